Source: an optimization exercise on an open RTL-to-GDS flow (aim: small area). Production flows keep margins and buffers that such runs may drop. RTL that was checked went through simulation tests only; none was proved equivalent to the original. The runs stand in the order in which they began. Some may have run side by side, so a run need not build on the results above it, and the first need not be the original design. Some runs may be left out. An edit can pass the tests and still lose a function that they never use. The RTL of run 5 was laid out without a check of its function. No driver is modelled on the clock port, so clocking that relies on it looks cheaper here than on a real chip.

$ cat design/flow/run.sh
#!/bin/bash
# synth_recipe.tcl (not shown) runs the flow's synth.tcl, then flattens the netlist and writes it again
# the make line also repeats each setting of config.mk as NAME=value (left out here)
make -C /OpenROAD-flow-scripts/flow DESIGN_CONFIG=/design/flow/config.mk WORK_HOME=/design/flow/orfs CLKGATE_MAP_FILE= SYNTH_SCRIPT=/design/flow/synth_recipe.tcl finish
$ cat design/flow/config.mk
export PLATFORM = sky130hd
export DESIGN_NAME = fhp
export DESIGN_NICKNAME = fhp
export VERILOG_FILES = /design/flow/design.v
export SDC_FILE = /design/flow/constraint.sdc
export NUM_CORES = 4
export LEC_CHECK = 0
export CAP_MARGIN = 20
export CORE_MARGIN = 2
export CORE_UTILIZATION = 40
export SLEW_MARGIN = 20
$ cat design/flow/constraint.sdc
create_clock -name core_clock -period 12.0 [get_ports {clk}]
set_input_delay 2.4000 -clock core_clock [delete_from_list [all_inputs] [get_ports {clk}]]
set_output_delay 2.4000 -clock core_clock [all_outputs]
set_load 0.01 [all_outputs]
$ cat design/flow/design.v
`default_nettype none
module fhp (
    input  wire        clk,
    input  wire        rst_n,          
    input  wire        fb_we,
    input  wire [6:0]  fb_addr,
    input  wire [7:0]  fb_wdata,
    input  wire        flen_we,
    input  wire [7:0]  flen_wdata,
    input  wire        cmd_valid,
    input  wire        cmd_mode,       
    input  wire [7:0]  cmd_label,
    input  wire [7:0]  rd_addr,
    output reg  [31:0] rd_data,
    output wire        done,
    output reg         report_valid
);
    localparam [2:0] PS_IDLE = 3'd0, PS_L2 = 3'd1, PS_L3 = 3'd2, PS_L4 = 3'd3,
                     PS_DONE = 3'd4;
    localparam [1:0] L2_NONE = 2'd0, L2_OK = 2'd1, L2_REJECTED = 2'd2;
    localparam [2:0] L3_NONE = 3'd0, L3_IPV4 = 3'd1, L3_IPV6 = 3'd2, L3_ARP = 3'd3,
                     L3_UNSUPPORTED = 3'd4, L3_MALFORMED = 3'd5;
    localparam [2:0] L4_NONE = 3'd0, L4_TCP = 3'd1, L4_UDP = 3'd2,
                     L4_UNSUPPORTED = 3'd3, L4_MALFORMED = 3'd4;
    localparam [1:0] SUM_NA = 2'd0, SUM_V4 = 2'd1, SUM_V6 = 2'd2;
    localparam [15:0] ETYPE_IPV4 = 16'h0800, ETYPE_IPV6 = 16'h86DD,
                      ETYPE_ARP  = 16'h0806;
    localparam [7:0]  PROTO_TCP = 8'd6, PROTO_UDP = 8'd17;
    reg [7:0] fb [0:127];
    reg [7:0] flen;
    always @(posedge clk) begin
        if (fb_we)
            fb[fb_addr] <= fb_wdata;
    end
    always @(posedge clk) begin
        if (flen_we)
            flen <= flen_wdata;
    end
    reg [2:0]   ps;
    reg [6:0]   off;
    reg [7:0]   l4key;
    reg         mode;
    reg [7:0]   label;
    reg [1:0]   l2_status;
    reg [2:0]   l3_status;
    reg [2:0]   l4_status;
    reg [1:0]   sum_kind;
    reg [127:0] sum_src;
    reg [127:0] sum_dst;
    reg [47:0]  eth_dst;
    reg [47:0]  eth_src;
    reg [15:0]  ethertype;
    reg [3:0]   ip4_ihl;
    reg [15:0]  ip4_totlen;
    reg [7:0]   ip4_proto;
    reg [31:0]  ip4_src;
    reg [31:0]  ip4_dst;
    reg [15:0]  ip6_plen;
    reg [7:0]   ip6_nh;
    reg [127:0] ip6_src;
    reg [127:0] ip6_dst;
    reg [15:0]  arp_htype;
    reg [7:0]   arp_palen;
    reg [15:0]  arp_oper;
    reg [47:0]  arp_sha;
    reg [31:0]  arp_spa;
    reg [47:0]  arp_tha;
    reg [31:0]  arp_tpa;
    reg [15:0]  l4_sport;
    reg [15:0]  l4_dport;
    assign done = (ps == PS_DONE);
    wire [7:0] avail = flen - {1'b0, off};
    wire [3:0] v4_ihl  = fb[14][3:0];
    wire [5:0] v4_hlen = {v4_ihl, 2'b00};
    wire       v4_ok   = (avail >= 8'd20) && (v4_ihl >= 4'd5) &&
                         ({2'b00, v4_hlen} <= avail);
    wire       v6_ok   = (avail >= 8'd40);
    wire       arp_ok  = (avail >= 8'd28);
    wire       tcp_ok  = (avail >= 8'd20);
    wire       udp_ok  = (avail >= 8'd8);
    wire [15:0] l4_sport_rd = {fb[off], fb[off + 7'd1]};
    wire [15:0] l4_dport_rd = {fb[off + 7'd2], fb[off + 7'd3]};
    wire cmd_accept = cmd_valid && ((ps == PS_IDLE) || (ps == PS_DONE));
    always @(posedge clk or negedge rst_n) begin
        if (!rst_n) begin
            ps           <= PS_IDLE;
            off          <= 7'd0;
            mode         <= 1'b0;
            l2_status    <= L2_NONE;
            l3_status    <= L3_NONE;
            l4_status    <= L4_NONE;
            sum_kind     <= SUM_NA;
            sum_src      <= 128'd0;
            sum_dst      <= 128'd0;
            report_valid <= 1'b0;
        end else begin
            report_valid <= 1'b0;
            case (ps)
                PS_IDLE, PS_DONE: begin
                    if (cmd_accept) begin
                        mode      <= cmd_mode;
                        l2_status <= L2_NONE;
                        l3_status <= L3_NONE;
                        l4_status <= L4_NONE;
                        sum_kind  <= SUM_NA;
                        sum_src   <= 128'd0;
                        sum_dst   <= 128'd0;
                        ps        <= PS_L2;
                        off       <= 7'd0;
                    end
                end
                PS_L2: begin
                    if (flen < 8'd14) begin
                        l2_status    <= L2_REJECTED;
                        ps           <= PS_DONE;
                        report_valid <= mode;
                    end else begin
                        l2_status <= L2_OK;
                        ps        <= PS_L3;
                        off       <= 7'd14;
                    end
                end
                PS_L3: begin
                    case (ethertype)
                        ETYPE_IPV4: begin
                            if (v4_ok) begin
                                l3_status <= L3_IPV4;
                                sum_kind  <= SUM_V4;
                                sum_src   <= {96'd0, fb[26], fb[27], fb[28], fb[29]};
                                sum_dst   <= {96'd0, fb[30], fb[31], fb[32], fb[33]};
                                ps        <= PS_L4;
                                off       <= 7'd14 + {1'b0, v4_hlen};
                            end else begin
                                l3_status    <= L3_MALFORMED;
                                ps           <= PS_DONE;
                                report_valid <= mode;
                            end
                        end
                        ETYPE_IPV6: begin
                            if (v6_ok) begin
                                l3_status <= L3_IPV6;
                                sum_kind  <= SUM_V6;
                                sum_src   <= {fb[22], fb[23], fb[24], fb[25],
                                              fb[26], fb[27], fb[28], fb[29],
                                              fb[30], fb[31], fb[32], fb[33],
                                              fb[34], fb[35], fb[36], fb[37]};
                                sum_dst   <= {fb[38], fb[39], fb[40], fb[41],
                                              fb[42], fb[43], fb[44], fb[45],
                                              fb[46], fb[47], fb[48], fb[49],
                                              fb[50], fb[51], fb[52], fb[53]};
                                ps        <= PS_L4;
                                off       <= 7'd54;
                            end else begin
                                l3_status    <= L3_MALFORMED;
                                ps           <= PS_DONE;
                                report_valid <= mode;
                            end
                        end
                        ETYPE_ARP: begin
                            if (arp_ok) begin
                                l3_status <= L3_ARP;
                                sum_kind  <= SUM_V4;
                                sum_src   <= {96'd0, fb[28], fb[29], fb[30], fb[31]};
                                sum_dst   <= {96'd0, fb[38], fb[39], fb[40], fb[41]};
                            end else begin
                                l3_status <= L3_MALFORMED;
                            end
                            ps           <= PS_DONE;
                            report_valid <= mode;
                        end
                        default: begin
                            l3_status    <= L3_UNSUPPORTED;
                            ps           <= PS_DONE;
                            report_valid <= mode;
                        end
                    endcase
                end
                PS_L4: begin
                    case (l4key)
                        PROTO_TCP: l4_status <= tcp_ok ? L4_TCP : L4_MALFORMED;
                        PROTO_UDP: l4_status <= udp_ok ? L4_UDP : L4_MALFORMED;
                        default:   l4_status <= L4_UNSUPPORTED;
                    endcase
                    ps           <= PS_DONE;
                    report_valid <= mode;
                end
                default: ps <= PS_IDLE;
            endcase
        end
    end
    always @(posedge clk) begin
        if (cmd_accept)
            label <= cmd_label;
        if (ps == PS_L2 && flen >= 8'd14) begin
            eth_dst   <= {fb[0], fb[1], fb[2], fb[3], fb[4], fb[5]};
            eth_src   <= {fb[6], fb[7], fb[8], fb[9], fb[10], fb[11]};
            ethertype <= {fb[12], fb[13]};
        end
        if (ps == PS_L3 && ethertype == ETYPE_IPV4 && v4_ok) begin
            ip4_ihl    <= v4_ihl;
            ip4_totlen <= {fb[16], fb[17]};
            ip4_proto  <= fb[23];
            ip4_src    <= {fb[26], fb[27], fb[28], fb[29]};
            ip4_dst    <= {fb[30], fb[31], fb[32], fb[33]};
            l4key      <= fb[23];
        end
        if (ps == PS_L3 && ethertype == ETYPE_IPV6 && v6_ok) begin
            ip6_plen <= {fb[18], fb[19]};
            ip6_nh   <= fb[20];
            ip6_src  <= {fb[22], fb[23], fb[24], fb[25], fb[26], fb[27], fb[28], fb[29],
                         fb[30], fb[31], fb[32], fb[33], fb[34], fb[35], fb[36], fb[37]};
            ip6_dst  <= {fb[38], fb[39], fb[40], fb[41], fb[42], fb[43], fb[44], fb[45],
                         fb[46], fb[47], fb[48], fb[49], fb[50], fb[51], fb[52], fb[53]};
            l4key    <= fb[20];
        end
        if (ps == PS_L3 && ethertype == ETYPE_ARP && arp_ok) begin
            arp_htype <= {fb[14], fb[15]};
            arp_palen <= fb[19];
            arp_oper  <= {fb[20], fb[21]};
            arp_sha   <= {fb[22], fb[23], fb[24], fb[25], fb[26], fb[27]};
            arp_spa   <= {fb[28], fb[29], fb[30], fb[31]};
            arp_tha   <= {fb[32], fb[33], fb[34], fb[35], fb[36], fb[37]};
            arp_tpa   <= {fb[38], fb[39], fb[40], fb[41]};
        end
        if (ps == PS_L4 && ((l4key == PROTO_TCP && tcp_ok) ||
                            (l4key == PROTO_UDP && udp_ok))) begin
            l4_sport <= l4_sport_rd;
            l4_dport <= l4_dport_rd;
        end
    end
    reg [127:0] rd_reg;
    always @(*) begin
        case (rd_addr[7:2])
            6'd1:  rd_reg = {120'd0, flen};
            6'd2:  rd_reg = {125'd0, ps};
            6'd3:  rd_reg = {121'd0, off};
            6'd4:  rd_reg = {120'd0, l4key};
            6'd5:  rd_reg = {127'd0, mode};
            6'd6:  rd_reg = {120'd0, label};
            6'd7:  rd_reg = {126'd0, l2_status};
            6'd8:  rd_reg = {125'd0, l3_status};
            6'd9:  rd_reg = {125'd0, l4_status};
            6'd10: rd_reg = {126'd0, sum_kind};
            6'd11: rd_reg = sum_src;
            6'd12: rd_reg = sum_dst;
            6'd13: rd_reg = {80'd0, eth_dst};
            6'd14: rd_reg = {80'd0, eth_src};
            6'd15: rd_reg = {112'd0, ethertype};
            6'd16: rd_reg = {124'd0, ip4_ihl};
            6'd17: rd_reg = {112'd0, ip4_totlen};
            6'd18: rd_reg = {120'd0, ip4_proto};
            6'd19: rd_reg = {96'd0, ip4_src};
            6'd20: rd_reg = {96'd0, ip4_dst};
            6'd21: rd_reg = {112'd0, ip6_plen};
            6'd22: rd_reg = {120'd0, ip6_nh};
            6'd23: rd_reg = ip6_src;
            6'd24: rd_reg = ip6_dst;
            6'd25: rd_reg = {112'd0, arp_htype};
            6'd26: rd_reg = {120'd0, arp_palen};
            6'd27: rd_reg = {112'd0, arp_oper};
            6'd28: rd_reg = {80'd0, arp_sha};
            6'd29: rd_reg = {96'd0, arp_spa};
            6'd30: rd_reg = {80'd0, arp_tha};
            6'd31: rd_reg = {96'd0, arp_tpa};
            6'd32: rd_reg = {112'd0, l4_sport};
            6'd33: rd_reg = {112'd0, l4_dport};
            default: rd_reg = 128'd0;    
        endcase
        case (rd_addr[1:0])
            2'd0: rd_data = rd_reg[31:0];
            2'd1: rd_data = rd_reg[63:32];
            2'd2: rd_data = rd_reg[95:64];
            default: rd_data = rd_reg[127:96];
        endcase
    end
endmodule
`default_nettype wire
==> notes.md, run 1 <==
status=complete, no violations; Placer Congestion=0.944; Synth top cells by count=1764 x edfxtp_1, 464 x mux4_2, 364 x a22oi_1; Ports=79; final setup fails=0; worst skew pair latency=0.87 ns; num rows=172; Final WS setup=about 2.2 ns; CP startpoint kind=input port; Die Footprint=between 0.2 and 0.25 sq mm; Slew headroom=15.6%; vias per cell=6.81; RSZ-0062 raised after global routing=no; Starting Density=40.2%; Max Cap Viol=0; DR vias=56800; Mapped Area=0.0883 sq mm; die height=474 um; drt drc=0; total CTS buffers=approximately 210; Fillers=18700; crit-path max FO=28; Layout Nets=5343; pins over their slew limit=0; Primary FF master, synth=edfxtp_1; Gate Count Post-Synth=about 5200; largest net degree at the start of global routing=132; Max Root-Sink Buffers=3; initial DRC count=between 9000 and 10000; register area share after synthesis=between 60 and 70%; Die Wd=approximately 470 um; sequential cell area=0.0599 sq mm; postcts setup bufs=0; Placed Cells=7943; worst path required time=~9.6 ns; critical path endpoint category=output pin; Core Area=~0.22 sq mm; fin crit share=about four fifths; layout cell share with drive strength beyond 1=21.1%; initial antenna violation count=32; Routed Antenna Nets=0; Clock Sink Count=around 2000; Unique masters post-synth=65; Hold Crit Class=flip-flop to flip-flop; first-pass GRT wire length=about 440 mm; fmax=102 MHz; WL/cell=38.1 um; hold buffer count at CTS=0; Worst Setup Path Type=input port to output pin; multi-input logic area=0.0272 sq mm; non-filler cells, final=8346; largest area contributor in the netlist=edfxtp_1; R2R setup slack=5.83 ns; root buf cell=clkbuf_16; vias in the first global route=54500; largest cells by area after synthesis=edfxtp_1 60%, mux4_2 12%, dfrtp_1 7.8%; H-tree levels=4; IO buf count=78; CTS tree=built; area grow syn2layout=13.5%; Overall Global Routing Usage=between 20% and 30%; clock slew at reported path FFs=roughly 0.060 ns; arrival time of the worst setup path=~7.4 ns; met1 WL=~120 mm; met3 routed WL=44.4 mm; Worst-Margin Slew=1.27 ns; Mapped Nets=5285; Final Hold Violating Endpoints=0; metal2 WL=139 mm; Post-synth EDFFs=1764; Yosys top cell area share=about three fifths; post_cts resized=0; Max Used Layer=met5; final wirelength=318 mm; Yosys reg bits=2041; skew final=about 0.055 ns; first drt pass iteration count=8; total number of yosys warnings=1; HPWL after DPL=roughly 200 mm; Overflow after GRT=0; post-synthesis area per instance=between 15 and 20 sq um; Setup Slack @ Placement=2.37 ns; Setup Total Neg Slack=0 ns; most frequent cell after synthesis=edfxtp_1; fin crit period=~9.8 ns; Synth async-reset ratio=13.6%
## path summary, 6_finish.rpt
check                           start           end  cells past startpoint
max reg2reg                    off[3]   sum_src[29]                     14
max in group asynchronous       rst_n        off[4]                      3
min reg2reg                  fb[7][3]   eth_src[35]                      0
max                        rd_addr[3]    rd_data[0]                     10
min                          fb[7][3]   eth_src[35]                      0
min in group asynchronous       rst_n  sum_src[121]                      1
## placed cells by master (no fill, tap or decap), drive strengths merged, types with 10 or more instances in the layout
cell / Yosys / layout
a22o: 210 / 210
clkinvlp: 0 / 13
inv: 20 / 28
a221o: 14 / 14
bufinv: 0 / 25
buf: 120 / 178
nor2b: 13 / 13
a211oi: 18 / 18
o221ai: 128 / 128
clkbuf: 282 / 281
edfxtp: 1764 / 1764
mux4: 464 / 464
a222oi: 49 / 49
nand4: 54 / 54
mux2i: 268 / 268
nor2: 206 / 206
and3: 16 / 16
a2111oi: 13 / 13
a221oi: 36 / 36
a22oi: 364 / 364
a21oi: 215 / 215
o22ai: 66 / 66
nand3: 107 / 107
nor4: 10 / 10
clkdlybuf4s50: 0 / 69
mux2: 75 / 75
clkinv: 2 / 73
o21ai: 23 / 23
dfrtp: 277 / 277
nor3: 115 / 115
nand2: 194 / 194
ha: 12 / 12
## state kept, by name, indices dropped and copies added (netlist names), 16 cells and up
register    cells
arp_oper       16
ip4_totlen     16
arp_spa        32
l4_sport       16
l4_dport       16
arp_htype      16
ip4_src        32
fb           1024
ethertype      16
arp_tpa        32
ip6_dst       128
sum_dst       128
eth_src        48
eth_dst        48
sum_src       128
ip6_src       128
arp_tha        48
ip4_dst        32
arp_sha        48
ip6_plen       16
## layer usage
metal  track usage (%)  vias to the layer above
li1                  -                    22100
met1              37.9                    29600
met2              41.0                     4284
met3              9.43                      781
met4              11.8                       28
met5                 0                        -
## layout make-up
class,count,area share [%]
multi-input cells,2762,27.1
clock buffers,281,5.82
repair buffers,247,2.17
clock inverters,117,1.47
diodes,5,0.0125
flip-flops and latches,2041,59.8
inverters,22,0.0849
well taps,2871,3.58
## kinds of logic (layout without fill, tap and decap cells)
family                     after synthesis  in the layout  share of synthesized area [%]
DFF                                   2041           2041                           67.8
xor gates and xnor gates                 9              9                         0.0893
muxes                                  807            807                           15.9
other                                    0              5                              0
AOI/OAI and AO/OA                     1173           1173                           9.95
and+or+nand+nor                        760            760                           4.02
adders and majority gates               13             13                          0.193
buffers and inverters                  424            667                           1.99
## metrics by stage
stage | utilization (%) | hold slack [ns] | instance area, sq um
2_1_floorplan | - | 0.439 | 88300
3_3_place_gp | 42.3 | 0.450 | 92900
6_report | 45.7 | 0.459 | 100000
4_1_cts | 45.7 | 0.458 | 100000
3_5_place_dp | 42.3 | 0.457 | 92900
5_1_grt | 45.7 | 0.464 | 100000
## worst max-delay path: stages
cell,delay (ns)
clkdlybuf4s50_1,1.01
nand4b_1,0.59
nor3_2,0.51
buf_4,0.74
a22oi_1,0.21
nand2_1,0.09
or3_1,0.12
nor3_1,0.05
nor3_1,0.94
clkdlybuf4s50_1,0.71
Power of run 1 is not shown: the default activity estimate is doubtful for this run.
==> run 2: changes to the inputs <==
==> design/flow/design.v (replaced) <==
`default_nettype none
module fhp (
    input  wire        clk,
    input  wire        rst_n,          
    input  wire        fb_we,
    input  wire [6:0]  fb_addr,
    input  wire [7:0]  fb_wdata,
    input  wire        flen_we,
    input  wire [7:0]  flen_wdata,
    input  wire        cmd_valid,
    input  wire        cmd_mode,       
    input  wire [7:0]  cmd_label,
    input  wire [7:0]  rd_addr,
    output reg  [31:0] rd_data,
    output wire        done,
    output reg         report_valid
);
    localparam integer NFB = 78;       
    reg [8*NFB-1:0] fb;                
    reg [7:0]       flen;
    genvar g;
    generate
        for (g = 0; g < NFB; g = g + 1) begin : g_fb
            always @(posedge clk)
                if (fb_we && fb_addr == g)
                    fb[8*g +: 8] <= fb_wdata;
        end
    endgenerate
    always @(posedge clk)
        if (flen_we)
            flen <= flen_wdata;
    wire [15:0] etype = {fb[12*8 +: 8], fb[13*8 +: 8]};
    wire [3:0]  ihl = fb[14*8 +: 4];
    wire        is4 = (etype == 16'h0800);
    wire        is6 = (etype == 16'h86DD);
    wire        isa = (etype == 16'h0806);
    wire [6:0]  off4 = 7'd14 + {1'b0, ihl, 2'b00};
    wire        rej  = (flen < 8'd14);
    wire        ok4  = (ihl >= 4'd5) && ({1'b0, off4} <= flen);
    wire        ok6  = (flen >= 8'd54);
    wire        oka  = (flen >= 8'd42);
    wire [2:0]  l3_d = is4 ? (ok4 ? 3'd1 : 3'd5) :
                       is6 ? (ok6 ? 3'd2 : 3'd5) :
                       isa ? (oka ? 3'd3 : 3'd5) : 3'd4;
    wire [6:0]  offd = is4 ? off4 : 7'd54;
    wire [7:0]  key  = is4 ? fb[23*8 +: 8] : fb[20*8 +: 8];
    wire        tcp_ok = ({1'b0, offd} + 8'd20 <= flen);
    wire        udp_ok = ({1'b0, offd} + 8'd8  <= flen);
    wire [2:0]  l4_d = (key == 8'd6)  ? (tcp_ok ? 3'd1 : 3'd4) :
                       (key == 8'd17) ? (udp_ok ? 3'd2 : 3'd4) : 3'd3;
    reg [31:0] port4;
    integer k;
    always @(*) begin
        port4 = {fb[34*8 +: 8], fb[35*8 +: 8], fb[36*8 +: 8], fb[37*8 +: 8]};
        for (k = 6; k < 16; k = k + 1)
            if (ihl == k)
                port4 = {fb[(14+4*k)*8 +: 8], fb[(15+4*k)*8 +: 8],
                         fb[(16+4*k)*8 +: 8], fb[(17+4*k)*8 +: 8]};
    end
    reg       busy;                    
    reg [1:0] l2_status;
    reg [2:0] l3_status;
    reg [2:0] l4_status;
    reg       mode;
    reg [7:0] label;
    wire cmd_accept = cmd_valid && !busy;
    assign done = !busy && (l2_status != 2'd0);
    always @(posedge clk or negedge rst_n) begin
        if (!rst_n) begin
            busy         <= 1'b0;
            mode         <= 1'b0;
            l2_status    <= 2'd0;
            l3_status    <= 3'd0;
            l4_status    <= 3'd0;
            report_valid <= 1'b0;
        end else begin
            busy         <= cmd_accept;
            report_valid <= busy && mode;
            if (cmd_accept)
                mode <= cmd_mode;
            if (busy) begin
                l2_status <= rej ? 2'd2 : 2'd1;
                l3_status <= rej ? 3'd0 : l3_d;
                l4_status <= (!rej && (l3_d == 3'd1 || l3_d == 3'd2)) ? l4_d : 3'd0;
            end
        end
    end
    always @(posedge clk)
        if (cmd_accept)
            label <= cmd_label;
    wire [8*54-1:0] s;
    function [7:0] S(input integer b);
        S = s[8*b +: 8];
    endfunction
    generate
        for (g = 0; g < 54; g = g + 1) begin : g_snap
            if (g != 21) begin : g_slot
                wire [7:0] d;
                if (g >= 14 && g <= 17)
                    assign d = is6 ? fb[8*(g+40) +: 8] : fb[8*g +: 8];
                else if (g == 18)
                    assign d = isa ? fb[8*21 +: 8] : fb[8*18 +: 8];
                else if (g >= 34 && g <= 37)
                    assign d = is4 ? port4[8*(37-g) +: 8] : fb[8*g +: 8];
                else
                    assign d = fb[8*g +: 8];
                reg  [7:0] q;
                always @(posedge clk)
                    if (busy)
                        q <= d;
                assign s[8*g +: 8] = q;
            end else begin : g_none
                assign s[8*g +: 8] = 8'd0;
            end
        end
    endgenerate
    wire v4 = (l3_status == 3'd1);
    wire v6 = (l3_status == 3'd2);
    wire ar = (l3_status == 3'd3);
    wire [1:0]   sum_kind = (v4 || ar) ? 2'd1 : v6 ? 2'd2 : 2'd0;
    wire [127:0] sum_src  = v6 ? {S(22), S(23), S(24), S(25), S(26), S(27), S(28), S(29),
                                  S(30), S(31), S(32), S(33), S(34), S(35), S(36), S(37)} :
                            v4 ? {96'd0, S(26), S(27), S(28), S(29)} :
                            ar ? {96'd0, S(28), S(29), S(30), S(31)} : 128'd0;
    wire [127:0] sum_dst  = v6 ? {S(38), S(39), S(40), S(41), S(42), S(43), S(44), S(45),
                                  S(46), S(47), S(48), S(49), S(50), S(51), S(52), S(53)} :
                            v4 ? {96'd0, S(30), S(31), S(32), S(33)} :
                            ar ? {96'd0, S(38), S(39), S(40), S(41)} : 128'd0;
    wire [6:0]   off      = v4 ? 7'd14 + {1'b0, s[14*8 +: 4], 2'b00} :
                            v6 ? 7'd54 :
                            (l3_status != 3'd0) ? 7'd14 : 7'd0;
    wire [7:0]   l4key    = v4 ? S(23) : S(20);
    wire [31:0]  ports    = v4 ? {S(34), S(35), S(36), S(37)} :
                                 {S(14), S(15), S(16), S(17)};
    reg [127:0] rd_reg;
    always @(*) begin
        case (rd_addr[7:2])
            6'd1:  rd_reg = {120'd0, flen};
            6'd2:  rd_reg = {125'd0, done, 2'b00};
            6'd3:  rd_reg = {121'd0, off};
            6'd4:  rd_reg = {120'd0, l4key};
            6'd5:  rd_reg = {127'd0, mode};
            6'd6:  rd_reg = {120'd0, label};
            6'd7:  rd_reg = {126'd0, l2_status};
            6'd8:  rd_reg = {125'd0, l3_status};
            6'd9:  rd_reg = {125'd0, l4_status};
            6'd10: rd_reg = {126'd0, sum_kind};
            6'd11: rd_reg = sum_src;
            6'd12: rd_reg = sum_dst;
            6'd13: rd_reg = {80'd0, S(0), S(1), S(2), S(3), S(4), S(5)};
            6'd14: rd_reg = {80'd0, S(6), S(7), S(8), S(9), S(10), S(11)};
            6'd15: rd_reg = {112'd0, S(12), S(13)};
            6'd16: rd_reg = {124'd0, s[14*8 +: 4]};
            6'd17: rd_reg = {112'd0, S(16), S(17)};
            6'd18: rd_reg = {120'd0, S(23)};
            6'd19: rd_reg = {96'd0, S(26), S(27), S(28), S(29)};
            6'd20: rd_reg = {96'd0, S(30), S(31), S(32), S(33)};
            6'd21: rd_reg = {112'd0, S(18), S(19)};
            6'd22: rd_reg = {120'd0, S(20)};
            6'd23: rd_reg = {S(22), S(23), S(24), S(25), S(26), S(27), S(28), S(29),
                             S(30), S(31), S(32), S(33), S(34), S(35), S(36), S(37)};
            6'd24: rd_reg = {S(38), S(39), S(40), S(41), S(42), S(43), S(44), S(45),
                             S(46), S(47), S(48), S(49), S(50), S(51), S(52), S(53)};
            6'd25: rd_reg = {112'd0, S(14), S(15)};
            6'd26: rd_reg = {120'd0, S(19)};
            6'd27: rd_reg = {112'd0, S(20), S(18)};
            6'd28: rd_reg = {80'd0, S(22), S(23), S(24), S(25), S(26), S(27)};
            6'd29: rd_reg = {96'd0, S(28), S(29), S(30), S(31)};
            6'd30: rd_reg = {80'd0, S(32), S(33), S(34), S(35), S(36), S(37)};
            6'd31: rd_reg = {96'd0, S(38), S(39), S(40), S(41)};
            6'd32: rd_reg = {112'd0, ports[31:16]};
            6'd33: rd_reg = {112'd0, ports[15:0]};
            default: rd_reg = 128'd0;    
        endcase
        case (rd_addr[1:0])
            2'd0: rd_data = rd_reg[31:0];
            2'd1: rd_data = rd_reg[63:32];
            2'd2: rd_data = rd_reg[95:64];
            default: rd_data = rd_reg[127:96];
        endcase
    end
endmodule
`default_nettype wire
==> notes.md, run 2 <==
register with the most flip-flops=fb; total CTS buffers=112 (-47%); largest net degree at the start of global routing=76 (-42%); Max Cap Viol=0 (unchanged); post-synthesis area per instance=15.0 sq um (-11%); status=complete, no violations; Overall Global Routing Usage=33.7% (+5.8 points); Critical Path End=rd_data[9]; CP max stage delay=0.82 ns (-0.19 ns); Clock Sink Count=1075 (-47%); IO buf count=78 (unchanged); Unique masters post-synth=87 (+34%); largest registers=fb: 624 flops, g_snap.g_slot.q: 424 flops; most frequent cell after synthesis=edfxtp_1; skew final=0.0435 ns (-0.0118 ns); critical path endpoint category=output pin; Core Area=0.109 sq mm (-50%); final setup fails=0 (unchanged); Mapped Nets=3014 (-43%); Hold Crit Depth=0 (unchanged); Ports=79 (unchanged); layout cell share with drive strength beyond 1=12.5% (-8.6 points); Slew headroom=22.7% (+7.2 points); commonest non-fill, non-tap cell in the layout=edfxtp_1; most used cell along the critical path=clkdlybuf4s50_1; final core utilization=46.4% (+0.73 points); largest cells by area after synthesis=edfxtp_1 72%, a21oi_1 2.3%, mux2_2 2.1%; Gate Count Post-Synth=2947 (-44%); postcts setup bufs=0 (unchanged); Yosys reg bits=1075 (-47%); Mapped Area=0.0442 sq mm (-50%); Placer Congestion=1.11 (+17%); first-pass GRT wire length=256 mm (-42%); vias in the first global route=28300 (-48%); Die Wd=336 um (-29%); Final Hold Violating Endpoints=0 (unchanged); Setup Total Neg Slack=0 ns (unchanged); pins over their slew limit=0 (unchanged); total number of yosys warnings=1 (unchanged); highest-count cells in the layout ignoring fill and taps=1064 x edfxtp_1, 200 x a21oi_1, 197 x nand2_1, 167 x nor2_1, 116 x a22oi_1; initial antenna violation count=11 (-66%); area grow syn2layout=14.6%; CP startpoint kind=input port; clock slew at reported path FFs=0.07 ns (about the same); Synth async-reset ratio=1.02% (-13 points); Post-synth EDFFs=1064 (-40%); Worst Setup Path Type=input port to output pin; Hold Crit Class=flip-flop to flip-flop; Max Root-Sink Buffers=3 (unchanged); final wirelength=192 mm (-40%); Die Footprint=0.113 sq mm (-50%); Overflow after GRT=0 (unchanged); Routed Antenna Nets=0 (unchanged); first drt pass iteration count=10 (+2); launching point of the worst reg2reg path=busy; arrival time of the worst setup path=7.42 ns (about the same); Starting Density=40.5% (+0.24 points); Worst-Margin Slew=1.16 ns (-0.109 ns); Worst Reg-to-Reg Cells=4 (-10); vias per cell=6.66 (-2.1%); CTS tree=built; H-tree levels=3 (-1); WL/cell=41.8 um (+9.7%); Primary FF master, synth=edfxtp_1; drt drc=0 (unchanged); max reg flops=624 (-39%); Synth top cells by count=1064 x edfxtp_1, 200 x a21oi_1, 197 x nand2_1; crit-path max FO=21 (-25%); hold buffer count at CTS=0 (unchanged); slowest CP cell=clkdlybuf4s50_1; worst path required time=9.60 ns (about the same); num rows=121 (-30%); post_cts resized=0 (unchanged); root buf cell=clkbuf_16; die height=336 um (-29%); fin crit period=9.82 ns (+0.00736 ns); DR vias=30600 (-46%); worst setup path start=rd_addr[4]; worst r2r dst=g_snap[3].g_slot.q[0]; largest area contributor in the netlist=edfxtp_1; RSZ-0062 raised after global routing=no; Layout Nets=3087 (-42%); fmax=102 MHz (about the same); fin crit share=81.8% (about the same); HPWL after DPL=137 mm (-31%); register area share after synthesis=72.9% (+5.1 points); worst path cell trace=clkdlybuf4s50_1, nor4b_4, and3_1, or2_2, and2_1, a22o_1, a21oi_1, a311oi_1, clkdlybuf4s50_1; hold wc startpoint=fb[196]; R2R setup slack=6.96 ns (+1.13 ns); initial DRC count=5703 (-40%); worst skew pair latency=0.74 ns (-0.13 ns); Yosys top cell area share=72.3% (+12 points)
run 2: changes by cell type after synthesis, sizes merged, moves of 157 or more:
cell	delta
dfrtp	-266
a22o	-157
edfxtp	-700
mux4	-463
mux2i	-202
a22oi	-247
clkbuf	-167
run 2: cells by family after synthesis:
logic type | share of synthesized area (%)
DFF | 72.9
AOI/OAI and AO/OA | 13.9
and+or+nand+nor | 6.64
buffers and inverters | 2.07
muxes | 3.71
adders and majority gates | 0.623
xor gates and xnor gates | 0.159
other | 0.00849
run 2: through the flow:
step | cell area (sq um) | hold WS [ns] | setup WS, ns | instances
finish | 50600 | 0.394 | 2.18 | 4598
global route | 50600 | 0.396 | 2.25 | 4594
CTS | 50600 | 0.390 | 2.43 | 4593
detailed placement | 46700 | 0.405 | 2.44 | 4381
global placement | 46600 | 0.400 | 2.53 | 4381
floorplan | 44200 | 0.400 | 3.54 | 2947
run 2: per-layer routing:
metal / GRT usage [%] / vias to the layer above / wire [um]
met2: 47.5 / 2351 / 80300
met5: 0 / - / 0
met3: 8.83 / 339 / 22400
met4: 12.3 / 0 / 7950
li1: - / 12100 / -
met1: 50.0 / 15800 / 81500
run 2: critical path: cells and delay by family:
kind,cells,cell delay [ns]
AND/OR/NAND/NOR,4,2.64
buffers and inverters,2,1.48
AO/OA/AOI/OAI,3,0.86
run 2: worst min path at each step:
stage	endpoint	slack (ns)
CTS	g_snap[29].g_slot.q[3]	0.39
global placement	g_snap[25].g_slot.q[1]	0.40
detailed placement	g_snap[10].g_slot.q[3]	0.40
global route	g_snap[24].g_slot.q[4]	0.40
floorplan	g_snap[0].g_slot.q[0]	0.40
finish	g_snap[24].g_slot.q[4]	0.39
run 2: layout make-up:
class / instances / area (sq um)
Clock inverter: 84 / 1080
Fill cell: 9452 / 58500
Inverter: 28 / 105
Timing Repair Buffer: 154 / 1340
Antenna cell: 4 / 10.0
Sequential cell: 1075 / 32200
Multi-Input combinational cell: 1649 / 11100
Clock buffer: 128 / 2880
Tap cell: 1476 / 1850
Power of run 2 is not shown: the default activity estimate is doubtful for this run.
==> run 3: changes to the inputs <==
--- a/design/flow/design.v
+++ b/design/flow/design.v
@@ -12,5 +12,5 @@
     input  wire [7:0]  cmd_label,
     input  wire [7:0]  rd_addr,
-    output reg  [31:0] rd_data,
+    output wire [31:0] rd_data,
     output wire        done,
     output reg         report_valid
@@ -118,66 +118,160 @@
     wire v6 = (l3_status == 3'd2);
     wire ar = (l3_status == 3'd3);
-    wire [1:0]   sum_kind = (v4 || ar) ? 2'd1 : v6 ? 2'd2 : 2'd0;
-    wire [127:0] sum_src  = v6 ? {S(22), S(23), S(24), S(25), S(26), S(27), S(28), S(29),
-                                  S(30), S(31), S(32), S(33), S(34), S(35), S(36), S(37)} :
-                            v4 ? {96'd0, S(26), S(27), S(28), S(29)} :
-                            ar ? {96'd0, S(28), S(29), S(30), S(31)} : 128'd0;
-    wire [127:0] sum_dst  = v6 ? {S(38), S(39), S(40), S(41), S(42), S(43), S(44), S(45),
-                                  S(46), S(47), S(48), S(49), S(50), S(51), S(52), S(53)} :
-                            v4 ? {96'd0, S(30), S(31), S(32), S(33)} :
-                            ar ? {96'd0, S(38), S(39), S(40), S(41)} : 128'd0;
-    wire [6:0]   off      = v4 ? 7'd14 + {1'b0, s[14*8 +: 4], 2'b00} :
-                            v6 ? 7'd54 :
-                            (l3_status != 3'd0) ? 7'd14 : 7'd0;
-    wire [7:0]   l4key    = v4 ? S(23) : S(20);
-    wire [31:0]  ports    = v4 ? {S(34), S(35), S(36), S(37)} :
-                                 {S(14), S(15), S(16), S(17)};
-    reg [127:0] rd_reg;
-    always @(*) begin
-        case (rd_addr[7:2])
-            6'd1:  rd_reg = {120'd0, flen};
-            6'd2:  rd_reg = {125'd0, done, 2'b00};
-            6'd3:  rd_reg = {121'd0, off};
-            6'd4:  rd_reg = {120'd0, l4key};
-            6'd5:  rd_reg = {127'd0, mode};
-            6'd6:  rd_reg = {120'd0, label};
-            6'd7:  rd_reg = {126'd0, l2_status};
-            6'd8:  rd_reg = {125'd0, l3_status};
-            6'd9:  rd_reg = {125'd0, l4_status};
-            6'd10: rd_reg = {126'd0, sum_kind};
-            6'd11: rd_reg = sum_src;
-            6'd12: rd_reg = sum_dst;
-            6'd13: rd_reg = {80'd0, S(0), S(1), S(2), S(3), S(4), S(5)};
-            6'd14: rd_reg = {80'd0, S(6), S(7), S(8), S(9), S(10), S(11)};
-            6'd15: rd_reg = {112'd0, S(12), S(13)};
-            6'd16: rd_reg = {124'd0, s[14*8 +: 4]};
-            6'd17: rd_reg = {112'd0, S(16), S(17)};
-            6'd18: rd_reg = {120'd0, S(23)};
-            6'd19: rd_reg = {96'd0, S(26), S(27), S(28), S(29)};
-            6'd20: rd_reg = {96'd0, S(30), S(31), S(32), S(33)};
-            6'd21: rd_reg = {112'd0, S(18), S(19)};
-            6'd22: rd_reg = {120'd0, S(20)};
-            6'd23: rd_reg = {S(22), S(23), S(24), S(25), S(26), S(27), S(28), S(29),
-                             S(30), S(31), S(32), S(33), S(34), S(35), S(36), S(37)};
-            6'd24: rd_reg = {S(38), S(39), S(40), S(41), S(42), S(43), S(44), S(45),
-                             S(46), S(47), S(48), S(49), S(50), S(51), S(52), S(53)};
-            6'd25: rd_reg = {112'd0, S(14), S(15)};
-            6'd26: rd_reg = {120'd0, S(19)};
-            6'd27: rd_reg = {112'd0, S(20), S(18)};
-            6'd28: rd_reg = {80'd0, S(22), S(23), S(24), S(25), S(26), S(27)};
-            6'd29: rd_reg = {96'd0, S(28), S(29), S(30), S(31)};
-            6'd30: rd_reg = {80'd0, S(32), S(33), S(34), S(35), S(36), S(37)};
-            6'd31: rd_reg = {96'd0, S(38), S(39), S(40), S(41)};
-            6'd32: rd_reg = {112'd0, ports[31:16]};
-            6'd33: rd_reg = {112'd0, ports[15:0]};
-            default: rd_reg = 128'd0;    
-        endcase
-        case (rd_addr[1:0])
-            2'd0: rd_data = rd_reg[31:0];
-            2'd1: rd_data = rd_reg[63:32];
-            2'd2: rd_data = rd_reg[95:64];
-            default: rd_data = rd_reg[127:96];
-        endcase
-    end
+    wire k4 = l3_status[0];            
+    wire [1:0] sum_kind = {v6, v4 | ar};
+    wire [4:0] ihl3     = s[14*8 +: 4] + 5'd3;
+    wire [6:0] off      = v4 ? {ihl3, 2'b10} :
+                          v6 ? 7'd54 :
+                          (l3_status != 3'd0) ? 7'd14 : 7'd0;
+    wire [255:0] a = 256'd1 << rd_addr;
+    wire [7:0] misc = ({8{a[4]}}  & flen)
+                     | ({8{a[8]}}  & {5'd0, done, 2'b00})
+                     | ({8{a[12]}} & {1'b0, off})
+                     | ({8{a[20]}} & {7'd0, mode})
+                     | ({8{a[24]}} & label)
+                     | ({8{a[28]}} & {6'd0, l2_status})
+                     | ({8{a[32]}} & {5'd0, l3_status})
+                     | ({8{a[36]}} & {5'd0, l4_status})
+                     | ({8{a[40]}} & {6'd0, sum_kind})
+                     | ({8{a[64]}} & {4'd0, s[14*8 +: 4]});
+    wire q0_5 = a[52];
+    wire q0_1 = a[53];
+    wire q0_11 = a[56];
+    wire q0_7 = a[57];
+    wire q0_13 = a[60];
+    wire q0_17 = a[68] | (a[132] & !k4);
+    wire q0_23 = a[72] | a[113] | (a[16] & k4);
+    wire q0_29 = a[76] | a[94] | (a[46] & v6) | (a[44] & v4);
+    wire q0_33 = a[80] | a[93] | a[121] | (a[45] & v6) | (a[48] & v4);
+    wire q0_19 = a[84] | a[104];
+    wire q0_20 = a[88] | (a[16] & !k4);
+    wire q0_37 = a[92] | a[120] | (a[44] & v6) | (a[132] & k4);
+    wire q0_25 = a[95] | (a[47] & v6);
+    wire q0_53 = a[96] | (a[48] & v6);
+    wire q0_49 = a[97] | (a[49] & v6);
+    wire q0_45 = a[98] | (a[50] & v6);
+    wire q0_41 = a[99] | a[124] | (a[51] & v6) | (a[48] & ar);
+    wire q0_15 = a[100] | (a[128] & !k4);
+    wire q0_18 = a[108];
+    wire q0_27 = a[112];
+    wire q0_31 = a[116] | (a[44] & ar);
+    wire q0_35 = (a[128] & k4);
+    wire q1_4 = a[52];
+    wire q1_0 = a[53];
+    wire q1_10 = a[56];
+    wire q1_6 = a[57];
+    wire q1_12 = a[60];
+    wire q1_16 = a[68] | (a[132] & !k4);
+    wire q1_28 = a[76] | a[94] | (a[46] & v6) | (a[44] & v4);
+    wire q1_32 = a[80] | a[93] | a[121] | (a[45] & v6) | (a[48] & v4);
+    wire q1_18 = a[84];
+    wire q1_36 = a[92] | a[120] | (a[44] & v6) | (a[132] & k4);
+    wire q1_24 = a[95] | (a[47] & v6);
+    wire q1_52 = a[96] | (a[48] & v6);
+    wire q1_48 = a[97] | (a[49] & v6);
+    wire q1_44 = a[98] | (a[50] & v6);
+    wire q1_40 = a[99] | a[124] | (a[51] & v6) | (a[48] & ar);
+    wire q1_14 = a[100] | (a[128] & !k4);
+    wire q1_20 = a[108];
+    wire q1_26 = a[112];
+    wire q1_22 = a[113];
+    wire q1_30 = a[116] | (a[44] & ar);
+    wire q1_34 = (a[128] & k4);
+    wire q2_3 = a[52];
+    wire q2_9 = a[56];
+    wire q2_27 = a[76] | a[94] | (a[46] & v6) | (a[44] & v4);
+    wire q2_31 = a[80] | a[93] | (a[45] & v6) | (a[48] & v4);
+    wire q2_35 = a[92] | a[120] | (a[44] & v6);
+    wire q2_23 = a[95] | (a[47] & v6);
+    wire q2_51 = a[96] | (a[48] & v6);
+    wire q2_47 = a[97] | (a[49] & v6);
+    wire q2_43 = a[98] | (a[50] & v6);
+    wire q2_39 = a[99] | a[124] | (a[51] & v6) | (a[48] & ar);
+    wire q2_25 = a[112];
+    wire q2_29 = a[116] | (a[44] & ar);
+    wire q3_2 = a[52];
+    wire q3_8 = a[56];
+    wire q3_26 = a[76] | a[94] | (a[46] & v6) | (a[44] & v4);
+    wire q3_30 = a[80] | a[93] | (a[45] & v6) | (a[48] & v4);
+    wire q3_34 = a[92] | a[120] | (a[44] & v6);
+    wire q3_22 = a[95] | (a[47] & v6);
+    wire q3_50 = a[96] | (a[48] & v6);
+    wire q3_46 = a[97] | (a[49] & v6);
+    wire q3_42 = a[98] | (a[50] & v6);
+    wire q3_38 = a[99] | a[124] | (a[51] & v6) | (a[48] & ar);
+    wire q3_24 = a[112];
+    wire q3_28 = a[116] | (a[44] & ar);
+    assign rd_data[7:0] =
+        ({8{q0_5}} & S(5)) |
+        ({8{q0_1}} & S(1)) |
+        ({8{q0_11}} & S(11)) |
+        ({8{q0_7}} & S(7)) |
+        ({8{q0_13}} & S(13)) |
+        ({8{q0_17}} & S(17)) |
+        ({8{q0_23}} & S(23)) |
+        ({8{q0_29}} & S(29)) |
+        ({8{q0_33}} & S(33)) |
+        ({8{q0_19}} & S(19)) |
+        ({8{q0_20}} & S(20)) |
+        ({8{q0_37}} & S(37)) |
+        ({8{q0_25}} & S(25)) |
+        ({8{q0_53}} & S(53)) |
+        ({8{q0_49}} & S(49)) |
+        ({8{q0_45}} & S(45)) |
+        ({8{q0_41}} & S(41)) |
+        ({8{q0_15}} & S(15)) |
+        ({8{q0_18}} & S(18)) |
+        ({8{q0_27}} & S(27)) |
+        ({8{q0_31}} & S(31)) |
+        ({8{q0_35}} & S(35)) |
+        misc;
+    assign rd_data[15:8] =
+        ({8{q1_4}} & S(4)) |
+        ({8{q1_0}} & S(0)) |
+        ({8{q1_10}} & S(10)) |
+        ({8{q1_6}} & S(6)) |
+        ({8{q1_12}} & S(12)) |
+        ({8{q1_16}} & S(16)) |
+        ({8{q1_28}} & S(28)) |
+        ({8{q1_32}} & S(32)) |
+        ({8{q1_18}} & S(18)) |
+        ({8{q1_36}} & S(36)) |
+        ({8{q1_24}} & S(24)) |
+        ({8{q1_52}} & S(52)) |
+        ({8{q1_48}} & S(48)) |
+        ({8{q1_44}} & S(44)) |
+        ({8{q1_40}} & S(40)) |
+        ({8{q1_14}} & S(14)) |
+        ({8{q1_20}} & S(20)) |
+        ({8{q1_26}} & S(26)) |
+        ({8{q1_22}} & S(22)) |
+        ({8{q1_30}} & S(30)) |
+        ({8{q1_34}} & S(34));
+    assign rd_data[23:16] =
+        ({8{q2_3}} & S(3)) |
+        ({8{q2_9}} & S(9)) |
+        ({8{q2_27}} & S(27)) |
+        ({8{q2_31}} & S(31)) |
+        ({8{q2_35}} & S(35)) |
+        ({8{q2_23}} & S(23)) |
+        ({8{q2_51}} & S(51)) |
+        ({8{q2_47}} & S(47)) |
+        ({8{q2_43}} & S(43)) |
+        ({8{q2_39}} & S(39)) |
+        ({8{q2_25}} & S(25)) |
+        ({8{q2_29}} & S(29));
+    assign rd_data[31:24] =
+        ({8{q3_2}} & S(2)) |
+        ({8{q3_8}} & S(8)) |
+        ({8{q3_26}} & S(26)) |
+        ({8{q3_30}} & S(30)) |
+        ({8{q3_34}} & S(34)) |
+        ({8{q3_22}} & S(22)) |
+        ({8{q3_50}} & S(50)) |
+        ({8{q3_46}} & S(46)) |
+        ({8{q3_42}} & S(42)) |
+        ({8{q3_38}} & S(38)) |
+        ({8{q3_24}} & S(24)) |
+        ({8{q3_28}} & S(28));
 endmodule
 `default_nettype wire
--- a/design/flow/config.mk
+++ b/design/flow/config.mk
@@ -8,4 +8,7 @@
 export CAP_MARGIN = 20
 export CORE_MARGIN = 2
-export CORE_UTILIZATION = 40
+export CORE_UTILIZATION = 65
+export CTS_BUF_LIST = sky130_fd_sc_hd__clkbuf_16
+export CTS_CLUSTER_DIAMETER = 80
+export CTS_CLUSTER_SIZE = 25
 export SLEW_MARGIN = 20
==> notes.md, run 3 <==
status=complete, no violations; total CTS buffers=50 (-55%); Yosys reg bits=1075 (unchanged); Unique masters post-synth=79 (-9.2%); non-filler cells, final=3471 (-25%); DR vias=25600 (-16%); Worst Setup Path Type=input port to output pin; Routed Antenna Nets=0 (unchanged); largest area contributor in the netlist=edfxtp_1; CTS tree=built; Synth top cells by count=1064 x edfxtp_1, 165 x nand2_1, 146 x nor2_1; fin crit period=9.21 ns (-0.608 ns); R2R setup slack=7.81 ns (+0.85 ns); Max Cap Viol=0 (unchanged); commonest non-fill, non-tap cell in the layout=edfxtp_1; pins over their slew limit=0 (unchanged); WL/cell=36.9 um (-12%); Yosys top cell area share=76.5% (+4.2 points); Primary FF master, synth=edfxtp_1; post_cts resized=0 (unchanged); Final Hold Violating Endpoints=0 (unchanged); Setup Total Neg Slack=0 ns (unchanged); largest net degree at the start of global routing=163 (+110%); register area share after synthesis=77.1% (+4.2 points); arrival time of the worst setup path=6.81 ns (-0.61 ns); post-synthesis area per instance=16.3 sq um (+8.6%); Starting Density=66.0% (+26 points); worst setup path start=rd_addr[5]; Worst-Margin Slew=1.18 ns (+0.0200 ns); highest-count cells in the layout ignoring fill and taps=1064 x edfxtp_1, 163 x nand2_1, 138 x nor2_1, 116 x a22oi_1, 98 x o22ai_1; die height=258 um (-23%); Die Footprint=0.0663 sq mm (-41%); CP startpoint kind=input port; Fin Hold WS=0.418 ns (+0.0237 ns); sequential cell area=0.0322 sq mm (about the same); Ports=79 (unchanged); Overall Global Routing Usage=38.9% (+5.2 points); layout cell share with drive strength beyond 1=9.57% (-2.9 points); hold buffer count at CTS=0 (unchanged); Placed Cells=3403 (-22%); IO buf count=78 (unchanged); worst r2r dst=l4_status[0]; final setup fails=0 (unchanged); skew final=0.0218 ns (-0.0218 ns); area grow syn2layout=7.69%; most frequent cell after synthesis=edfxtp_1; Max Root-Sink Buffers=3 (unchanged); Setup Slack @ Placement=2.92 ns (+0.486 ns); Mapped Nets=2636 (-13%); max reg flops=624 (unchanged); HPWL after DPL=89.2 mm (-35%); drt drc=0 (unchanged); first-pass GRT wire length=180 mm (-30%); launching point of the worst reg2reg path=fb[112]; Gate Count Post-Synth=2566 (-13%); fin crit share=76.7% (-5.1 points); root buf cell=clkbuf_16; critical path endpoint category=output pin; Overflow after GRT=0 (unchanged); vias per cell=7.38 (+11%); initial DRC count=4893 (-14%); vias in the first global route=23900 (-15%); Fillers=4068 (-57%); worst skew pair latency=0.65 ns (-0.09 ns); register with the most flip-flops=fb; Final WS setup=2.79 ns (+0.608 ns); Synth async-reset ratio=1.02% (unchanged); num rows=92 (-24%); Worst Reg-to-Reg Cells=16 (+12); H-tree levels=2 (-1); initial antenna violation count=4 (-7); fmax=109 MHz (+6.6%); worst path required time=9.60 ns (about the same); largest registers=fb: 624 flops, g_snap.g_slot.q: 424 flops; largest cells by area after synthesis=edfxtp_1 76%, a22oi_1 2.1%, nand2_1 1.5%; RSZ-0062 raised after global routing=no; Post-synth EDFFs=1064 (unchanged); crit-path max FO=35 (+67%); Hold Crit Class=flip-flop to flip-flop; Placer Congestion=1.02 (-8.1%); Mapped Area=0.0418 sq mm (-5.4%); Core Area=0.0633 sq mm (-42%); Critical Path End=rd_data[14]; postcts setup bufs=0 (unchanged); total number of yosys warnings=1 (unchanged); Clock Sink Count=1075 (unchanged); multi-input logic area=0.00899 sq mm (-19%); Slew headroom=21.3% (-1.4 points); Layout Nets=2680 (-13%); first drt pass iteration count=9 (-1); Die Wd=258 um (-23%); final wirelength=128 mm (-33%); clock slew at reported path FFs=0.09 ns (+0.02 ns)
## run 3: worst min-delay path by stage
stage                       from                      to  cells after the start
after floorplan            fb[0]   g_snap[0].g_slot.q[0]                      0
after global placement    fb[18]   g_snap[2].g_slot.q[2]                      0
after detailed placement   fb[2]   g_snap[0].g_slot.q[2]                      0
after CTS                 fb[82]  g_snap[10].g_slot.q[2]                      0
after global routing      fb[82]  g_snap[10].g_slot.q[2]                      0
final                     fb[27]   g_snap[3].g_slot.q[3]                      0
## run 3: stage by stage
step	util (%)	cell area, sq um
3_5_place_dp	68.8	43600
2_1_floorplan	-	41800
6_report	71.1	45000
3_3_place_gp	68.8	43600
4_1_cts	71.0	45000
5_1_grt	71.1	45000
## run 3: routing by layer
layer | vias to the layer above | part of all wire [%] | track usage (%)
met5 | - | 0.031 | 0
met4 | 6 | 4.2 | 13.5
met3 | 277 | 15 | 11.5
met2 | 2281 | 44 | 55.9
met1 | 12600 | 37 | 57.7
li1 | 10400 | - | -
## run 3: area by class of cell
cell class / count / area share (%)
sequential: 1075 / 71.6
multi-input combinational: 1319 / 20.0
clock buffer: 50 / 2.78
timing repair buffer: 139 / 2.74
tap: 846 / 2.35
clock inverter: 16 / 0.300
inverter: 25 / 0.209
antenna: 1 / 0.00556
## run 3: worst max-delay path, cell delays in order
cell             delay, ns
clkdlybuf4s50_1       0.45
buf_4                 0.34
nor4b_1               0.68
a22oi_1               0.43
o32ai_4               0.35
buf_4                 0.31
nand2b_1              0.70
a221oi_1              0.21
nand3_1               0.31
clkdlybuf4s50_1       0.59
## run 3: logic make-up (layout without fill, tap and decap cells)
family	count (synthesis)	count (layout)	share of synthesized area, %
adders and majority gates	25	25	0.749
buffers and inverters	172	230	1.68
DFF	1075	1075	77.1
muxes	82	82	2.10
and+or+nand+nor	593	593	7.24
xor gates and xnor gates	9	9	0.189
other	0	1	0
AOI/OAI and AO/OA	610	610	10.9
Power of run 3 is not shown: the default activity estimate is doubtful for this run.
==> run 4: changes to the inputs <==
--- a/design/flow/design.v
+++ b/design/flow/design.v
@@ -49,13 +49,14 @@
     wire [2:0]  l4_d = (key == 8'd6)  ? (tcp_ok ? 3'd1 : 3'd4) :
                        (key == 8'd17) ? (udp_ok ? 3'd2 : 3'd4) : 3'd3;
-    reg [31:0] port4;
+    reg [31:0] port_hi;
     integer k;
     always @(*) begin
-        port4 = {fb[34*8 +: 8], fb[35*8 +: 8], fb[36*8 +: 8], fb[37*8 +: 8]};
-        for (k = 6; k < 16; k = k + 1)
-            if (ihl == k)
-                port4 = {fb[(14+4*k)*8 +: 8], fb[(15+4*k)*8 +: 8],
-                         fb[(16+4*k)*8 +: 8], fb[(17+4*k)*8 +: 8]};
+        port_hi = {fb[54*8 +: 8], fb[55*8 +: 8], fb[56*8 +: 8], fb[57*8 +: 8]};
+        for (k = 11; k < 16; k = k + 1)
+            if (is4 && ihl == k)
+                port_hi = {fb[(14+4*k)*8 +: 8], fb[(15+4*k)*8 +: 8],
+                           fb[(16+4*k)*8 +: 8], fb[(17+4*k)*8 +: 8]};
     end
+    wire hi4 = is4 && (ihl >= 4'd10);
     reg       busy;                    
     reg [1:0] l2_status;
@@ -98,9 +99,9 @@
                 wire [7:0] d;
                 if (g >= 14 && g <= 17)
-                    assign d = is6 ? fb[8*(g+40) +: 8] : fb[8*g +: 8];
+                    assign d = is6 ? port_hi[8*(17-g) +: 8] : fb[8*g +: 8];
                 else if (g == 18)
                     assign d = isa ? fb[8*21 +: 8] : fb[8*18 +: 8];
                 else if (g >= 34 && g <= 37)
-                    assign d = is4 ? port4[8*(37-g) +: 8] : fb[8*g +: 8];
+                    assign d = hi4 ? port_hi[8*(37-g) +: 8] : fb[8*g +: 8];
                 else
                     assign d = fb[8*g +: 8];
@@ -119,4 +120,7 @@
     wire ar = (l3_status == 3'd3);
     wire k4 = l3_status[0];            
+    wire [3:0] ihl_s = s[14*8 +: 4];
+    wire [4:0] pp = {ihl_s == 4'd9, ihl_s == 4'd8, ihl_s == 4'd7, ihl_s == 4'd6,
+                     ihl_s == 4'd5 || ihl_s >= 4'd10};
     wire [1:0] sum_kind = {v6, v4 | ar};
     wire [4:0] ihl3     = s[14*8 +: 4] + 5'd3;
@@ -146,15 +150,19 @@
     wire q0_19 = a[84] | a[104];
     wire q0_20 = a[88] | (a[16] & !k4);
-    wire q0_37 = a[92] | a[120] | (a[44] & v6) | (a[132] & k4);
+    wire q0_37 = a[92] | a[120] | (a[44] & v6) | (a[132] & (k4 & pp[0]));
     wire q0_25 = a[95] | (a[47] & v6);
-    wire q0_53 = a[96] | (a[48] & v6);
-    wire q0_49 = a[97] | (a[49] & v6);
-    wire q0_45 = a[98] | (a[50] & v6);
-    wire q0_41 = a[99] | a[124] | (a[51] & v6) | (a[48] & ar);
+    wire q0_53 = a[96] | (a[48] & v6) | (a[132] & (k4 & pp[4]));
+    wire q0_49 = a[97] | (a[49] & v6) | (a[132] & (k4 & pp[3]));
+    wire q0_45 = a[98] | (a[50] & v6) | (a[132] & (k4 & pp[2]));
+    wire q0_41 = a[99] | a[124] | (a[51] & v6) | (a[48] & ar) | (a[132] & (k4 & pp[1]));
     wire q0_15 = a[100] | (a[128] & !k4);
     wire q0_18 = a[108];
     wire q0_27 = a[112];
     wire q0_31 = a[116] | (a[44] & ar);
-    wire q0_35 = (a[128] & k4);
+    wire q0_35 = (a[128] & (k4 & pp[0]));
+    wire q0_39 = (a[128] & (k4 & pp[1]));
+    wire q0_43 = (a[128] & (k4 & pp[2]));
+    wire q0_47 = (a[128] & (k4 & pp[3]));
+    wire q0_51 = (a[128] & (k4 & pp[4]));
     wire q1_4 = a[52];
     wire q1_0 = a[53];
@@ -166,10 +174,10 @@
     wire q1_32 = a[80] | a[93] | a[121] | (a[45] & v6) | (a[48] & v4);
     wire q1_18 = a[84];
-    wire q1_36 = a[92] | a[120] | (a[44] & v6) | (a[132] & k4);
+    wire q1_36 = a[92] | a[120] | (a[44] & v6) | (a[132] & (k4 & pp[0]));
     wire q1_24 = a[95] | (a[47] & v6);
-    wire q1_52 = a[96] | (a[48] & v6);
-    wire q1_48 = a[97] | (a[49] & v6);
-    wire q1_44 = a[98] | (a[50] & v6);
-    wire q1_40 = a[99] | a[124] | (a[51] & v6) | (a[48] & ar);
+    wire q1_52 = a[96] | (a[48] & v6) | (a[132] & (k4 & pp[4]));
+    wire q1_48 = a[97] | (a[49] & v6) | (a[132] & (k4 & pp[3]));
+    wire q1_44 = a[98] | (a[50] & v6) | (a[132] & (k4 & pp[2]));
+    wire q1_40 = a[99] | a[124] | (a[51] & v6) | (a[48] & ar) | (a[132] & (k4 & pp[1]));
     wire q1_14 = a[100] | (a[128] & !k4);
     wire q1_20 = a[108];
@@ -177,5 +185,9 @@
     wire q1_22 = a[113];
     wire q1_30 = a[116] | (a[44] & ar);
-    wire q1_34 = (a[128] & k4);
+    wire q1_34 = (a[128] & (k4 & pp[0]));
+    wire q1_38 = (a[128] & (k4 & pp[1]));
+    wire q1_42 = (a[128] & (k4 & pp[2]));
+    wire q1_46 = (a[128] & (k4 & pp[3]));
+    wire q1_50 = (a[128] & (k4 & pp[4]));
     wire q2_3 = a[52];
     wire q2_9 = a[56];
@@ -225,4 +237,8 @@
         ({8{q0_31}} & S(31)) |
         ({8{q0_35}} & S(35)) |
+        ({8{q0_39}} & S(39)) |
+        ({8{q0_43}} & S(43)) |
+        ({8{q0_47}} & S(47)) |
+        ({8{q0_51}} & S(51)) |
         misc;
     assign rd_data[15:8] =
@@ -247,5 +263,9 @@
         ({8{q1_22}} & S(22)) |
         ({8{q1_30}} & S(30)) |
-        ({8{q1_34}} & S(34));
+        ({8{q1_34}} & S(34)) |
+        ({8{q1_38}} & S(38)) |
+        ({8{q1_42}} & S(42)) |
+        ({8{q1_46}} & S(46)) |
+        ({8{q1_50}} & S(50));
     assign rd_data[23:16] =
         ({8{q2_3}} & S(3)) |
==> notes.md, run 4 <==
status=complete, no violations; final wirelength=130 mm (+1.2%); largest registers=fb: 624 flops, g_snap.g_slot.q: 424 flops; Die Wd=257 um (-0.35%); postcts setup bufs=0 (unchanged); Unique masters post-synth=90 (+14%); initial DRC count=5082 (+3.9%); Ports=79 (unchanged); launching point of the worst reg2reg path=fb[101]; hold wc startpoint=fb[429]; R2R setup slack=7.54 ns (-0.27 ns); Final WS setup=2.27 ns (-0.526 ns); Yosys reg bits=1075 (unchanged); Routed Antenna Nets=0 (unchanged); die height=257 um (-0.35%); Fillers=4010 (-1.4%); fmax=103 MHz (-5.4%); hold buffer count at CTS=0 (unchanged); Primary FF master, synth=edfxtp_1; Mapped Area=0.0415 sq mm (-0.72%); Gate Count Post-Synth=2495 (-2.8%); Overall Global Routing Usage=39.6% (+0.73 points); largest net degree at the start of global routing=179 (+9.8%); largest family of logic cells by synthesized area=compound AO/OA/AOI/OAI gates; Worst Reg-to-Reg Cells=15 (-1); register area share after synthesis=77.7% (+0.56 points); WL/cell=37.9 um (+2.7%); vias per cell=7.42 (+0.45%); Hold Crit Depth=0 (unchanged); area grow syn2layout=7.62% (about the same); fin crit share=81.1% (+4.4 points); Adder-Cell Fraction of Synth Area=0.845% (+0.096 points); most frequent cell after synthesis=edfxtp_1; Synth async-reset ratio=1.02% (unchanged); Setup Slack @ Placement=2.53 ns (-0.393 ns); Setup Total Neg Slack=0 ns (unchanged); Max Cap Viol=0 (unchanged); Worst Hold Endpoint=g_snap[53].g_slot.q[5]; most used cell along the critical path=clkdlybuf4s50_1; first drt pass iteration count=9 (unchanged); layout cell share with drive strength beyond 1=7.46% (-2.1 points); final core utilization=70.8% (-0.30 points); CP max stage delay=1.13 ns (+0.43 ns); worst path required time=9.60 ns (about the same); CP startpoint kind=input port; worst path cell trace=clkdlybuf4s50_1, nor4b_1, and2_0, a22o_1, a221oi_1, nand4_1, nor3_1, nand3_1, clkdlybuf4s50_1; CTS tree=built; num rows=92 (unchanged); skew final=0.0228 ns (+0.00105 ns); Layout Nets=2624 (-2.1%); crit-path max FO=22 (-37%); arrival time of the worst setup path=7.33 ns (+0.52 ns); total CTS buffers=50 (unchanged); Die Footprint=0.0658 sq mm (-0.70%); post_cts resized=0 (unchanged); mux share of post-synthesis cell area=1.27% (-0.83 points); drt drc=0 (unchanged); critical path endpoint category=output pin; Overflow after GRT=0 (unchanged); vias in the first global route=23700 (-0.91%); Placer Congestion=1.04 (+2.1%); Final Hold Violating Endpoints=0 (unchanged); Worst-Margin Slew=1.24 ns (+0.0600 ns); worst skew pair latency=0.66 ns (about the same); xor and xnor area share after synthesis=0.169% (-0.020 points); Slew headroom=17.3% (-4.0 points); fin crit period=9.73 ns (+0.526 ns); commonest non-fill, non-tap cell in the layout=edfxtp_1; worst r2r dst=l4_status[0]; IO buf count=78 (unchanged); register with the most flip-flops=fb; Mapped Nets=2568 (-2.6%); Synth top cells by count=1064 x edfxtp_1, 182 x nand2_1, 141 x nor2_1; Clock Sink Count=1075 (unchanged); pins over their slew limit=0 (unchanged); Core Area=0.0631 sq mm (-0.36%); max reg flops=624 (unchanged); Starting Density=65.8% (-0.23 points); Yosys top cell area share=77.0% (+0.55 points); DR vias=25400 (-0.97%); total number of yosys warnings=1 (unchanged); H-tree levels=2 (unchanged); RSZ-0062 raised after global routing=no; crit-path leading delay family=simple AND/OR/NAND/NOR gates; clock slew at reported path FFs=0.09 ns (about the same); Simple-Gate Fraction of Synth Area=7.51% (+0.27 points); Hold Crit Class=flip-flop to flip-flop; post-synthesis area per instance=16.6 sq um (+2.1%); first-pass GRT wire length=181 mm (+0.66%); largest area contributor in the netlist=edfxtp_1; Worst Setup Path Type=input port to output pin; Buf+Inv Stages, Crit Path=2 (-2); Post-synth EDFFs=1064 (unchanged); final setup fails=0 (unchanged); HPWL after DPL=89.7 mm (+0.59%); largest cells by area after synthesis=edfxtp_1 77%, a22oi_1 2.3%, nand2_1 1.6%; slowest CP cell=clkdlybuf4s50_1; highest-count cells in the layout ignoring fill and taps=1064 x edfxtp_1, 181 x nand2_1, 138 x nor2_1, 127 x a22oi_1, 73 x nand3_1; complex-gate fraction of the synthesized area=10.6% (-0.27 points); Max Root-Sink Buffers=3 (unchanged); root buf cell=clkbuf_16; initial antenna violation count=2 (-2)
run 4: metal layers:
| layer | vias up | part of all wire (%) | global-route usage, % |
|---|---|---|---|
| li1 | 10200 | - | - |
| met1 | 12600 | 37 | 57.2 |
| met2 | 2185 | 44 | 59.1 |
| met3 | 365 | 13 | 8.31 |
| met4 | 2 | 5.8 | 18.0 |
| met5 | - | 0.028 | 0 |
run 4: area by class of cell:
| type | instances | area, sq um | area share (%) |
|---|---|---|---|
| clock inverter | 24 | 173 | 0.387 |
| antenna | 3 | 7.51 | 0.0168 |
| inverter | 33 | 124 | 0.278 |
| tap | 846 | 1060 | 2.37 |
| timing repair buffer | 136 | 1230 | 2.76 |
| sequential | 1075 | 32200 | 72.2 |
| clock buffer | 50 | 1250 | 2.80 |
| multi-input combinational | 1255 | 8560 | 19.2 |
run 4: worst max path at each step:
| stage | start | to | slack, ns | depth (start not counted) |
|---|---|---|---|---|
| 2_1_floorplan | busy | rd_data[2] | 3.09 | 6 |
| 3_3_place_gp | rd_addr[6] | rd_data[14] | 2.44 | 9 |
| 3_5_place_dp | rd_addr[6] | rd_data[7] | 2.53 | 9 |
| 4_1_cts | rd_addr[6] | rd_data[14] | 2.50 | 9 |
| 5_1_grt | rd_addr[6] | rd_data[7] | 2.24 | 9 |
| 6_report | rd_addr[0] | rd_data[7] | 2.27 | 9 |
run 4: metrics by stage:
step | std cells | instance area [sq um] | hold WS (ns)
finish | 3422 | 44600 | 0.419
global route | 3419 | 44600 | 0.426
CTS | 3417 | 44600 | 0.417
detailed placement | 3343 | 43200 | 0.405
global placement | 3343 | 43100 | 0.400
floorplan | 2495 | 41500 | 0.400
run 4: kinds of logic after synthesis:
family | after synthesis
compound gates | 563
xor+xnor | 8
fa+ha+maj | 28
buf+inv | 165
flops | 1075
mux | 51
simple gates | 605
Power of run 4 is not shown: the default activity estimate is doubtful for this run.
==> run 5: changes to the inputs <==
--- a/design/flow/design.v
+++ b/design/flow/design.v
@@ -35,16 +35,14 @@
     wire        is6 = (etype == 16'h86DD);
     wire        isa = (etype == 16'h0806);
-    wire [6:0]  off4 = 7'd14 + {1'b0, ihl, 2'b00};
-    wire        rej  = (flen < 8'd14);
-    wire        ok4  = (ihl >= 4'd5) && ({1'b0, off4} <= flen);
-    wire        ok6  = (flen >= 8'd54);
-    wire        oka  = (flen >= 8'd42);
-    wire [2:0]  l3_d = is4 ? (ok4 ? 3'd1 : 3'd5) :
-                       is6 ? (ok6 ? 3'd2 : 3'd5) :
-                       isa ? (oka ? 3'd3 : 3'd5) : 3'd4;
-    wire [6:0]  offd = is4 ? off4 : 7'd54;
+    wire [3:0]  hl  = is4 ? ihl : is6 ? 4'd10 : 4'd7;
+    wire [7:0]  w   = {1'b0, flen[7:1]} - {3'b000, hl, 1'b0};
+    wire        rej = (flen < 8'd14);
+    wire        l3_ok  = !w[7] && (w[6:0] >= 7'd7) && (!is4 || ihl >= 4'd5);
+    wire        udp_ok = !w[7] && (w[6:0] >= 7'd11);
+    wire        tcp_ok = !w[7] && (w[6:0] >= 7'd17);
+    wire [2:0]  l3_d = !(is4 || is6 || isa) ? 3'd4 :
+                       !l3_ok ? 3'd5 :
+                       is4 ? 3'd1 : is6 ? 3'd2 : 3'd3;
     wire [7:0]  key  = is4 ? fb[23*8 +: 8] : fb[20*8 +: 8];
-    wire        tcp_ok = ({1'b0, offd} + 8'd20 <= flen);
-    wire        udp_ok = ({1'b0, offd} + 8'd8  <= flen);
     wire [2:0]  l4_d = (key == 8'd6)  ? (tcp_ok ? 3'd1 : 3'd4) :
                        (key == 8'd17) ? (udp_ok ? 3'd2 : 3'd4) : 3'd3;
@@ -124,8 +122,8 @@
                      ihl_s == 4'd5 || ihl_s >= 4'd10};
     wire [1:0] sum_kind = {v6, v4 | ar};
-    wire [4:0] ihl3     = s[14*8 +: 4] + 5'd3;
-    wire [6:0] off      = v4 ? {ihl3, 2'b10} :
-                          v6 ? 7'd54 :
-                          (l3_status != 3'd0) ? 7'd14 : 7'd0;
+    wire [4:0] ihl3 = {1'b0, s[14*8 +: 4]} + 5'd3;
+    wire [6:0] off = v4 ? {ihl3, 2'b10} :
+                     v6 ? 7'd54 :
+                     (l3_status != 3'd0) ? 7'd14 : 7'd0;
     wire [255:0] a = 256'd1 << rd_addr;
     wire [7:0] misc = ({8{a[4]}}  & flen)
==> design/flow/flow/run.sh (new file) <==
#!/bin/bash
# Standard layout, with clock tree synthesis told not to add dummy loads.
set -e
export CTS_ARGS="-sink_clustering_enable -repair_clock_nets -sink_clustering_size 25 -sink_clustering_max_diameter 80 -buf_list sky130_fd_sc_hd__clkbuf_16 -dont_use_dummy_load"
cp standard.sh standard.sh.txt 2>/dev/null || true
bash standard.sh > standard.log 2>&1
==> design/flow/standard.sh (new file) <==
#!/bin/bash
# synth_recipe.tcl (not shown) runs the flow's synth.tcl, then flattens the netlist and writes it again
# the make line also repeats each setting of config.mk as NAME=value (left out here)
make -C /OpenROAD-flow-scripts/flow DESIGN_CONFIG=/design/flow/config.mk WORK_HOME=/design/flow/orfs CLKGATE_MAP_FILE= SYNTH_SCRIPT=/design/flow/synth_recipe.tcl "${@:-finish}"
removed: design/flow/run.sh
==> notes.md, run 5 <==
CTS tree=built; initial DRC count=5109 (+0.53%); vias in the first global route=24300 (+2.5%); post_cts resized=0 (unchanged); Layout Nets=2656 (+1.2%); total CTS buffers=50 (unchanged); largest area contributor in the netlist=edfxtp_1; Worst-Margin Slew=1.26 ns (+0.0187 ns); Unique masters post-synth=76 (-16%); Mapped Area=0.0414 sq mm (-0.15%); register with the most flip-flops=fb; Slew headroom=15.2% (-2.1 points); Mapped Nets=2616 (+1.9%); Core Area=0.0631 sq mm (unchanged); Synth async-reset ratio=1.02% (unchanged); Yosys reg bits=1075 (unchanged); Setup Total Neg Slack=0 ns (unchanged); die height=256 um (about the same); critical path endpoint category=output pin; Placer Congestion=1.05 (+1.1%); Hold Crit Class=flip-flop to flip-flop; vias per cell=7.52 (+1.4%); Synth top cells by count=1064 x edfxtp_1, 165 x nor2_1, 150 x nand2_1; crit-path max FO=24 (+9.1%); IO buf count=78 (unchanged); DR vias=25900 (+2.2%); max reg flops=624 (unchanged); final wirelength=136 mm (+4.6%); post-synthesis area per instance=16.2 sq um (-2.8%); drt drc=0 (unchanged); hold buffer count at CTS=0 (unchanged); HPWL after DPL=93.2 mm (+3.9%); Post-synth EDFFs=1064 (unchanged); Max Root-Sink Buffers=3 (unchanged); Ports=79 (unchanged); largest cells by area after synthesis=edfxtp_1 77%, a22oi_1 1.8%, nor2_1 1.5%; largest registers=fb: 624 flops, g_snap.g_slot.q: 424 flops; WL/cell=39.4 um (+3.9%); fin crit share=81.6% (+0.45 points); CP startpoint kind=input port; total number of yosys warnings=1 (unchanged); Routed Antenna Nets=0 (unchanged); initial antenna violation count=6 (+4); Final Hold Violating Endpoints=0 (unchanged); Overall Global Routing Usage=41.6% (+2.0 points); largest net degree at the start of global routing=164 (-8.4%); worst skew pair latency=0.64 ns (-0.02 ns); pins over their slew limit=0 (unchanged); layout cell share with drive strength beyond 1=6.85% (-0.62 points); first-pass GRT wire length=189 mm (+3.9%); RSZ-0062 raised after global routing=no; Worst Setup Path Type=input port to output pin; Clock Sink Count=1075 (unchanged); Overflow after GRT=0 (unchanged); H-tree levels=2 (unchanged); register area share after synthesis=77.8% (+0.12 points); skew final=0.0732 ns (+0.0503 ns); Fillers=4046 (+0.90%); Primary FF master, synth=edfxtp_1; fmax=102 MHz (-0.55%); Starting Density=65.7% (-0.10 points); highest-count cells in the layout ignoring fill and taps=1064 x edfxtp_1, 161 x nor2_1, 150 x nand2_1, 100 x a22oi_1, 84 x nand3_1; first drt pass iteration count=9 (unchanged); Gate Count Post-Synth=2562 (+2.7%); postcts setup bufs=0 (unchanged); arrival time of the worst setup path=7.39 ns (+0.06 ns); num rows=92 (unchanged); commonest non-fill, non-tap cell in the layout=edfxtp_1; Die Footprint=0.0657 sq mm (-0.15%); root buf cell=clkbuf_16; Max Cap Viol=0 (unchanged); Die Wd=256 um (about the same); clock slew at reported path FFs=0.10 ns (about the same); fin crit period=9.79 ns (+0.0542 ns); Yosys top cell area share=77.2% (+0.12 points); area grow syn2layout=7.33%; final setup fails=0 (unchanged); most frequent cell after synthesis=edfxtp_1; worst path required time=9.60 ns (about the same); status=complete, no violations
## run 5: changes by cell type in the layout (fill, tap and decap cells not counted), sizes merged, moves of 31 or more
cell,previous run,this run
a211o,2,51
nand4,27,61
inv,51,19
a22o,62,31
a21oi,32,76
nand2,183,150
## run 5: routing by layer
layer  vias to the layer above  GRT usage [%]  part of all wire (%)
li1                      10300              -                     -
met5                         -              0                 0.035
met3                       441           10.4                    14
met1                     12800           56.7                    35
met4                         8           23.2                   7.3
met2                      2300           62.3                    44
## run 5: kinds of logic after synthesis
kind of cell    count (synthesis)  synth area share [%]
compound gates                555                  9.75
flops                        1075                  77.8
xor+xnor                        5                 0.106
simple gates                  693                  8.97
buf+inv                       169                  1.68
fa+ha+maj                       9                 0.290
mux                            56                  1.39
## run 5: through the flow
step	util (%)	worst slack [ns]	instances	area [sq um]	hold slack [ns]
after floorplan	-	2.86	2562	41400	0.400
after global placement	68.4	2.44	3396	43200	0.400
after detailed placement	68.4	2.35	3396	43200	0.405
after CTS	70.4	2.32	3446	44400	0.386
after global routing	70.5	2.04	3446	44400	0.382
final	70.5	2.21	3447	44400	0.392
## run 5: layout make-up
class                   instances  area (sq um)  share of cell area [%]
repair buffers                138          1230                    2.76
well taps                     846          1060                    2.38
flip-flops and latches       1075         32200                    72.5
multi-input cells            1318          8610                    19.4
clock buffers                  50          1250                    2.82
diodes                          1          2.50                 0.00563
inverters                      19          71.3                   0.160
## run 5: final timing paths
kind	from	to	slack (ns)	cells past startpoint
worst max register to register	fb[96]	l4_status[2]	7.66	11
worst max-delay path	rd_addr[5]	rd_data[5]	2.21	9
worst min-delay path	fb[416]	g_snap[52].g_slot.q[0]	0.39	0
worst min register to register	fb[416]	g_snap[52].g_slot.q[0]	0.39	0
max in group asynchronous	rst_n	busy	9.37	1
min in group asynchronous	rst_n	l3_status[0]	2.13	1
## run 5: critical path, stage by stage
cell and delay, ns:
clkdlybuf4s50_1 1.08, buf_4 0.36, nor4b_2 0.86, a31oi_1 0.42
o22ai_2 1.03, a222oi_1 0.26, and4_1 0.25, nand4_1 0.14
clkdlybuf4s50_1 0.56
Power of run 5 is not shown: the default activity estimate is doubtful for this run.
==> run 6: changes to the inputs <==
--- a/design/flow/design.v
+++ b/design/flow/design.v
@@ -58,5 +58,5 @@
     wire hi4 = is4 && (ihl >= 4'd10);
     reg       busy;                    
-    reg [1:0] l2_status;
+    reg       rejected;                
     reg [2:0] l3_status;
     reg [2:0] l4_status;
@@ -64,10 +64,10 @@
     reg [7:0] label;
     wire cmd_accept = cmd_valid && !busy;
-    assign done = !busy && (l2_status != 2'd0);
+    assign done = !busy && (rejected || l3_status != 3'd0);
     always @(posedge clk or negedge rst_n) begin
         if (!rst_n) begin
             busy         <= 1'b0;
             mode         <= 1'b0;
-            l2_status    <= 2'd0;
+            rejected     <= 1'b0;
             l3_status    <= 3'd0;
             l4_status    <= 3'd0;
@@ -79,5 +79,5 @@
                 mode <= cmd_mode;
             if (busy) begin
-                l2_status <= rej ? 2'd2 : 2'd1;
+                rejected  <= rej;
                 l3_status <= rej ? 3'd0 : l3_d;
                 l4_status <= (!rej && (l3_d == 3'd1 || l3_d == 3'd2)) ? l4_d : 3'd0;
@@ -97,9 +97,11 @@
                 wire [7:0] d;
                 if (g >= 14 && g <= 17)
-                    assign d = is6 ? port_hi[8*(17-g) +: 8] : fb[8*g +: 8];
+                    assign d = (is6 || hi4) ? port_hi[8*(17-g) +: 8] : fb[8*g +: 8];
                 else if (g == 18)
-                    assign d = isa ? fb[8*21 +: 8] : fb[8*18 +: 8];
-                else if (g >= 34 && g <= 37)
-                    assign d = hi4 ? port_hi[8*(37-g) +: 8] : fb[8*g +: 8];
+                    assign d = isa ? fb[8*21 +: 8] : is4 ? fb[8*16 +: 8] : fb[8*18 +: 8];
+                else if (g == 19)
+                    assign d = is4 ? fb[8*17 +: 8] : fb[8*19 +: 8];
+                else if (g == 20)
+                    assign d = {fb[8*20+4 +: 4], is4 ? fb[8*14 +: 4] : fb[8*20 +: 4]};
                 else
                     assign d = fb[8*g +: 8];
@@ -118,9 +120,9 @@
     wire ar = (l3_status == 3'd3);
     wire k4 = l3_status[0];            
-    wire [3:0] ihl_s = s[14*8 +: 4];
-    wire [4:0] pp = {ihl_s == 4'd9, ihl_s == 4'd8, ihl_s == 4'd7, ihl_s == 4'd6,
-                     ihl_s == 4'd5 || ihl_s >= 4'd10};
+    wire [3:0] ihl_s = s[20*8 +: 4];
+    wire [5:0] pp = {ihl_s >= 4'd10, ihl_s == 4'd9, ihl_s == 4'd8, ihl_s == 4'd7,
+                     ihl_s == 4'd6, ihl_s == 4'd5};
     wire [1:0] sum_kind = {v6, v4 | ar};
-    wire [4:0] ihl3 = {1'b0, s[14*8 +: 4]} + 5'd3;
+    wire [4:0] ihl3 = {1'b0, ihl_s} + 5'd3;
     wire [6:0] off = v4 ? {ihl3, 2'b10} :
                      v6 ? 7'd54 :
@@ -132,9 +134,9 @@
                      | ({8{a[20]}} & {7'd0, mode})
                      | ({8{a[24]}} & label)
-                     | ({8{a[28]}} & {6'd0, l2_status})
+                     | ({8{a[28]}} & {6'd0, rejected, l3_status != 3'd0})
                      | ({8{a[32]}} & {5'd0, l3_status})
                      | ({8{a[36]}} & {5'd0, l4_status})
                      | ({8{a[40]}} & {6'd0, sum_kind})
-                     | ({8{a[64]}} & {4'd0, s[14*8 +: 4]});
+                     | ({8{a[64]}} & {4'd0, ihl_s});
     wire q0_5 = a[52];
     wire q0_1 = a[53];
@@ -142,9 +144,8 @@
     wire q0_7 = a[57];
     wire q0_13 = a[60];
-    wire q0_17 = a[68] | (a[132] & !k4);
+    wire q0_19 = a[68] | a[84] | a[104];
     wire q0_23 = a[72] | a[113] | (a[16] & k4);
     wire q0_29 = a[76] | a[94] | (a[46] & v6) | (a[44] & v4);
     wire q0_33 = a[80] | a[93] | a[121] | (a[45] & v6) | (a[48] & v4);
-    wire q0_19 = a[84] | a[104];
     wire q0_20 = a[88] | (a[16] & !k4);
     wire q0_37 = a[92] | a[120] | (a[44] & v6) | (a[132] & (k4 & pp[0]));
@@ -154,5 +155,5 @@
     wire q0_45 = a[98] | (a[50] & v6) | (a[132] & (k4 & pp[2]));
     wire q0_41 = a[99] | a[124] | (a[51] & v6) | (a[48] & ar) | (a[132] & (k4 & pp[1]));
-    wire q0_15 = a[100] | (a[128] & !k4);
+    wire q0_15 = a[100] | (a[128] & (!k4 | pp[5]));
     wire q0_18 = a[108];
     wire q0_27 = a[112];
@@ -163,4 +164,5 @@
     wire q0_47 = (a[128] & (k4 & pp[3]));
     wire q0_51 = (a[128] & (k4 & pp[4]));
+    wire q0_17 = (a[132] & (!k4 | pp[5]));
     wire q1_4 = a[52];
     wire q1_0 = a[53];
@@ -168,8 +170,7 @@
     wire q1_6 = a[57];
     wire q1_12 = a[60];
-    wire q1_16 = a[68] | (a[132] & !k4);
+    wire q1_18 = a[68] | a[84];
     wire q1_28 = a[76] | a[94] | (a[46] & v6) | (a[44] & v4);
     wire q1_32 = a[80] | a[93] | a[121] | (a[45] & v6) | (a[48] & v4);
-    wire q1_18 = a[84];
     wire q1_36 = a[92] | a[120] | (a[44] & v6) | (a[132] & (k4 & pp[0]));
     wire q1_24 = a[95] | (a[47] & v6);
@@ -178,5 +179,5 @@
     wire q1_44 = a[98] | (a[50] & v6) | (a[132] & (k4 & pp[2]));
     wire q1_40 = a[99] | a[124] | (a[51] & v6) | (a[48] & ar) | (a[132] & (k4 & pp[1]));
-    wire q1_14 = a[100] | (a[128] & !k4);
+    wire q1_14 = a[100] | (a[128] & (!k4 | pp[5]));
     wire q1_20 = a[108];
     wire q1_26 = a[112];
@@ -188,4 +189,5 @@
     wire q1_46 = (a[128] & (k4 & pp[3]));
     wire q1_50 = (a[128] & (k4 & pp[4]));
+    wire q1_16 = (a[132] & (!k4 | pp[5]));
     wire q2_3 = a[52];
     wire q2_9 = a[56];
@@ -218,9 +220,8 @@
         ({8{q0_7}} & S(7)) |
         ({8{q0_13}} & S(13)) |
-        ({8{q0_17}} & S(17)) |
+        ({8{q0_19}} & S(19)) |
         ({8{q0_23}} & S(23)) |
         ({8{q0_29}} & S(29)) |
         ({8{q0_33}} & S(33)) |
-        ({8{q0_19}} & S(19)) |
         ({8{q0_20}} & S(20)) |
         ({8{q0_37}} & S(37)) |
@@ -239,4 +240,5 @@
         ({8{q0_47}} & S(47)) |
         ({8{q0_51}} & S(51)) |
+        ({8{q0_17}} & S(17)) |
         misc;
     assign rd_data[15:8] =
@@ -246,8 +248,7 @@
         ({8{q1_6}} & S(6)) |
         ({8{q1_12}} & S(12)) |
-        ({8{q1_16}} & S(16)) |
+        ({8{q1_18}} & S(18)) |
         ({8{q1_28}} & S(28)) |
         ({8{q1_32}} & S(32)) |
-        ({8{q1_18}} & S(18)) |
         ({8{q1_36}} & S(36)) |
         ({8{q1_24}} & S(24)) |
@@ -265,5 +266,6 @@
         ({8{q1_42}} & S(42)) |
         ({8{q1_46}} & S(46)) |
-        ({8{q1_50}} & S(50));
+        ({8{q1_50}} & S(50)) |
+        ({8{q1_16}} & S(16));
     assign rd_data[23:16] =
         ({8{q2_3}} & S(3)) |
==> design/flow/flow/run.sh (replaced) <==
#!/bin/bash
# Layout flow: the standard flow (standard.sh), with two changes.
#  1. Synthesis maps the combinational logic with an area-oriented ABC script
#     (flow/abc_area_rounds.script) in place of ORFS's speed script. Everything
#     else in synthesis is the standard script, so the registers are the same.
#  2. Port buffering uses the smallest buffer, sky130_fd_sc_hd__buf_1.
#  3. Clock tree synthesis adds no dummy loads.
set -euo pipefail
here=$(pwd)

# ORFS scripts folder with the ABC script swapped
mkdir -p "$here/scripts_abc"
for f in "$FLOW_HOME"/scripts/*; do
    ln -sf "$f" "$here/scripts_abc/"
done
rm -f "$here/scripts_abc/abc_speed.script"
cp "$here/flow/abc_area_rounds.script" "$here/scripts_abc/abc_speed.script"

bash standard.sh synth SCRIPTS_DIR="$here/scripts_abc" > "$here/synth.log" 2>&1

export BUFFER_PORTS_ARGS="-buffer_cell sky130_fd_sc_hd__buf_1"
export CTS_ARGS="-sink_clustering_enable -repair_clock_nets -sink_clustering_size 25 -sink_clustering_max_diameter 80 -buf_list sky130_fd_sc_hd__clkbuf_16 -dont_use_dummy_load"
bash standard.sh > "$here/layout.log" 2>&1
==> design/flow/flow/abc_area_rounds.script (new file) <==
strash
dch
&get -n
&dch -f
&nf -a -R 1000
&put
strash
dch
&get -n
&dch -f
&nf -a -R 1000
&put
==> notes.md, run 6 <==
status=complete, no violations; post_cts resized=0 (unchanged); R2R setup slack=7.24 ns (-0.42 ns); Routed Antenna Nets=0 (unchanged); Gate Count Post-Synth=2149 (-16%); largest registers=fb: 624 flops, g_snap.g_slot.q: 424 flops; Layout Nets=2395 (-9.8%); Slew headroom=17.5% (+2.3 points); Worst Reg-to-Reg Cells=16 (+5); worst path required time=9.60 ns (about the same); slowest CP cell=a2111oi_0; die height=249 um (-3.1%); postcts setup bufs=0 (unchanged); Placer Congestion=0.973 (-7.2%); Fin Hold WS=0.388 ns (-0.00392 ns); worst setup path start=rd_addr[0]; pins over their slew limit=0 (unchanged); register area share after synthesis=82.9% (+5.0 points); CTS tree=built; Worst-Margin Slew=1.23 ns (-0.0217 ns); first drt pass iteration count=10 (+1); Yosys reg bits=1074 (-0.093%); largest area contributor in the netlist=edfxtp_1; final wirelength=109 mm (-20%); RSZ-0062 raised after global routing=no; Setup Total Neg Slack=0 ns (unchanged); Placed Cells=3061 (-9.9%); hold buffer count at CTS=0 (unchanged); CP max stage delay=0.70 ns (-0.38 ns); num rows=89 (-3.3%); highest-count cells in the layout ignoring fill and taps=1064 x edfxtp_1, 159 x nand2_1, 131 x nor2_1, 114 x a222oi_1, 104 x o21ai_0; initial antenna violation count=3 (-3); Critical Path End=rd_data[4]; Primary FF master, synth=edfxtp_1; largest net degree at the start of global routing=87 (-47%); CP startpoint kind=input port; Die Wd=249 um (-3.1%); Worst Setup Path Type=input port to output pin; Unique masters post-synth=51 (-33%); initial DRC count=4090 (-20%); Ports=79 (unchanged); non-filler cells, final=3118 (-9.5%); root buf cell=clkbuf_16; Max Root-Sink Buffers=3 (unchanged); H-tree levels=2 (unchanged); worst r2r dst=l4_status[2]; worst path cell trace=buf_1, nor2_1, nand3_1, nor2_2, buf_4, a22o_1, a221oi_1, nand4_1, a2111oi_0, buf_4, nand4_1, buf_1; Die Footprint=0.0618 sq mm (-6.1%); Synth async-reset ratio=0.931% (-0.092 points); drt drc=0 (unchanged); total CTS buffers=49 (-2.0%); layout cell share with drive strength beyond 1=6.03% (-0.82 points); clock slew at reported path FFs=0.09 ns (about the same); DR vias=22700 (-12%); max reg flops=624 (unchanged); area grow syn2layout=8.02%; Core Area=0.0590 sq mm (-6.4%); total number of yosys warnings=1 (unchanged); fin crit period=8.43 ns (-1.36 ns); final setup fails=0 (unchanged); vias in the first global route=21500 (-11%); crit-path max FO=32 (+33%); Max Cap Viol=0 (unchanged); post-synthesis area per instance=18.1 sq um (+12%); HPWL after DPL=73.0 mm (-22%); launching point of the worst reg2reg path=fb[103]; vias per cell=7.28 (-3.2%); largest cells by area after synthesis=edfxtp_1 82%, a222oi_1 2.9%, nand2_1 1.5%; skew final=0.0440 ns (-0.0291 ns); Yosys top cell area share=82.2% (+5.1 points); most frequent cell after synthesis=edfxtp_1; fmax=119 MHz (+16%); register with the most flip-flops=fb; Mapped Nets=2203 (-16%); Overall Global Routing Usage=35.4% (-6.2 points); worst skew pair latency=0.64 ns (about the same); Overflow after GRT=0 (unchanged); Clock Sink Count=1074 (-0.093%); Hold Crit Class=flip-flop to flip-flop; arrival time of the worst setup path=6.03 ns (-1.36 ns); first-pass GRT wire length=156 mm (-17%); Starting Density=65.8% (+0.20 points); critical path endpoint category=output pin; fin crit share=70.2% (-11 points); WL/cell=35.0 um (-11%); Synth top cells by count=1064 x edfxtp_1, 159 x nand2_1, 143 x nor2_1; commonest non-fill, non-tap cell in the layout=edfxtp_1; IO buf count=78 (unchanged); Final Hold Violating Endpoints=0 (unchanged); Post-synth EDFFs=1064 (unchanged); Mapped Area=0.0389 sq mm (-6.2%)
run 6: per-stage QoR:
step / setup slack (ns) / instance area, sq um / utilization (%)
2_1_floorplan: 2.89 / 38900 / -
3_3_place_gp: 3.79 / 40700 / 69.0
3_5_place_dp: 3.67 / 40700 / 69.0
4_1_cts: 3.67 / 41900 / 71.0
5_1_grt: 3.38 / 42000 / 71.1
6_report: 3.57 / 42000 / 71.1
run 6: worst min path at each step:
stage | from | end | cells past startpoint
global route | fb[319] | g_snap[39].g_slot.q[7] | 0
global placement | fb[82] | g_snap[10].g_slot.q[2] | 0
floorplan | fb[0] | g_snap[0].g_slot.q[0] | 0
finish | fb[411] | g_snap[51].g_slot.q[3] | 0
CTS | fb[375] | g_snap[46].g_slot.q[7] | 0
detailed placement | fb[3] | g_snap[0].g_slot.q[3] | 0
run 6: worst max-delay path: cells and delay by family:
kind / cells / cell delay (ns)
AOI/OAI and AO/OA: 3 / 1.54
buffers and inverters: 4 / 1.03
and+or+nand+nor: 5 / 1.04
run 6: routing by layer:
| metal | GRT usage (%) | vias up | share of wire [%] |
|---|---|---|---|
| met4 | 9.75 | 0 | 3.5 |
| met3 | 8.87 | 231 | 14 |
| met5 | 0 | - | 0 |
| met2 | 53.4 | 1854 | 46 |
| met1 | 52.6 | 11300 | 37 |
| li1 | - | 9293 | - |
run 6: final cells by class:
class / instances / area (sq um)
diodes: 6 / 15.0
well taps: 773 / 967
fillers: 3650 / 17000
clock buffers: 49 / 1230
repair buffers: 141 / 813
multi-input cells: 1061 / 6700
inverters: 14 / 52.6
flip-flops and latches: 1074 / 32200
run 6: cells by family after synthesis:
family                     count (synthesis)  share of synthesized area [%]
xor gates and xnor gates                   6                          0.135
buffers and inverters                     14                          0.135
muxes                                     44                           1.14
DFF                                     1074                           82.9
and+or+nand+nor                          475                           5.57
adders and majority gates                  9                          0.309
AOI/OAI and AO/OA                        527                           9.86
Power of run 6 is not shown: the default activity estimate is doubtful for this run.
==> run 7: changes to the inputs <==
--- a/design/flow/flow/run.sh
+++ b/design/flow/flow/run.sh
@@ -20,4 +20,4 @@
 
 export BUFFER_PORTS_ARGS="-buffer_cell sky130_fd_sc_hd__buf_1"
-export CTS_ARGS="-sink_clustering_enable -repair_clock_nets -sink_clustering_size 25 -sink_clustering_max_diameter 80 -buf_list sky130_fd_sc_hd__clkbuf_16 -dont_use_dummy_load"
+export CTS_ARGS="-sink_clustering_enable -repair_clock_nets -sink_clustering_size 30 -sink_clustering_max_diameter 100 -buf_list sky130_fd_sc_hd__clkbuf_16 -dont_use_dummy_load"
 bash standard.sh > "$here/layout.log" 2>&1
--- a/design/flow/config.mk
+++ b/design/flow/config.mk
@@ -8,7 +8,7 @@
 export CAP_MARGIN = 20
 export CORE_MARGIN = 2
-export CORE_UTILIZATION = 65
+export CORE_UTILIZATION = 70
 export CTS_BUF_LIST = sky130_fd_sc_hd__clkbuf_16
-export CTS_CLUSTER_DIAMETER = 80
-export CTS_CLUSTER_SIZE = 25
+export CTS_CLUSTER_DIAMETER = 100
+export CTS_CLUSTER_SIZE = 30
 export SLEW_MARGIN = 20
==> notes.md, run 7 <==
status=complete, no violations; Post-synth EDFFs=1064 (unchanged); register area share after synthesis=82.9% (unchanged); clock slew at reported path FFs=0.11 ns (+0.02 ns); critical path endpoint category=output pin; Yosys top cell area share=82.2% (unchanged); launching point of the worst reg2reg path=fb[102]; initial antenna violation count=5 (+2); RSZ-0062 raised after global routing=no; WL/cell=35.7 um (+1.9%); total number of yosys warnings=1 (unchanged); worst path cell trace=buf_1, or3b_1, nor2_1, o2111ai_1, o22ai_1, buf_4, o21bai_1, buf_4, a221o_1, a2111oi_0, nand4_1, buf_1; post-synthesis area per instance=18.1 sq um (unchanged); Yosys reg bits=1074 (unchanged); slowest CP cell=a2111oi_0; H-tree levels=2 (unchanged); metal2 WL=50.3 mm (+1.0%); Worst Hold Endpoint=g_snap[46].g_slot.q[4]; commonest non-fill, non-tap cell in the layout=edfxtp_1; highest-count cells in the layout ignoring fill and taps=1064 x edfxtp_1, 159 x nand2_1, 132 x nor2_1, 114 x a222oi_1, 104 x o21ai_0; worst setup path start=rd_addr[5]; Placer Congestion=1.00 (+2.9%); final core utilization=76.0% (+4.8 points); Max Used Layer=met5; met1 WL=39.6 mm (-1.6%); Slew headroom=22.5% (+5.0 points); most frequent cell after synthesis=edfxtp_1; Hold Crit Class=flip-flop to flip-flop; Max Cap Viol=0 (unchanged); Worst Setup Path Type=input port to output pin; R2R setup slack=6.99 ns (-0.25 ns); Mapped Area=0.0389 sq mm (unchanged); Die Wd=240 um (-3.6%); worst r2r dst=l4_status[2]; Die Footprint=0.0574 sq mm (-7.0%); Hold Crit Depth=0 (unchanged); hold wc startpoint=fb[372]; initial DRC count=4601 (+12%); num rows=86 (-3.4%); first drt pass iteration count=9 (-1); worst skew pair latency=0.62 ns (-0.02 ns); crit-path max FO=17 (-47%); layout cell share with drive strength beyond 1=5.74% (-0.28 points); DR vias=22800 (+0.41%); Overall Global Routing Usage=39.0% (+3.6 points); total CTS buffers=42 (-14%); Unique masters post-synth=51 (unchanged); Synth top cells by count=1064 x edfxtp_1, 159 x nand2_1, 143 x nor2_1; skew final=0.0607 ns (+0.0167 ns); postcts setup bufs=0 (unchanged); Starting Density=70.7% (+4.8 points); worst path required time=9.60 ns (about the same); Gate Count Post-Synth=2149 (unchanged); area grow syn2layout=7.47%; largest registers=fb: 624 flops, g_snap.g_slot.q: 424 flops; first-pass GRT wire length=155 mm (-0.61%); Setup Total Neg Slack=0 ns (unchanged); IO buf count=78 (unchanged); die height=240 um (-3.6%); CTS tree=built; final wirelength=110 mm (+0.69%); Mapped Nets=2203 (unchanged); crit-path leading delay family=compound AO/OA/AOI/OAI gates; CP max stage delay=0.71 ns (about the same); vias per cell=7.40 (+1.6%); final setup fails=0 (unchanged); drt drc=0 (unchanged); antenna cells=0 (-6); Layout Nets=2389 (-0.25%); largest net degree at the start of global routing=194 (+120%); fin crit share=71.0% (+0.80 points); vias in the first global route=21400 (-0.66%); Final Hold Violating Endpoints=0 (unchanged); Buf+Inv Stages, Crit Path=4 (unchanged); Core Area=0.0550 sq mm (-6.8%); root buf cell=clkbuf_16; Max Root-Sink Buffers=3 (unchanged); Worst-Margin Slew=1.16 ns (-0.0705 ns); pins over their slew limit=0 (unchanged); Fillers=2990 (-18%); Primary FF master, synth=edfxtp_1; Routed Antenna Nets=0 (unchanged); Synth async-reset ratio=0.931% (unchanged); register with the most flip-flops=fb; fmax=117 MHz (-1.1%); Clock Sink Count=1074 (unchanged); largest area contributor in the netlist=edfxtp_1; Overflow after GRT=0 (unchanged); fin crit period=8.52 ns (+0.0963 ns); arrival time of the worst setup path=6.12 ns (+0.09 ns); max reg flops=624 (unchanged); post_cts resized=0 (unchanged); Ports=79 (unchanged); hold buffer count at CTS=0 (unchanged); Worst Reg-to-Reg Cells=16 (unchanged); met3 routed WL=16.7 mm (+8.3%); HPWL after DPL=72.9 mm (-0.14%); CP startpoint kind=input port; largest cells by area after synthesis=edfxtp_1 82%, a222oi_1 2.9%, nand2_1 1.5%
run 7: cell count changes in the layout (fill, tap and decap cells not counted):
cell       change
a2111oi_0      -1
a2111oi_1      +1
buf_12         +2
buf_16         -1
buf_2          +2
buf_4          -2
clkbuf_16      -7
diode_2        -6
nor2_1         +1
nor2_2         -1
run 7: layout make-up:
type                       count  area, sq um  share of cell area, %
clock buffer                  42         1050                   2.52
inverter                      14         52.6                  0.126
multi-input combinational   1061         6700                   16.0
sequential                  1074        32200                   77.1
tap                          748          936                   2.24
timing repair buffer         142          821                   1.97
run 7: per-stage QoR:
step           hold slack, ns  instance area [sq um]  instances  setup slack [ns]
2_1_floorplan           0.400                  38900       2149              2.89
5_1_grt                 0.407                  41800       3081              3.25
3_5_place_dp            0.405                  40700       3038              3.57
4_1_cts                 0.406                  41700       3080              3.56
6_report                0.407                  41800       3081              3.48
3_3_place_gp            0.400                  40700       3038              3.75
run 7: metal layers:
layer | vias up | GRT usage, %
li1 | 9274 | -
met1 | 11300 | 56.9
met2 | 2005 | 59.2
met3 | 213 | 10.9
met4 | 2 | 10.6
met5 | - | 0
run 7: worst max-delay path by stage:
| stage | end | slack (ns) | cells after the start |
|---|---|---|---|
| global route | rd_data[3] | 3.25 | 12 |
| floorplan | rd_data[2] | 2.89 | 5 |
| CTS | rd_data[3] | 3.56 | 12 |
| global placement | rd_data[3] | 3.75 | 12 |
| detailed placement | rd_data[3] | 3.57 | 12 |
| finish | rd_data[3] | 3.48 | 12 |
run 7: cell families after synthesis:
| group | after synthesis | share of synthesized area (%) |
|---|---|---|
| compound gates | 527 | 9.86 |
| buf+inv | 14 | 0.135 |
| flops | 1074 | 82.9 |
| fa+ha+maj | 9 | 0.309 |
| simple gates | 475 | 5.57 |
| xor+xnor | 6 | 0.135 |
| mux | 44 | 1.14 |
run 7: worst register-to-register path: cells and delay by family (launching register included):
family / cells / cell delay (ns)
AOI/OAI and AO/OA: 4 / 0.79
xor gates and xnor gates: 1 / 0.16
and+or+nand+nor: 9 / 2.84
adders and majority gates: 2 / 0.68
DFF: 1 / 0.46
Power of run 7 is not shown: the default activity estimate is doubtful for this run.
==> run 8: changes to the inputs <==
--- a/design/flow/design.v
+++ b/design/flow/design.v
@@ -47,14 +47,21 @@
     wire [2:0]  l4_d = (key == 8'd6)  ? (tcp_ok ? 3'd1 : 3'd4) :
                        (key == 8'd17) ? (udp_ok ? 3'd2 : 3'd4) : 3'd3;
-    reg [31:0] port_hi;
+    wire [6:0] src14;
+    assign src14[0] = !(is6 || (is4 && ihl >= 4'd10));
+    assign src14[1] = is6 || (is4 && ihl == 4'd10);
+    assign src14[2] = is4 && ihl == 4'd11;
+    assign src14[3] = is4 && ihl == 4'd12;
+    assign src14[4] = is4 && ihl == 4'd13;
+    assign src14[5] = is4 && ihl == 4'd14;
+    assign src14[6] = is4 && ihl == 4'd15;
+    reg [31:0] d14;                    
     integer k;
     always @(*) begin
-        port_hi = {fb[54*8 +: 8], fb[55*8 +: 8], fb[56*8 +: 8], fb[57*8 +: 8]};
-        for (k = 11; k < 16; k = k + 1)
-            if (is4 && ihl == k)
-                port_hi = {fb[(14+4*k)*8 +: 8], fb[(15+4*k)*8 +: 8],
-                           fb[(16+4*k)*8 +: 8], fb[(17+4*k)*8 +: 8]};
+        d14 = {32{src14[0]}} & {fb[14*8 +: 8], fb[15*8 +: 8], 16'd0};
+        for (k = 10; k < 16; k = k + 1)
+            d14 = d14 | ({32{src14[k-9]}} &
+                         {fb[(14+4*k)*8 +: 8], fb[(15+4*k)*8 +: 8],
+                          fb[(16+4*k)*8 +: 8], fb[(17+4*k)*8 +: 8]});
     end
-    wire hi4 = is4 && (ihl >= 4'd10);
     reg       busy;                    
     reg       rejected;                
@@ -97,7 +104,8 @@
                 wire [7:0] d;
                 if (g >= 14 && g <= 17)
-                    assign d = (is6 || hi4) ? port_hi[8*(17-g) +: 8] : fb[8*g +: 8];
+                    assign d = d14[8*(17-g) +: 8];
                 else if (g == 18)
-                    assign d = isa ? fb[8*21 +: 8] : is4 ? fb[8*16 +: 8] : fb[8*18 +: 8];
+                    assign d = ({8{isa}} & fb[8*21 +: 8]) | ({8{is4}} & fb[8*16 +: 8]) |
+                               ({8{!(isa || is4)}} & fb[8*18 +: 8]);
                 else if (g == 19)
                     assign d = is4 ? fb[8*17 +: 8] : fb[8*19 +: 8];
==> design/flow/flow/abc_area_rounds.script (replaced) <==
strash
dch
&get -n
&dch -f
&nf -R 1000
&put
strash
dch
&get -n
&dch -f
&nf -R 1000
&put
strash
dch
&get -n
&dch -f
&nf -R 1000
&put
strash
dch
&get -n
&dch -f
&nf -R 1000
&put
==> notes.md, run 8 <==
status=complete, no violations; first drt pass iteration count=9 (unchanged); Layout Nets=2199 (-8.0%); commonest non-fill, non-tap cell in the layout=edfxtp_1; crit-path max FO=32 (+15); worst path cell trace=buf_1, or2_0, or2_0, nor2_2, buf_4, a22o_1, a221o_1, a221o_1, a2111oi_0, nand3_1, buf_1; WL/cell=35.2 um (-1.4%); fmax=125 MHz (+6.8%); Ports=79 (unchanged); Buf+Inv Stages, Crit Path=3 (-1); total number of yosys warnings=1 (unchanged); Yosys top cell area share=84.1% (+1.9 points); Gate Count Post-Synth=1968 (-8.4%); total CTS buffers=41 (-2.4%); multi-input logic area=0.00584 sq mm (-13%); initial antenna violation count=3 (-2); fin crit period=7.98 ns (-0.546 ns); Post-synth EDFFs=1064 (unchanged); crit-path leading delay family=compound AO/OA/AOI/OAI gates; HPWL after DPL=65.1 mm (-11%); Fillers=2966 (-0.80%); most frequent cell after synthesis=edfxtp_1; Die Wd=237 um (-1.1%); post_cts resized=0 (unchanged); Cell Area, Placed=0.0397 sq mm (-2.4%); Final Hold Violating Endpoints=0 (unchanged); slowest CP cell=a2111oi_0; layout cell share with drive strength beyond 1=6.07% (+0.32 points); Die Footprint=0.0562 sq mm (-2.2%); DR vias=21200 (-6.9%); vias in the first global route=20000 (-6.6%); root buf cell=clkbuf_16; area grow syn2layout=7.28%; Fin Hold WS=0.396 ns (-0.0117 ns); initial DRC count=4456 (-3.2%); CP startpoint kind=input port; CP max stage delay=0.84 ns (+0.13 ns); Placer Congestion=0.951 (-5.1%); Max Root-Sink Buffers=3 (unchanged); Yosys reg bits=1074 (unchanged); largest net degree at the start of global routing=166 (-14%); Slew headroom=19.1% (-3.4 points); die height=237 um (-1.1%); highest-count cells in the layout ignoring fill and taps=1064 x edfxtp_1, 148 x a222oi_1, 145 x nand2_1, 116 x nor2_1, 93 x a22oi_1; final setup fails=0 (unchanged); critical path endpoint category=output pin; sequential cell area=0.0322 sq mm (unchanged); Primary FF master, synth=edfxtp_1; Mapped Area=0.0380 sq mm (-2.2%); final wirelength=99.9 mm (-9.2%); Worst-Margin Slew=1.21 ns (+0.0495 ns); Overall Global Routing Usage=36.2% (-2.8 points); num rows=85 (-1.2%); hold buffer count at CTS=0 (unchanged); Overflow after GRT=0 (unchanged); largest family of logic cells by synthesized area=compound AO/OA/AOI/OAI gates; cell area after layout=0.0408 sq mm (-2.4%); skew final=0.0367 ns (-0.0240 ns); post-synthesis area per instance=19.3 sq um (+6.8%); Clock Sink Count=1074 (unchanged); Worst Setup Path Type=input port to output pin; CTS tree=built; largest registers=fb: 624 flops, g_snap.g_slot.q: 424 flops; max reg flops=624 (unchanged); Setup Total Neg Slack=0 ns (unchanged); xor and xnor area share after synthesis=0.0922% (-0.043 points); mux share of post-synthesis cell area=0.293% (-0.84 points); Synth top cells by count=1064 x edfxtp_1, 148 x a222oi_1, 145 x nand2_1; largest cells by area after synthesis=edfxtp_1 84%, a222oi_1 3.9%, a22oi_1 1.8%; worst skew pair latency=0.62 ns (about the same); drt drc=0 (unchanged); first-pass GRT wire length=142 mm (-8.1%); Mapped Nets=2022 (-8.2%); Core Area=0.0537 sq mm (-2.3%); Simple-Gate Fraction of Synth Area=5.63% (+0.063 points); Routed Antenna Nets=0 (unchanged); pins over their slew limit=0 (unchanged); largest area contributor in the netlist=edfxtp_1; H-tree levels=2 (unchanged); worst path required time=9.60 ns (about the same); Max Cap Viol=0 (unchanged); RSZ-0062 raised after global routing=no; Unique masters post-synth=51 (unchanged); IO buf count=78 (unchanged); fin crit share=66.5% (-4.5 points); arrival time of the worst setup path=5.58 ns (-0.54 ns); clock slew at reported path FFs=0.11 ns (about the same); register area share after synthesis=84.7% (+1.9 points); antenna cells=0 (unchanged); complex-gate fraction of the synthesized area=8.78% (-1.1 points); postcts setup bufs=0 (unchanged); Hold Crit Class=flip-flop to flip-flop; register with the most flip-flops=fb; Starting Density=70.8% (+0.088 points); Synth async-reset ratio=0.931% (unchanged); vias per cell=7.47 (+1.1%); Adder-Cell Fraction of Synth Area=0.316% (+0.0070 points)
[run 8: cell types whose count changed in the layout (fill, tap and decap cells not counted), moves of 11 or more]
cell | before | now
a222oi_1 | 114 | 148
buf_4 | 63 | 52
a22o_1 | 7 | 18
o21ai_0 | 104 | 13
a22oi_1 | 69 | 93
a21o_1 | 32 | 4
o221ai_1 | 30 | 0
nand4_1 | 37 | 26
nor2_1 | 132 | 116
mux2i_1 | 43 | 1
a21oi_1 | 95 | 26
a221oi_1 | 22 | 55
nand2_1 | 159 | 145
[run 8: layer usage]
metal / vias to the layer above / GRT usage (%) / part of all wire, %
met5: - / 0 / 0.057
met4: 8 / 11.4 / 3.8
met3: 240 / 10.5 / 15
met2: 1810 / 55.2 / 46
met1: 10500 / 52.1 / 35
li1: 8670 / - / -
[run 8: stage by stage]
step / util [%] / setup slack, ns / instances
finish: 75.9 / 4.02 / 2839
global route: 75.9 / 3.90 / 2839
CTS: 75.8 / 4.05 / 2838
detailed placement: 73.9 / 4.06 / 2797
global placement: 73.9 / 4.05 / 2794
floorplan: - / 2.71 / 1968
[run 8: logic make-up after synthesis]
logic type / Yosys count
flops: 1074
buf+inv: 16
fa+ha+maj: 9
xor+xnor: 4
mux: 10
compound gates: 395
simple gates: 460
[run 8: area by class of cell]
class	count	area share, %
tap	696	2.14
multi-input combinational	878	14.3
timing repair buffer	134	1.88
inverter	16	0.147
sequential	1074	79.0
clock buffer	41	2.52
[run 8: path summary, 6_finish.rpt]
check                                start                endpoint  slack [ns]  depth (start not counted)
worst min-delay path               fb[350]  g_snap[43].g_slot.q[6]        0.40                          0
max in group asynchronous            rst_n                    busy        9.76                          1
min in group asynchronous            rst_n            l3_status[0]        1.78                          1
worst min register to register     fb[350]  g_snap[43].g_slot.q[6]        0.40                          0
worst max-delay path            rd_addr[0]              rd_data[3]        4.02                         11
worst max register to register      fb[98]            l3_status[1]        7.72                         17
[run 8: worst register-to-register path: cells and delay by family, from the launching register on]
kind                       cells  cell delay, ns
xor gates and xnor gates       1            0.15
DFF                            1            0.43
adders and majority gates      1            0.31
AOI/OAI and AO/OA              5            0.75
buffers and inverters          1            0.30
and+or+nand+nor                9            2.26
Power of run 8 is not shown: the default activity estimate is doubtful for this run.
==> run 9: changes to the inputs <==
--- a/design/flow/config.mk
+++ b/design/flow/config.mk
@@ -8,5 +8,5 @@
 export CAP_MARGIN = 20
 export CORE_MARGIN = 2
-export CORE_UTILIZATION = 70
+export CORE_UTILIZATION = 75
 export CTS_BUF_LIST = sky130_fd_sc_hd__clkbuf_16
 export CTS_CLUSTER_DIAMETER = 100
==> notes.md, run 9 <==
status=complete, no violations; fin crit period=8.17 ns (+0.196 ns); initial antenna violation count=2 (-1); Slew headroom=22.8% (+3.7 points); arrival time of the worst setup path=5.77 ns (+0.19 ns); Max Cap Viol=0 (unchanged); post_cts resized=0 (unchanged); Hold Crit Depth=0 (unchanged); num rows=82 (-3.5%); Hold Crit Class=flip-flop to flip-flop; worst path required time=9.60 ns (about the same); fin crit share=68.1% (+1.6 points); largest cells by area after synthesis=edfxtp_1 84%, a222oi_1 3.9%, a22oi_1 1.8%; first-pass GRT wire length=152 mm (+6.5%); R2R setup slack=7.77 ns (+0.05 ns); Yosys top cell area share=84.1% (unchanged); total CTS buffers=41 (unchanged); launching point of the worst reg2reg path=fb[98]; HPWL after DPL=67.5 mm (+3.7%); Worst Hold Endpoint=g_snap[52].g_slot.q[2]; Die Footprint=0.0525 sq mm (-6.6%); Placed Cells=2772 (-0.89%); worst skew pair latency=0.62 ns (about the same); die height=229 um (-3.3%); area grow syn2layout=7.16%; Routed Antenna Nets=0 (unchanged); Mapped Area=0.0380 sq mm (unchanged); postcts setup bufs=0 (unchanged); H-tree levels=2 (unchanged); Clock Sink Count=1074 (unchanged); skew final=0.0207 ns (-0.0160 ns); Mapped Nets=2022 (unchanged); Synth top cells by count=1064 x edfxtp_1, 148 x a222oi_1, 145 x nand2_1; non-filler cells, final=2817 (-0.77%); max reg flops=624 (unchanged); vias per cell=7.88 (+5.4%); hold wc startpoint=fb[418]; final wirelength=106 mm (+6.3%); initial DRC count=5404 (+21%); Worst Reg-to-Reg Cells=17 (unchanged); Synth async-reset ratio=0.931% (unchanged); most frequent cell after synthesis=edfxtp_1; largest net degree at the start of global routing=85 (-49%); vias in the first global route=21300 (+6.5%); IO buf count=78 (unchanged); largest area contributor in the netlist=edfxtp_1; Setup Total Neg Slack=0 ns (unchanged); Worst-Margin Slew=1.16 ns (-0.0538 ns); Layout Nets=2200 (+0.045%); register with the most flip-flops=fb; WL/cell=37.7 um (+7.2%); RSZ-0062 raised after global routing=no; Overall Global Routing Usage=41.3% (+5.1 points); Fin Hold WS=0.421 ns (+0.0254 ns); drt drc=0 (unchanged); Yosys reg bits=1074 (unchanged); root buf cell=clkbuf_16; Starting Density=75.9% (+5.1 points); hold buffer count at CTS=0 (unchanged); worst r2r dst=l4_status[2]; critical path endpoint category=output pin; crit-path max FO=19 (-41%); Core Area=0.0501 sq mm (-6.8%); Gate Count Post-Synth=1968 (unchanged); Post-synth EDFFs=1064 (unchanged); highest-count cells in the layout ignoring fill and taps=1064 x edfxtp_1, 148 x a222oi_1, 145 x nand2_1, 117 x nor2_1, 93 x a22oi_1; Worst Setup Path Type=input port to output pin; Placer Congestion=0.996 (+4.8%); Unique masters post-synth=51 (unchanged); register area share after synthesis=84.7% (unchanged); commonest non-fill, non-tap cell in the layout=edfxtp_1; total number of yosys warnings=1 (unchanged); Die Wd=229 um (-3.3%); Primary FF master, synth=edfxtp_1; first drt pass iteration count=10 (+1); clock slew at reported path FFs=0.11 ns (about the same); largest registers=fb: 624 flops, g_snap.g_slot.q: 424 flops; layout cell share with drive strength beyond 1=6.11% (+0.044 points); final setup fails=0 (unchanged); Final Hold Violating Endpoints=0 (unchanged); CTS tree=built; Overflow after GRT=0 (unchanged); CP startpoint kind=input port; pins over their slew limit=0 (unchanged); DR vias=22200 (+4.6%); fmax=122 MHz (-2.4%); Ports=79 (unchanged); post-synthesis area per instance=19.3 sq um (unchanged); Max Root-Sink Buffers=3 (unchanged)
-- run 9: worst max path at each step --
stage,from,to,slack [ns],depth (start not counted)
floorplan,busy,rd_data[2],2.71,7
global placement,rd_addr[6],rd_data[22],3.93,10
detailed placement,rd_addr[6],rd_data[22],3.95,10
CTS,rd_addr[6],rd_data[22],3.95,10
global route,rd_addr[6],rd_data[22],3.73,10
finish,rd_addr[6],rd_data[22],3.83,10
-- run 9: cell type report --
| cell class | count | area (sq um) |
|---|---|---|
| Antenna cell | 1 | 2.50 |
| Clock buffer | 41 | 1030 |
| Tap cell | 672 | 841 |
| Fill cell | 2383 | 9340 |
| Multi-Input combinational cell | 878 | 5840 |
| Timing Repair Buffer | 135 | 751 |
| Inverter | 16 | 60.1 |
| Sequential cell | 1074 | 32200 |
-- run 9: layer usage --
metal  wire (um)  vias to the layer above  GRT usage (%)
met4        5500                        0           16.6
li1            -                     8673              -
met2       48300                     2393           62.4
met3       18000                      379           12.1
met1       34400                    10800           58.3
met5           0                        -              0
-- run 9: per-stage QoR --
| step | worst slack (ns) | instance area [sq um] | utilization [%] |
|---|---|---|---|
| floorplan | 2.71 | 38000 | - |
| global placement | 3.93 | 39600 | 79.1 |
| detailed placement | 3.95 | 39600 | 79.2 |
| CTS | 3.95 | 40700 | 81.2 |
| global route | 3.73 | 40700 | 81.3 |
| finish | 3.83 | 40700 | 81.3 |
-- run 9: cells by family after synthesis --
| kind of cell | synth area share [%] |
|---|---|
| muxes | 0.293 |
| DFF | 84.7 |
| xor gates and xnor gates | 0.0922 |
| adders and majority gates | 0.316 |
| and+or+nand+nor | 5.63 |
| AOI/OAI and AO/OA | 8.78 |
| buffers and inverters | 0.158 |
-- run 9: critical path, cell delays in order --
cell and delay [ns]:
buf_1 0.19, nor3b_1 0.74, a21o_1 0.23, nand3_1 0.19
nor2_2 0.80, buf_4 0.49, a222oi_1 0.18, and3_1 0.23
nand2_1 0.12, buf_1 0.17
Power of run 9 is not shown: the default activity estimate is doubtful for this run.
==> run 10: changes to the inputs <==
--- a/design/flow/design.v
+++ b/design/flow/design.v
@@ -41,10 +41,12 @@
     wire        udp_ok = !w[7] && (w[6:0] >= 7'd11);
     wire        tcp_ok = !w[7] && (w[6:0] >= 7'd17);
-    wire [2:0]  l3_d = !(is4 || is6 || isa) ? 3'd4 :
-                       !l3_ok ? 3'd5 :
-                       is4 ? 3'd1 : is6 ? 3'd2 : 3'd3;
     wire [7:0]  key  = is4 ? fb[23*8 +: 8] : fb[20*8 +: 8];
-    wire [2:0]  l4_d = (key == 8'd6)  ? (tcp_ok ? 3'd1 : 3'd4) :
-                       (key == 8'd17) ? (udp_ok ? 3'd2 : 3'd4) : 3'd3;
+    wire [1:0]  l4c  = (key == 8'd6)  ? (tcp_ok ? 2'd0 : 2'd3) :
+                       (key == 8'd17) ? (udp_ok ? 2'd1 : 2'd3) : 2'd2;
+    wire [3:0]  res_d = rej ? 4'b0001 :
+                        !(is4 || is6 || isa) ? 4'b0010 :
+                        !l3_ok ? 4'b0011 :
+                        isa ? 4'b1100 :
+                        {is6, is4, l4c};
     wire [6:0] src14;
     assign src14[0] = !(is6 || (is4 && ihl >= 4'd10));
@@ -65,18 +67,14 @@
     end
     reg       busy;                    
-    reg       rejected;                
-    reg [2:0] l3_status;
-    reg [2:0] l4_status;
+    reg [3:0] res;                     
     reg       mode;
     reg [7:0] label;
     wire cmd_accept = cmd_valid && !busy;
-    assign done = !busy && (rejected || l3_status != 3'd0);
+    assign done = !busy && (res != 4'd0);
     always @(posedge clk or negedge rst_n) begin
         if (!rst_n) begin
             busy         <= 1'b0;
             mode         <= 1'b0;
-            rejected     <= 1'b0;
-            l3_status    <= 3'd0;
-            l4_status    <= 3'd0;
+            res          <= 4'd0;
             report_valid <= 1'b0;
         end else begin
@@ -86,7 +84,5 @@
                 mode <= cmd_mode;
             if (busy) begin
-                rejected  <= rej;
-                l3_status <= rej ? 3'd0 : l3_d;
-                l4_status <= (!rej && (l3_d == 3'd1 || l3_d == 3'd2)) ? l4_d : 3'd0;
+                res <= res_d;
             end
         end
@@ -124,8 +120,12 @@
         end
     endgenerate
-    wire v4 = (l3_status == 3'd1);
-    wire v6 = (l3_status == 3'd2);
-    wire ar = (l3_status == 3'd3);
-    wire k4 = l3_status[0];            
+    wire v4 = (res[3:2] == 2'b01);
+    wire v6 = (res[3:2] == 2'b10);
+    wire ar = (res[3:2] == 2'b11);
+    wire k4 = res[2];                  
+    wire l3_any = res[3] || res[2] || res[1];
+    wire [1:0] l2_status = {res == 4'b0001, l3_any};
+    wire [2:0] l3_status = v4 ? 3'd1 : v6 ? 3'd2 : ar ? 3'd3 : {res[1], 1'b0, res[0] & res[1]};
+    wire [2:0] l4_status = (v4 || v6) ? {1'b0, res[1:0]} + 3'd1 : 3'd0;
     wire [3:0] ihl_s = s[20*8 +: 4];
     wire [5:0] pp = {ihl_s >= 4'd10, ihl_s == 4'd9, ihl_s == 4'd8, ihl_s == 4'd7,
@@ -135,5 +135,5 @@
     wire [6:0] off = v4 ? {ihl3, 2'b10} :
                      v6 ? 7'd54 :
-                     (l3_status != 3'd0) ? 7'd14 : 7'd0;
+                     l3_any ? 7'd14 : 7'd0;
     wire [255:0] a = 256'd1 << rd_addr;
     wire [7:0] misc = ({8{a[4]}}  & flen)
@@ -142,5 +142,5 @@
                      | ({8{a[20]}} & {7'd0, mode})
                      | ({8{a[24]}} & label)
-                     | ({8{a[28]}} & {6'd0, rejected, l3_status != 3'd0})
+                     | ({8{a[28]}} & {6'd0, l2_status})
                      | ({8{a[32]}} & {5'd0, l3_status})
                      | ({8{a[36]}} & {5'd0, l4_status})
==> notes.md, run 10 <==
status=failed layout checks; Failing Checks=max-capacitance violations, max-slew violations; Overflow after GRT=0 (unchanged); most frequent cell after synthesis=edfxtp_1; root buf cell=clkbuf_16; Layout Nets=2219 (+0.86%); final setup fails=0 (unchanged); hold buffer count at CTS=0 (unchanged); initial DRC count=6209 (+15%); Fillers=2357 (-1.1%); Setup Total Neg Slack=0 ns (unchanged); Clock Sink Count=1071 (-0.28%); register area share after synthesis=84.5% (-0.23 points); Routed Antenna Nets=0 (unchanged); largest net degree at the start of global routing=89 (+4.7%); grt met3 use=14.9% (+2.8 points); total number of yosys warnings=1 (unchanged); worst path required time=9.60 ns (about the same); drt drc=0 (unchanged); Gate Count Post-Synth=1985 (+0.86%); Worst Setup Path Type=input port to output pin; Slew headroom=-2.39% (-25 points); final wirelength=116 mm (+8.8%); Final Hold Violating Endpoints=0 (unchanged); postcts setup bufs=0 (unchanged); initial antenna violation count=6 (+4); crit-path leading delay family=compound AO/OA/AOI/OAI gates; layout cell share with drive strength beyond 1=6.49% (+0.38 points); Starting Density=75.9% (about the same); Mapped Nets=2046 (+1.2%); Yosys reg bits=1071 (-0.28%); RSZ-0062 raised after global routing=no; Die Wd=229 um (about the same); arrival time of the worst setup path=5.68 ns (-0.09 ns); Yosys top cell area share=84.0% (about the same); met1 Track Usage GR=63.0% (+4.7 points); largest registers=fb: 624 flops, g_snap.g_slot.q: 424 flops; vias in the first global route=22000 (+3.5%); Placer Congestion=1.01 (+1.5%); max reg flops=624 (unchanged); CTS tree=built; highest-count cells in the layout ignoring fill and taps=1064 x edfxtp_1, 163 x a222oi_1, 151 x nand2_1, 130 x nor2_1, 92 x a22oi_1; sequential cell area=0.0321 sq mm (-0.23%); skew final=0.0400 ns (+0.0193 ns); DR vias=23300 (+5.1%); post-synthesis area per instance=19.2 sq um (-0.82%); Hold Crit Class=flip-flop to flip-flop; register with the most flip-flops=fb; clock slew at reported path FFs=0.11 ns (about the same); Max Cap Viol=1 (+1); Primary FF master, synth=edfxtp_1; H-tree levels=2 (unchanged); fin crit period=8.08 ns (-0.0967 ns); num rows=82 (unchanged); gr busiest metal=met2; WL/cell=40.8 um (+8.3%); fin crit share=67.3% (-0.81 points); worst path cell trace=buf_1, nor2b_1, o2111ai_1, nor3_2, buf_4, o21bai_1, buf_4, a222oi_1, nand3_1, a211oi_1, nand4_1, buf_1; GRT met2 Usage=67.0% (+4.6 points); Die Footprint=0.0525 sq mm (about the same); largest cells by area after synthesis=edfxtp_1 84%, a222oi_1 4.3%, a22oi_1 1.8%; Post-synth EDFFs=1064 (unchanged); vias per cell=8.24 (+4.6%); CP max stage delay=0.72 ns (-0.08 ns); Max Root-Sink Buffers=3 (unchanged); launching point of the worst reg2reg path=fb[102]; HPWL after DPL=71.0 mm (+5.2%); Core Area=0.0501 sq mm (unchanged); Buf+Inv Stages, Crit Path=4 (+1); first drt pass iteration count=9 (-1); post_cts resized=0 (unchanged); slowest CP cell=o2111ai_1; Overall Global Routing Usage=44.7% (+3.3 points); critical path endpoint category=output pin; worst skew pair latency=0.62 ns (about the same); Ports=79 (unchanged); pins over their slew limit=4 (+4); Synth async-reset ratio=0.654% (-0.28 points); die height=229 um (about the same); total CTS buffers=41 (unchanged); commonest non-fill, non-tap cell in the layout=edfxtp_1; Worst-Margin Slew=1.51 ns (+0.356 ns); fmax=124 MHz (+1.2%); worst setup path start=rd_addr[6]; multi-input logic area=0.00599 sq mm (+2.5%); largest area contributor in the netlist=edfxtp_1; Synth top cells by count=1064 x edfxtp_1, 163 x a222oi_1, 151 x nand2_1, 151 x nor2_1, 92 x a22oi_1; area grow syn2layout=7.15% (about the same); crit-path max FO=17 (-2); hold wc startpoint=fb[13]; Unique masters post-synth=55 (+7.8%); Mapped Area=0.0380 sq mm (about the same); IO buf count=78 (unchanged); CP startpoint kind=input port; first-pass GRT wire length=163 mm (+7.2%); final core utilization=81.4% (about the same)
[run 10: worst paths after layout]
kind | cells past startpoint | end | slack, ns
worst min-delay path | 0 | g_snap[1].g_slot.q[5] | 0.41
worst max register to register | 17 | res[0] | 6.61
worst max-delay path | 12 | rd_data[7] | 3.92
worst min register to register | 0 | g_snap[1].g_slot.q[5] | 0.41
min in group asynchronous | 1 | report_valid | 1.70
max in group asynchronous | 1 | busy | 9.97
[run 10: cell type report]
cell class                      count  area share [%]
Clock buffer                       41            2.52
Multi-Input combinational cell    904            14.7
Timing Repair Buffer              130            1.74
Sequential cell                  1071            78.9
Inverter                           10          0.0921
Tap cell                          672            2.06
Antenna cell                        3          0.0184
[run 10: per-layer routing]
| layer | routed length, um | up-vias |
|---|---|---|
| li1 | - | 8722 |
| met1 | 36400 | 11100 |
| met2 | 51400 | 3002 |
| met3 | 21700 | 509 |
| met4 | 6010 | 6 |
| met5 | 34 | - |
[run 10: logic make-up after synthesis]
logic type,share of synthesized area (%)
buffers and inverters,0.0987
and+or+nand+nor,6.13
adders and majority gates,0.546
DFF,84.5
AOI/OAI and AO/OA,8.52
muxes,0.0823
xor gates and xnor gates,0.115
[run 10: metrics by stage]
step | area [sq um] | cells | setup slack (ns) | hold WS [ns]
4_1_cts | 40700 | 2826 | 4.03 | 0.416
5_1_grt | 40700 | 2828 | 3.78 | 0.422
6_report | 40700 | 2831 | 3.92 | 0.414
3_5_place_dp | 39700 | 2785 | 4.01 | 0.405
3_3_place_gp | 39700 | 2785 | 4.03 | 0.400
2_1_floorplan | 38000 | 1985 | 3.06 | 0.400
Power of run 10 is not shown: the default activity estimate is doubtful for this run.
==> run 11: changes to the inputs <==
--- a/design/flow/config.mk
+++ b/design/flow/config.mk
@@ -8,5 +8,5 @@
 export CAP_MARGIN = 20
 export CORE_MARGIN = 2
-export CORE_UTILIZATION = 75
+export CORE_UTILIZATION = 70
 export CTS_BUF_LIST = sky130_fd_sc_hd__clkbuf_16
 export CTS_CLUSTER_DIAMETER = 100
==> notes.md, run 11 <==
pins over their slew limit=0 (-4); Ports=79 (unchanged); Synth async-reset ratio=0.654% (unchanged); Slew headroom=17.0% (+19 points); Overall Global Routing Usage=38.2% (-6.4 points); vias per cell=7.61 (-7.7%); H-tree levels=2 (unchanged); complex-gate fraction of the synthesized area=8.52% (unchanged); most frequent cell after synthesis=edfxtp_1; num rows=85 (+3.7%); fin crit period=8.43 ns (+0.351 ns); Hold Crit Class=flip-flop to flip-flop; Worst-Margin Slew=1.24 ns (-0.274 ns); final wirelength=106 mm (-8.4%); largest cells by area after synthesis=edfxtp_1 84%, a222oi_1 4.3%, a22oi_1 1.8%; Starting Density=70.8% (-5.1 points); Core Area=0.0537 sq mm (+7.3%); IO buf count=78 (unchanged); Die Footprint=0.0562 sq mm (+7.0%); register with the most flip-flops=fb; arrival time of the worst setup path=6.03 ns (+0.35 ns); status=complete, no violations; worst path required time=9.60 ns (about the same); root buf cell=clkbuf_16; Placer Congestion=1.03 (+1.8%); Adder-Cell Fraction of Synth Area=0.546% (unchanged); Clock Sink Count=1071 (unchanged); WL/cell=36.9 um (-9.5%); largest area contributor in the netlist=edfxtp_1; Yosys reg bits=1071 (unchanged); Post-synth EDFFs=1064 (unchanged); worst skew pair latency=0.62 ns (about the same); Primary FF master, synth=edfxtp_1; drt drc=0 (unchanged); largest registers=fb: 624 flops, g_snap.g_slot.q: 424 flops; Yosys top cell area share=84.0% (unchanged); first-pass GRT wire length=148 mm (-8.7%); hold buffer count at CTS=0 (unchanged); Final Hold Violating Endpoints=0 (unchanged); Gate Count Post-Synth=1985 (unchanged); Layout Nets=2233 (+0.63%); total number of yosys warnings=1 (unchanged); critical path endpoint category=output pin; CP startpoint kind=input port; largest family of logic cells by synthesized area=compound AO/OA/AOI/OAI gates; post_cts resized=0 (unchanged); RSZ-0062 raised after global routing=no; clock slew at reported path FFs=0.12 ns (about the same); initial antenna violation count=4 (-2); Max Cap Viol=0 (-1); final setup fails=0 (unchanged); post-synthesis area per instance=19.2 sq um (unchanged); Max Root-Sink Buffers=3 (unchanged); Setup Total Neg Slack=0 ns (unchanged); xor and xnor area share after synthesis=0.115% (unchanged); first drt pass iteration count=10 (+1); crit-path max FO=17 (unchanged); initial DRC count=4842 (-22%); Die Wd=237 um (+3.4%); register area share after synthesis=84.5% (unchanged); HPWL after DPL=68.0 mm (-4.2%); die height=237 um (+3.4%); DR vias=21800 (-6.5%); area grow syn2layout=7.55%; Synth top cells by count=1064 x edfxtp_1, 163 x a222oi_1, 151 x nand2_1, 151 x nor2_1, 92 x a22oi_1; highest-count cells in the layout ignoring fill and taps=1064 x edfxtp_1, 163 x a222oi_1, 151 x nand2_1, 129 x nor2_1, 92 x a22oi_1; Mapped Nets=2046 (unchanged); vias in the first global route=20400 (-7.1%); Worst Setup Path Type=input port to output pin; Overflow after GRT=0 (unchanged); max reg flops=624 (unchanged); largest net degree at the start of global routing=156 (+75%); fmax=119 MHz (-4.2%); commonest non-fill, non-tap cell in the layout=edfxtp_1; CTS tree=built; mux share of post-synthesis cell area=0.0823% (unchanged); postcts setup bufs=0 (unchanged); Routed Antenna Nets=0 (unchanged); Mapped Area=0.0380 sq mm (unchanged); Unique masters post-synth=55 (unchanged); Simple-Gate Fraction of Synth Area=6.13% (unchanged); total CTS buffers=41 (unchanged); skew final=0.0286 ns (-0.0114 ns); layout cell share with drive strength beyond 1=6.87% (+0.37 points); fin crit share=70.2% (+2.9 points)
-- run 11: cell counts after synthesis --
Identical to the previous run, type by type.
-- run 11: worst paths after layout --
kind	end	slack, ns	start	cells past startpoint
max	rd_data[1]	3.57	rd_addr[6]	11
min	g_snap[9].g_slot.q[0]	0.41	fb[72]	0
max reg2reg	res[0]	7.55	fb[98]	16
min reg2reg	g_snap[9].g_slot.q[0]	0.41	fb[72]	0
max in group asynchronous	busy	9.93	rst_n	1
min in group asynchronous	res[3]	1.71	rst_n	1
-- run 11: critical path, cell delays in order --
cell       delay [ns]
buf_1            0.11
nor2b_1          0.17
o2111ai_1        0.82
nor3_4           0.01
buf_4            0.28
o21bai_1         0.46
a222oi_1         1.09
nand2_1          0.13
a211oi_1         0.25
nand3_1          0.13
buf_1            0.15
-- run 11: metal layers --
layer	track usage, %	wire [um]
met5	0	16
met4	11.5	3850
met3	12.3	18200
met2	56.4	46700
met1	56.0	37100
-- run 11: layout make-up --
| type | instances | area, sq um |
|---|---|---|
| sequential | 1071 | 32100 |
| fill | 2924 | 12800 |
| multi-input combinational | 904 | 5990 |
| clock buffer | 41 | 1030 |
| tap | 696 | 871 |
| timing repair buffer | 144 | 830 |
| inverter | 10 | 37.5 |
| antenna | 1 | 2.50 |
-- run 11: per-stage QoR --
| stage | setup WS (ns) | area (sq um) | cells | hold WS (ns) | util, % |
|---|---|---|---|---|---|
| global placement | 3.92 | 39800 | 2822 | 0.400 | 74.1 |
| CTS | 3.83 | 40800 | 2864 | 0.409 | 76.0 |
| finish | 3.57 | 40900 | 2867 | 0.413 | 76.1 |
| floorplan | 3.06 | 38000 | 1985 | 0.400 | - |
| detailed placement | 3.87 | 39800 | 2823 | 0.405 | 74.1 |
| global route | 3.56 | 40900 | 2866 | 0.420 | 76.1 |
-- run 11: logic make-up (layout without fill, tap and decap cells) --
| logic type | count (synthesis) | count (layout) |
|---|---|---|
| AOI/OAI and AO/OA | 377 | 377 |
| xor gates and xnor gates | 5 | 5 |
| adders and majority gates | 16 | 16 |
| buffers and inverters | 10 | 195 |
| DFF | 1071 | 1071 |
| muxes | 3 | 3 |
| other | 0 | 1 |
| and+or+nand+nor | 503 | 503 |
Power of run 11 is not shown: the default activity estimate is doubtful for this run.

## afterwards: timing with drivers on the ports
The flow's constraints put no driver on any port. The routed layouts listed below were extracted and timed again, unchanged, in two steps. Step 1 assumes that a clkbuf_16 drives the clock port and a buf_2 every other input. Step 2 moves the port delays by t, midway between the first and last clock arrival at a register: inputs arrive t later, outputs are due t later. That takes back most of the time a late clock gives input paths. Slacks: no drivers / after step 1 / after step 2; pairs: no drivers / after step 1.
run	t, ns	setup WS [ns]	worst data-port slew with drivers (ns)	cell pins on the clock port's net
run 1	0.943	2.192 / 2.124 / 2.124	0.22	1
run 2	0.786	2.185 / 2.162 / 2.162	0.04	1
run 3	0.713	2.793 / 2.758 / 2.758	0.10	1
run 4	0.714	2.267 / 2.242 / 2.242	0.05	1
run 5	0.678	2.213 / 2.184 / 2.184	0.06	1
run 6	0.667	3.573 / 3.548 / 3.548	0.05	1
run 7	0.662	3.477 / 3.449 / 3.449	0.05	1
run 8	0.660	4.023 / 3.994 / 3.994	0.04	1
run 9	0.678	3.827 / 3.805 / 3.805	0.05	1
run 10	0.674	3.924 / 3.897 / 3.897	0.05	1
run 11	0.660	3.573 / 3.551 / 3.551	0.05	1
For run 1, which loses most, drivers alone change the setup slack by -0.068 ns; drivers and shift together by -0.068 ns.
